Context: an optimization exercise on an open-source flow, tuned for small area. The choices shown serve that exercise and are no tape-out recipe.
Only simulation tests tie the RTL to the original design; equivalence was not proved.
Runs are listed by start time; runs that overlapped did not see each other's results, and the first one shown may already differ from the original design.
Some runs may be left out. An edit can pass the tests and still lose a function that they never use.
No driver is modelled on the clock port, so clocking that relies on it looks cheaper here than on a real chip.
Power is estimated from default activity; no workload was simulated.

### flow/config.mk
export PLATFORM = sky130hd
export DESIGN_NAME = jdo
export DESIGN_NICKNAME = jdo
export VERILOG_FILES = /design/flow/design.v
export SDC_FILE = /design/flow/constraint.sdc
export NUM_CORES = 4
export LEC_CHECK = 0
export CAP_MARGIN = 20
export CORE_MARGIN = 2
export CORE_UTILIZATION = 40
export SLEW_MARGIN = 20
### flow/run.sh
#!/bin/bash
# synth_recipe.tcl (not shown) runs the flow's synth.tcl, then flattens the netlist and writes it again
# the make line also repeats each setting of config.mk as NAME=value (left out here)
make -C /OpenROAD-flow-scripts/flow DESIGN_CONFIG=/design/flow/config.mk WORK_HOME=/design/flow/orfs CLKGATE_MAP_FILE= SYNTH_SCRIPT=/design/flow/synth_recipe.tcl finish
### flow/design.v
module jdo_range_mapper #(
    parameter [7:0] SPAN_NON = 8'd120,
    parameter [7:0] SPAN_INV = 8'd56
) (
    input  wire [11:0] raw,
    output wire [7:0]  coord_non,
    output wire [7:0]  coord_inv,
    output wire [15:0] duty
);
    localparam [19:0] ADC_MAX  = 20'd4095;
    localparam [11:0] CENTER   = 12'd2048;
    wire [19:0] prod_non = {8'd0, raw} * {12'd0, SPAN_NON};
    wire [11:0] raw_inv  = 12'd4095 - raw;
    wire [19:0] prod_inv = {8'd0, raw_inv} * {12'd0, SPAN_INV};
    wire [19:0] quot_non = prod_non / ADC_MAX;
    wire [19:0] quot_inv = prod_inv / ADC_MAX;
    assign coord_non = quot_non[7:0];
    assign coord_inv = quot_inv[7:0];
    wire [11:0] offset    = (raw >= CENTER) ? (raw - CENTER) : (CENTER - raw);
    wire [16:0] duty_full = {5'd0, offset} * 17'd32;
    assign duty = (duty_full > 17'd65535) ? 16'hFFFF : duty_full[15:0];
endmodule
module jdo (
    input  wire        clk,
    input  wire        rst,          
    input  wire [31:0] op,           
    input  wire [31:0] now,          
    output wire [15:0] pwm_out0,
    output wire [15:0] pwm_out1,
    output wire [16:0] disp_out,
    output wire        ind_out,
    output wire [31:0] result_out,
    output wire        fault_out
);
    localparam [31:0] DEBOUNCE_W = 32'd200000;
    localparam [3:0] OP_NOP    = 4'h0;
    localparam [3:0] OP_FALL   = 4'h1;
    localparam [3:0] OP_SVC    = 4'h2;
    localparam [3:0] OP_SAMPLE = 4'h3;
    localparam [3:0] OP_DUTY   = 4'h4;
    localparam [3:0] OP_ACT    = 4'h5;
    localparam [3:0] OP_COORD  = 4'h6;
    localparam [3:0] OP_RENDER = 4'h7;
    localparam [3:0] OP_SLEEP  = 4'h8;
    localparam [3:0] OP_MAPCN  = 4'h9;
    localparam [3:0] OP_MAPCI  = 4'hA;
    localparam [3:0] OP_MAPD   = 4'hB;
    localparam [3:0] OP_READ   = 4'hC;
    localparam [3:0] F_ILLEGAL_OP     = 4'd1;
    localparam [3:0] F_RESERVED_FIELD = 4'd2;
    localparam [3:0] F_SEQUENCE       = 4'd3;
    localparam [3:0] F_SPURIOUS_SVC   = 4'd4;
    localparam [3:0] F_BAD_REG        = 4'd5;
    reg [31:0] last_a, last_j;
    reg        mod_en, border, ind;
    reg        pend_a, pend_j;
    reg [11:0] rx, ry;
    reg [15:0] duty0, duty1;
    reg [15:0] pwm0, pwm1;
    reg [7:0]  c_inv, c_non;
    reg [16:0] disp;
    reg [2:0]  phase;
    reg        faulted;
    reg [3:0]  fault_code;
    reg [31:0] result;
    wire [3:0]  opc  = op[31:28];
    wire        src  = op[27];
    wire [11:0] xval = op[11:0];
    wire [11:0] yval = op[23:12];
    wire [3:0]  idx  = op[3:0];
    reg [31:0] reserved_mask;
    always @(*) begin
        case (opc)
            OP_FALL, OP_SVC:               reserved_mask = 32'h07FFFFFF;
            OP_SAMPLE:                     reserved_mask = 32'h0F000000;
            OP_MAPCN, OP_MAPCI, OP_MAPD:   reserved_mask = 32'h0FFFF000;
            OP_READ:                       reserved_mask = 32'h0FFFFFF0;
            default:                       reserved_mask = 32'h0FFFFFFF;
        endcase
    end
    wire illegal_op     = (opc >= 4'hD);
    wire reserved_field = !illegal_op && ((op & reserved_mask) != 32'd0);
    wire decoded        = !illegal_op && !reserved_field;
    wire [7:0]  x_non, x_inv, y_non, y_inv, raw_non, raw_inv;
    wire [15:0] x_duty, y_duty, raw_duty;
    jdo_range_mapper map_x   (.raw(rx),   .coord_non(x_non),   .coord_inv(x_inv),   .duty(x_duty));
    jdo_range_mapper map_y   (.raw(ry),   .coord_non(y_non),   .coord_inv(y_inv),   .duty(y_duty));
    jdo_range_mapper map_raw (.raw(xval), .coord_non(raw_non), .coord_inv(raw_inv), .duty(raw_duty));
    wire [31:0] delta_a  = now - last_a;
    wire [31:0] delta_j  = now - last_j;
    wire        accept_a = (delta_a > DEBOUNCE_W);
    wire        accept_j = (delta_j > DEBOUNCE_W);
    reg [31:0] read_word;
    always @(*) begin
        case (idx)
            4'd0:    read_word = {29'd0, ind, border, mod_en};
            4'd1:    read_word = last_a;
            4'd2:    read_word = last_j;
            4'd3:    read_word = {30'd0, pend_j, pend_a};
            4'd4:    read_word = {8'd0, ry, rx};
            4'd5:    read_word = {duty1, duty0};
            4'd6:    read_word = {pwm1, pwm0};
            4'd7:    read_word = {16'd0, c_inv, c_non};
            4'd8:    read_word = {15'd0, disp};
            4'd9:    read_word = {29'd0, phase};
            4'd10:   read_word = {24'd0, fault_code, 3'd0, faulted};
            default: read_word = 32'd0;
        endcase
    end
    reg        raise;
    reg [3:0]  raise_code;
    always @(*) begin
        raise      = 1'b0;
        raise_code = 4'd0;
        if (illegal_op) begin
            raise = 1'b1; raise_code = F_ILLEGAL_OP;
        end else if (reserved_field) begin
            raise = 1'b1; raise_code = F_RESERVED_FIELD;
        end else begin
            case (opc)
                OP_SVC: begin
                    if ((src == 1'b0 && !pend_a) || (src == 1'b1 && !pend_j)) begin
                        raise = 1'b1; raise_code = F_SPURIOUS_SVC;
                    end
                end
                OP_SAMPLE: if (phase != 3'd0) begin raise = 1'b1; raise_code = F_SEQUENCE; end
                OP_DUTY:   if (phase != 3'd1) begin raise = 1'b1; raise_code = F_SEQUENCE; end
                OP_ACT:    if (phase != 3'd2) begin raise = 1'b1; raise_code = F_SEQUENCE; end
                OP_COORD:  if (phase != 3'd3) begin raise = 1'b1; raise_code = F_SEQUENCE; end
                OP_RENDER: if (phase != 3'd4) begin raise = 1'b1; raise_code = F_SEQUENCE; end
                OP_SLEEP:  if (phase != 3'd5) begin raise = 1'b1; raise_code = F_SEQUENCE; end
                OP_READ:   if (idx >= 4'd11)  begin raise = 1'b1; raise_code = F_BAD_REG;  end
                default: ;
            endcase
        end
    end
    always @(posedge clk) begin
        if (rst) begin
            last_a     <= 32'd0;
            last_j     <= 32'd0;
            mod_en     <= 1'b1;
            border     <= 1'b0;
            ind        <= 1'b0;
            pend_a     <= 1'b0;
            pend_j     <= 1'b0;
            rx         <= 12'd0;
            ry         <= 12'd0;
            duty0      <= 16'd0;
            duty1      <= 16'd0;
            pwm0       <= 16'd0;
            pwm1       <= 16'd0;
            c_inv      <= 8'd0;
            c_non      <= 8'd0;
            disp       <= 17'd0;
            phase      <= 3'd0;
            faulted    <= 1'b0;
            fault_code <= 4'd0;
            result     <= 32'd0;
        end else if (raise) begin
            if (!faulted)
                fault_code <= raise_code;
            faulted <= 1'b1;
        end else if (decoded) begin
            case (opc)
                OP_FALL: begin
                    if (src == 1'b0) pend_a <= 1'b1;
                    else             pend_j <= 1'b1;
                end
                OP_SVC: begin
                    if (src == 1'b0) begin
                        pend_a <= 1'b0;
                        if (accept_a) begin
                            last_a <= now;
                            mod_en <= !mod_en;
                        end
                    end else begin
                        pend_j <= 1'b0;
                        if (accept_j) begin
                            last_j <= now;
                            ind    <= !ind;
                            border <= !border;
                        end
                    end
                end
                OP_SAMPLE: begin
                    rx    <= xval;
                    ry    <= yval;
                    phase <= 3'd1;
                end
                OP_DUTY: begin
                    duty0 <= mod_en ? x_duty : 16'd0;
                    duty1 <= mod_en ? y_duty : 16'd0;
                    phase <= 3'd2;
                end
                OP_ACT: begin
                    pwm0  <= duty0;
                    pwm1  <= duty1;
                    phase <= 3'd3;
                end
                OP_COORD: begin
                    c_inv <= x_inv;
                    c_non <= y_non;
                    phase <= 3'd4;
                end
                OP_RENDER: begin
                    disp  <= {border, c_inv, c_non};
                    phase <= 3'd5;
                end
                OP_SLEEP: begin
                    phase <= 3'd0;
                end
                OP_MAPCN: result <= {24'd0, raw_non};
                OP_MAPCI: result <= {24'd0, raw_inv};
                OP_MAPD:  result <= {16'd0, raw_duty};
                OP_READ:  result <= read_word;
                default: ;
            endcase
        end
    end
    assign pwm_out0   = pwm0;
    assign pwm_out1   = pwm1;
    assign disp_out   = disp;
    assign ind_out    = ind;
    assign result_out = result;
    assign fault_out  = faulted;
endmodule
### flow/constraint.sdc
create_clock -name core_clock -period 25.0 [get_ports {clk}]
set_input_delay 5.0000 -clock core_clock [delete_from_list [all_inputs] [get_ports {clk}]]
set_output_delay 5.0000 -clock core_clock [all_outputs]
set_load 0.01 [all_outputs]
==> run summary, run 1 <==
Pre-Repair DR Iteration Count=7; skew final=35.1 ps; Post-Syn Area=21600 um^2; Critical Path End Type=flop; delay-heaviest family, CP=compound AO/OA/AOI/OAI gates; Synth area leaders=dfxtp_1 (20%), ha_1 (10%), nand2_1 (5.6%); Avg WL per Cell=20.5 um; f_max=67.4 MHz; I/O pin count=149; Synth top cells by count=nand2_1 (323), nor2_1 (282), a21oi_1 (228); met1 WL=36000 um; Final Setup Violations=0; slowest library cell on the worst path=clkdlybuf4s50_1; hold crit path type=flop to flop; Worst path max stage delay=800 ps; Finished Core Util=45.6%; Syn Inst Count=2863; Die ar.=55800 um^2; Multi-input gate area=16100 um^2; Final nets=3225; Placement Cell Area=23600 um^2; clock slew at reported path FFs=60 ps; Syn. warnings=1; total grt overflow=0; DRC=0; Crit path arrival time=15270 ps; share of post-route cells with drive strength above 1=4.62%; Tcrit/Tclk final=59.3%; Worst-Margin Slew=1090 ps; routed wire length=74800 um; Pleak=8.73 nW; Fill cells=5420; Setup Total Neg Slack=0 ps; initial antenna violation count=0; first-pass GRT wire length=117000 um; Worst Setup SP=op[2]; highest routing layer actually used=met4; clk latency of the worst-skew pair=570 ps; CTS Hold Buffers Added=0; status=timing/DRC/antenna clean; number of vias per cell=6.02; Max-slew headroom=26.0%; post-cts gate resize count=0; Final Hold Viols=0; #FFs+latches synth=211; die extent in x=236 um; Layout Cell Area excl Fill=24400 um^2; met3 wire len=5740 um; max-cap violations=0; port buffer count=147; detailed-route via count=21900; routed wl met2=31600 um; final std cells w/o fill=3642; Setup Fix Bufs, Post-CTS=0; initial core utilization=40.3%; clock sink count=211; final max-slew violation count=0; register area=4220 um^2; most common cell in the netlist=nand2_1; Root Driver=clkbuf_16; Async S/R FF share, synth=0%; Hold Path Origin=duty1[7]; total CTS buffers=26; FF-to-FF Start=ry[0]; Final Critical Period=14830 ps; Iteration-0 DRC Markers=2265; largest net degree at the start of global routing=118; PwrDens=50.0 nW/um^2; Avg Inst Size Synth=7.54 um^2; Worst Path Class, Setup=primary input to flop; Worst Path Buf+Inv=3; Final GP Congestion=0.948; dominant cell type by area after synthesis=dfxtp_1; Total GRT Usage=26.0%; die height=236 um; Req. time, crit path=25440 ps; ANT nets after route=0; total core area=53600 um^2; post-synthesis sequential area ratio=19.6%; CTS tree=done; number of synthesized flops with an enable pin=0; DP Cell Count=3594; Critical Path Start Type=primary input; Unique masters post-synth=106; worst-path fanout max=8; CTS Buffer Depth=3; hpwl dp=59000 um; Peak VDD IR=0.0000443 V; H-Tree Depth=1; Area Overhead vs Synth=13.3%; antenna cells=0; ys flop type=dfxtp_1; FP Rows=85; Synth top area share=19.6%; vias in the first global route=20000; RSZ-0062 raised after global routing=no
==> layout by cell type (no fill, tap or decap), types with 60 or more instances in the layout <==
cell type | Yosys | final
xnor2_1 | 70 | 70
mux2i_1 | 83 | 83
ha_1 | 172 | 172
fa_1 | 60 | 60
dfxtp_1 | 211 | 211
nor3_1 | 107 | 106
nand2_1 | 323 | 323
o21ai_0 | 99 | 99
a21oi_1 | 228 | 228
nor2_1 | 282 | 281
inv_1 | 208 | 208
clkdlybuf4s50_1 | 0 | 146
==> routing by layer <==
| metal | GRT usage [%] | vias to the layer above |
|---|---|---|
| met1 | 39.6 | 10500 |
| met4 | 4.83 | 0 |
| li1 | - | 10500 |
| met5 | 0 | - |
| met3 | 3.02 | 80 |
| met2 | 39.3 | 863 |
==> cells by family after synthesis <==
group                    count (synthesis)  share of synthesized area (%)
AO/OA/AOI/OAI                          842                           27.0
XOR/XNOR                               106                           4.30
adder cells (fa/ha/maj)                232                           15.5
buffers and inverters                  343                           6.20
flip-flops                             211                           19.6
multiplexers                            91                           4.27
other                                    1                         0.0174
AND/OR/NAND/NOR                       1037                           23.1
==> cell type report <==
| cell class | count | share of cell area (%) |
|---|---|---|
| tap | 696 | 3.56 |
| timing repair buffer | 171 | 6.78 |
| multi-input combinational | 2309 | 65.7 |
| inverter | 208 | 3.19 |
| clock buffer | 35 | 2.97 |
| clock inverter | 12 | 0.517 |
| sequential | 211 | 17.3 |
==> registers in the layout, summed over array words and instances, names as in the netlist, 3 cells and up <==
signal / count
c_inv: 7
c_non: 8
disp: 16
duty0: 12
duty1: 12
fault_code: 3
last_a: 32
last_j: 32
phase: 3
pwm0: 12
pwm1: 12
result: 32
rx: 12
ry: 12
==> worst min-delay path: cells and delay by family (launching register included) <==
kind | cells | cell delay (ps)
compound gates | 1 | 50
flops | 1 | 320
simple gates | 1 | 60
==> through the flow <==
| step | hold slack (ps) | total power [mW] | worst slack [ps] |
|---|---|---|---|
| 2_1_floorplan | 444 | 0.708 | 12120 |
| 3_3_place_gp | 455 | 0.835 | 10190 |
| 3_5_place_dp | 462 | 0.834 | 9880 |
| 4_1_cts | 457 | 1.22 | 10400 |
| 5_1_grt | 470 | 1.29 | 9320 |
| 6_report | 452 | 1.22 | 10170 |
==> power breakdown <==
part           switching, mW  internal [mW]
clock network          0.157          0.225
registers           0.000360          0.337
logic                  0.327          0.177
==> final timing paths <==
kind,endpoint,slack (ps),cells past startpoint
max,result[0],10170,33
min,pwm1[7],450,2
max reg2reg,c_non[0],15130,29
min reg2reg,pwm1[7],450,2
==> run 2: changes to the inputs <==
==> flow/design.v (replaced) <==
module jdo_coord_non (
    input  wire [11:0] raw,
    output wire [6:0]  coord
);
    wire [15:0] t = {raw, 4'd0} - {4'd0, raw} + {12'd0, raw[11:8]};
    assign coord = t[15:9];
endmodule
module jdo_coord_inv (
    input  wire [11:0] raw,
    output wire [5:0]  coord
);
    wire [11:0] s = ~raw;
    wire [14:0] t = {s, 3'd0} - {3'd0, s} + {12'd0, s[11:9]};
    assign coord = t[14:9];
endmodule
module jdo_duty_map (
    input  wire [11:0] raw,
    output wire [10:0] hi,      
    output wire        sat      
);
    wire [10:0] mag = raw[11] ? raw[10:0] : (~raw[10:0] + 11'd1);
    assign sat = (raw == 12'd0);
    assign hi  = mag | {11{sat}};
endmodule
module jdo (
    input  wire        clk,
    input  wire        rst,          
    input  wire [31:0] op,           
    input  wire [31:0] now,          
    output wire [15:0] pwm_out0,
    output wire [15:0] pwm_out1,
    output wire [16:0] disp_out,
    output wire        ind_out,
    output wire [31:0] result_out,
    output wire        fault_out
);
    localparam [31:0] DEBOUNCE_W = 32'd200000;
    reg [31:0] last_a, last_j;
    reg        mod_en;
    reg        bj;               
    reg        pend_a, pend_j;
    reg [11:0] rx, ry;
    reg        dm;               
    reg [10:0] pwm0_hi, pwm1_hi;
    reg        pwm0_sat, pwm1_sat;
    reg        disp_b;
    reg [5:0]  disp_inv;
    reg [6:0]  disp_non;
    reg [2:0]  phase;
    reg        faulted;
    reg [2:0]  fault_code;
    reg [31:0] result;
    wire [3:0]  opc  = op[31:28];
    wire        src  = op[27];
    wire [3:0]  idx  = op[3:0];
    wire z26 = (op[26:24] == 3'd0);
    wire z27 = z26 & ~op[27];
    wire z23 = (op[23:12] == 12'd0);
    wire z11 = (op[11:4] == 8'd0);
    wire z3  = (op[3:0] == 4'd0);
    wire is_nop    = (opc == 4'h0);
    wire is_fall   = (opc == 4'h1);
    wire is_svc    = (opc == 4'h2);
    wire is_sample = (opc == 4'h3);
    wire is_loopnz = (opc >= 4'h4) && (opc <= 4'h8);
    wire is_mapcn  = (opc == 4'h9);
    wire is_mapci  = (opc == 4'hA);
    wire is_mapd   = (opc == 4'hB);
    wire is_map    = is_mapcn | is_mapci | is_mapd;
    wire is_read   = (opc == 4'hC);
    wire illegal_op = (opc >= 4'hD);
    wire res_ok =
        ((is_nop | is_loopnz) & z27 & z23 & z11 & z3) |
        ((is_fall | is_svc)   & z26 & z23 & z11 & z3) |
        (is_sample & z27) |
        (is_map    & z27 & z23) |
        (is_read   & z27 & z23 & z11);
    wire reserved_field = !illegal_op && !res_ok;
    wire in_phase = (opc == {1'b0, phase} + 4'd3);
    wire is_loop  = is_sample | is_loopnz;
    wire pend_s   = src ? pend_j : pend_a;
    wire bad_reg  = (idx > 4'd10);
    wire seq_fault = is_loop & ~in_phase;
    wire spur      = is_svc & ~pend_s;
    wire exec_fault = seq_fault | spur | (is_read & bad_reg);
    wire raise = illegal_op | reserved_field | exec_fault;
    wire [2:0] raise_code = illegal_op ? 3'd1 : reserved_field ? 3'd2 :
                            seq_fault ? 3'd3 : spur ? 3'd4 : 3'd5;
    wire ok = ~raise;
    wire [11:0] u = is_map ? op[11:0] : rx;
    wire [11:0] v = is_map ? op[11:0] : ry;
    wire [6:0]  non_v;
    wire [5:0]  inv_u;
    wire [10:0] du_hi, dv_hi;
    wire        du_sat, dv_sat;
    jdo_coord_non cn (.raw(v), .coord(non_v));
    jdo_coord_inv ci (.raw(u), .coord(inv_u));
    jdo_duty_map  d0 (.raw(u), .hi(du_hi), .sat(du_sat));
    jdo_duty_map  d1 (.raw(v), .hi(dv_hi), .sat(dv_sat));
    wire        sel_j    = is_svc ? src : op[1];
    wire [31:0] last_s   = sel_j ? last_j : last_a;
    wire [31:0] delta    = now - last_s;
    wire        accept   = (delta > DEBOUNCE_W);
    wire ph2 = (phase == 3'd2);
    wire ph4 = (phase == 3'd4);
    wire [15:0] pwm0 = {pwm0_hi, {5{pwm0_sat}}};
    wire [15:0] pwm1 = {pwm1_hi, {5{pwm1_sat}}};
    wire [15:0] duty0 = ph2 ? (dm ? {du_hi, {5{du_sat}}} : 16'd0) : pwm0;
    wire [15:0] duty1 = ph2 ? (dm ? {dv_hi, {5{dv_sat}}} : 16'd0) : pwm1;
    wire [15:0] cword = ph4 ? {2'd0, inv_u, 1'b0, non_v} : {2'd0, disp_inv, 1'b0, disp_non};
    reg [31:0] read_word;
    always @(*) begin
        case (idx)
            4'd0:    read_word = {29'd0, bj, bj, mod_en};
            4'd1,
            4'd2:    read_word = last_s;
            4'd3:    read_word = {30'd0, pend_j, pend_a};
            4'd4:    read_word = {8'd0, ry, rx};
            4'd5:    read_word = {duty1, duty0};
            4'd6:    read_word = {pwm1, pwm0};
            4'd7:    read_word = {16'd0, cword};
            4'd8:    read_word = {15'd0, disp_b, 2'd0, disp_inv, 1'b0, disp_non};
            4'd9:    read_word = {29'd0, phase};
            default: read_word = {24'd0, 1'b0, fault_code, 3'd0, faulted};
        endcase
    end
    reg [31:0] result_next;
    always @(*) begin
        case (opc[1:0])
            2'b01:   result_next = {25'd0, non_v};                     
            2'b10:   result_next = {26'd0, inv_u};                     
            2'b11:   result_next = {16'd0, du_hi, {5{du_sat}}};        
            default: result_next = read_word;                          
        endcase
    end
    wire do_loop = ok & is_loop;
    wire wr_res  = ok & (is_map | is_read);
    always @(posedge clk) begin
        if (rst) begin
            last_a     <= 32'd0;
            last_j     <= 32'd0;
            mod_en     <= 1'b1;
            bj         <= 1'b0;
            pend_a     <= 1'b0;
            pend_j     <= 1'b0;
            rx         <= 12'd0;
            ry         <= 12'd0;
            pwm0_hi    <= 11'd0;
            pwm1_hi    <= 11'd0;
            pwm0_sat   <= 1'b0;
            pwm1_sat   <= 1'b0;
            disp_b     <= 1'b0;
            disp_inv   <= 6'd0;
            disp_non   <= 7'd0;
            phase      <= 3'd0;
            faulted    <= 1'b0;
            fault_code <= 3'd0;
            result     <= 32'd0;
        end else begin
            if (raise) begin
                if (!faulted)
                    fault_code <= raise_code;
                faulted <= 1'b1;
            end
            if (ok & is_fall) begin
                if (src == 1'b0) pend_a <= 1'b1;
                else             pend_j <= 1'b1;
            end
            if (ok & is_svc) begin
                if (src == 1'b0) begin
                    pend_a <= 1'b0;
                    if (accept) begin
                        last_a <= now;
                        mod_en <= !mod_en;
                    end
                end else begin
                    pend_j <= 1'b0;
                    if (accept) begin
                        last_j <= now;
                        bj     <= !bj;
                    end
                end
            end
            if (do_loop) begin
                phase <= (phase == 3'd5) ? 3'd0 : phase + 3'd1;
                case (opc)
                    4'h3: begin rx <= op[11:0]; ry <= op[23:12]; end
                    4'h5: begin
                        pwm0_hi  <= dm ? du_hi : 11'd0;
                        pwm0_sat <= dm & du_sat;
                        pwm1_hi  <= dm ? dv_hi : 11'd0;
                        pwm1_sat <= dm & dv_sat;
                    end
                    4'h7: begin
                        disp_b   <= bj;
                        disp_inv <= inv_u;
                        disp_non <= non_v;
                    end
                    default: ;
                endcase
            end
            if (wr_res)
                result <= result_next;
        end
    end
    always @(posedge clk)
        if (!rst && do_loop && opc == 4'h4)
            dm <= mod_en;
    assign pwm_out0   = pwm0;
    assign pwm_out1   = pwm1;
    assign disp_out   = {disp_b, 2'd0, disp_inv, 1'b0, disp_non};
    assign ind_out    = bj;
    assign result_out = result;
    assign fault_out  = faulted;
endmodule
==> run 2 against run 1 <==
Largest power group is now the clock network. Largest cell class unchanged. Cell count down 43%. Design area down 41%. Hold slack worse by 1.5 ps. Area after synthesis down 43%.
==> run summary, run 2 <==
crit path cell chain=clkdlybuf4s50_1 > nor4b_4 > mux2i_4 > buf_4 > mux2_2 > ha_1 > inv_1 > fa_1 > a211oi_1 > o211ai_1 > a21oi_1 > o21ai_0 > a2111oi_0 > a31oi_1 > a2111oi_0 > a41o_2 > buf_4 > mux2_2; Finished Core Util=48.3% (+2.7 points); routed wire length=46800 um (-37%); initial antenna violation count=1 (+1); Final Setup Violations=0 (unchanged); worst-path fanout max=33 (+25); Avg Inst Size Synth=7.65 um^2 (+1.4%); Final Critical Period=11190 ps (-3630 ps); Peak VDD IR=0.0000504 V (+14%); hold crit path type=flop to flop; clk latency of the worst-skew pair=440 ps (-130 ps); slowest library cell on the worst path=a2111oi_0; CTS Buffer Depth=2 (-1); ys flop type=dfxtp_1; Unique masters post-synth=83 (-22%); final max-slew violation count=0 (unchanged); number of synthesized flops with an enable pin=1 (+1); f_max=89.3 MHz (+32%); CTS tree=done; Tot Pwr=0.692 mW (-43%); total CTS buffers=17 (-35%); die extent in x=179 um (-24%); CTS Hold Buffers Added=0 (unchanged); Crit path arrival time=11520 ps (-3750 ps); total grt overflow=0 (unchanged); hpwl dp=35500 um (-40%); path length in cells of the critical path=18 (-45%); DRC=0 (unchanged); post-synthesis sequential area ratio=27.9% (+8.4 points); Synth top area share=27.7% (+8.1 points); number of vias per cell=6.15 (+2.2%); Area Overhead vs Synth=18.2%; H-Tree Depth=4 (+3); Switching Share=29.3% (-10 points); antenna cells=0 (unchanged); Async S/R FF share, synth=0% (unchanged); Die ar.=31900 um^2 (-43%); clock sink count=170 (-19%); Critical Path Start Type=primary input; worst r2r path cells=14 (-52%); Post-Syn Area=12200 um^2 (-43%); #FFs+latches synth=170 (-19%); Critical Path End Type=flop; PwrDens=47.9 nW/um^2 (-4.1%); Clock power frac=42.2% (+11 points); delay-heaviest family, CP=compound AO/OA/AOI/OAI gates; first-pass GRT wire length=70300 um (-40%); FP Rows=63 (-26%); Avg WL per Cell=22.6 um (+10%); Pre-Repair DR Iteration Count=6 (-1); Sequential Power Share=39.3% (+12 points); Setup Fix Bufs, Post-CTS=0 (unchanged); Final Hold Viols=0 (unchanged); Worst Path Class, Setup=primary input to flop; RSZ-0062 raised after global routing=no; Max-slew headroom=30.1% (+4.1 points); total core area=29900 um^2 (-44%); Tcrit/Tclk final=44.8% (-15 points); I/O pin count=149 (unchanged); Req. time, crit path=25330 ps (-110 ps); post-cts gate resize count=0 (unchanged); skew final=10.5 ps (-24.6 ps); Worst Path Buf+Inv=4 (+1); ANT nets after route=0 (unchanged); worst hold slack=450 ps (-1.46 ps); Hold Path Cell Cnt=2 (unchanged); Final nets=1790 (-44%); Worst-Margin Slew=1050 ps (-46.5 ps); Setup Total Neg Slack=0 ps (unchanged); die height=179 um (-24%); Switching Power=0.203 mW (-58%); Synth top cells by count=nand2_1 (267), dfxtp_1 (169), a21oi_1 (153); detailed-route via count=12700 (-42%); vias in the first global route=11700 (-42%); Iteration-0 DRC Markers=1520 (-33%); Final GP Congestion=0.994 (+4.9%); Worst path max stage delay=760 ps (-40 ps); Syn Inst Count=1597 (-44%); most frequent cells in the layout=nand2_1 (267), dfxtp_1 (169), a21oi_1 (153); Synth area leaders=dfxtp_1 (28%), mux2i_1 (9.8%), nand2_1 (8.2%); max-cap violations=0 (unchanged); dominant cell type by area after synthesis=dfxtp_1; Root Driver=clkbuf_16; pre-CTS setup slack=13410 ps (+3520 ps); Syn. warnings=1 (unchanged); port buffer count=145 (-1.4%); most common cell in the netlist=nand2_1; clock slew at reported path FFs=60 ps (about the same); largest net degree at the start of global routing=79 (-33%); share of post-route cells with drive strength above 1=4.59% (-0.022 points); initial core utilization=40.9% (+0.62 points); commonest non-fill, non-tap cell in the layout=nand2_1; biggest regs=last_a (32), last_j (32), result (32); status=timing/DRC/antenna clean; Comb pwr share=18.5% (-23 points); final worst slack=13810 ps (+3630 ps); Pleak=5.40 nW (-38%); Internal Power=0.489 mW (-34%); Total GRT Usage=29.0% (+3.0 points)
-- run 2: cell count changes after synthesis, moves of 28 or more --
cell and change:
a21oi_1 -75, dfxtp_1 -42, inv_1 -169, nand2_1 -56
nor3_1 -77, a31oi_1 -30, mux2i_1 +37, ha_1 -112
xor2_1 -28, xnor2_1 -36, fa_1 -59, nor2_1 -180
-- run 2: worst register-to-register path: stages, from the launching register on --
cell	delay [ps]
dfxtp_1	340
mux2_2	170
ha_1	150
inv_1	50
fa_1	420
a211oi_1	330
o211ai_1	230
a21oi_1	170
o21ai_0	230
a2111oi_0	460
a31oi_1	90
a2111oi_0	760
a41o_2	300
buf_4	490
mux2_2	430
-- run 2: cells by family (layout without fill, tap and decap cells) --
group,count (synthesis),after routing,share of synthesized area (%)
AOI/OAI and AO/OA,460,460,24.7
xor gates and xnor gates,42,42,3.01
adders and majority gates,61,61,6.31
buffers and inverters,160,237,5.70
DFF,170,170,27.9
muxes,127,127,10.5
other,1,3,0.0307
and+or+nand+nor,576,576,21.8
-- run 2: cell type report --
type	count	area [um^2]
Fill cell	2979	15400
Multi-Input combinational cell	1269	8150
Sequential cell	170	3410
Timing Repair Buffer	163	1590
Tap cell	390	488
Clock buffer	20	447
Clock inverter	12	188
Inverter	42	159
-- run 2: routing by layer --
layer | GRT usage (%) | up-vias | share of wire [%]
met5 | 0 | - | 0.024
met4 | 12.4 | 2 | 4.5
met3 | 5.96 | 120 | 8.5
met2 | 44.9 | 609 | 44
met1 | 38.9 | 6014 | 43
li1 | - | 5971 | -
-- run 2: power groups by stage --
stage,Combinational (mW),Sequential [mW],Clock (mW)
after detailed placement,0.124,0.278,0
after global routing,0.138,0.272,0.307
after global placement,0.124,0.278,0
after floorplan,0.0827,0.278,0
after CTS,0.125,0.272,0.296
final,0.128,0.272,0.292
-- run 2: path summary, 6_finish.rpt --
check,start,end,slack (ps)
setup / recovery,op[31],bj,13810
setup reg to reg,last_a[0],bj,20280
hold / removal,result[21],result[21],450
hold reg to reg,result[21],result[21],450
-- run 2: through the flow --
stage	std cells	instance area (um^2)
2_1_floorplan	1599	12200
3_3_place_gp	2033	13800
3_5_place_dp	2033	13800
4_1_cts	2065	14400
5_1_grt	2066	14400
6_report	2066	14400
==> run 3: changes to the inputs <==
==> flow/design.v (replaced) <==
module jdo_rca #(
    parameter W = 8
) (
    input  wire [W-1:0] a,
    input  wire [W-1:0] b,
    input  wire         ci,
    output wire [W-1:0] s,
    output wire         co
);
    wire [W:0] c;
    assign c[0] = ci;
    genvar i;
    generate for (i = 0; i < W; i = i + 1) begin : g_bit
        assign s[i]   = a[i] ^ b[i] ^ c[i];
        assign c[i+1] = (a[i] & b[i]) | (c[i] & (a[i] ^ b[i]));
    end endgenerate
    assign co = c[W];
endmodule
module jdo_coord_non (
    input  wire [11:0] raw,
    output wire [6:0]  coord
);
    wire [3:0]  lo;
    wire        c4, c16;
    wire [11:0] hi;
    jdo_rca #(4)  a_lo (.a(~raw[3:0]), .b(raw[11:8]), .ci(1'b1), .s(lo), .co(c4));
    jdo_rca #(12) a_hi (.a(raw), .b({4'hF, ~raw[11:4]}), .ci(c4), .s(hi), .co(c16));
    assign coord = hi[11:5];
endmodule
module jdo_coord_inv (
    input  wire [11:0] raw,
    output wire [5:0]  coord
);
    wire [2:0]  lo;
    wire        c3, c15;
    wire [11:0] hi;
    jdo_rca #(3)  a_lo (.a(raw[2:0]), .b(~raw[11:9]), .ci(1'b1), .s(lo), .co(c3));
    jdo_rca #(12) a_hi (.a(~raw), .b({3'h7, raw[11:3]}), .ci(c3), .s(hi), .co(c15));
    assign coord = hi[11:6];
endmodule
module jdo_duty_map (
    input  wire [11:0] raw,
    output wire [10:0] hi,      
    output wire        sat      
);
    wire [11:0] nz;             
    assign nz[0] = 1'b0;
    genvar i;
    generate for (i = 0; i < 11; i = i + 1) begin : g_nz
        assign nz[i+1] = nz[i] | raw[i];
    end endgenerate
    wire neg = ~raw[11];
    assign sat = neg & ~nz[11];
    assign hi  = (raw[10:0] ^ ({11{neg}} & nz[10:0])) | {11{sat}};
endmodule
module jdo (
    input  wire        clk,
    input  wire        rst,          
    input  wire [31:0] op,           
    input  wire [31:0] now,          
    output wire [15:0] pwm_out0,
    output wire [15:0] pwm_out1,
    output wire [16:0] disp_out,
    output wire        ind_out,
    output wire [31:0] result_out,
    output wire        fault_out
);
    localparam [31:0] DEBOUNCE_W = 32'd200000;
    reg [31:0] last_a, last_j;
    reg        va, vj;           
    reg        mod_en;
    reg        bj;               
    reg        pend_a, pend_j;
    reg [11:0] rx, ry;
    reg        vr;               
    reg        dm;               
    reg [10:0] pwm0_hi, pwm1_hi;
    reg        pwm0_sat, pwm1_sat;
    reg        disp_b;
    reg [5:0]  disp_inv;
    reg [6:0]  disp_non;
    reg [2:0]  phase;
    reg        faulted;
    reg [2:0]  fault_code;
    reg [31:0] result;
    wire [3:0]  opc  = op[31:28];
    wire        src  = op[27];
    wire [3:0]  idx  = op[3:0];
    wire z26 = (op[26:24] == 3'd0);
    wire z27 = z26 & ~op[27];
    wire z23 = (op[23:12] == 12'd0);
    wire z11 = (op[11:4] == 8'd0);
    wire z3  = (op[3:0] == 4'd0);
    wire is_nop    = (opc == 4'h0);
    wire is_fall   = (opc == 4'h1);
    wire is_svc    = (opc == 4'h2);
    wire is_sample = (opc == 4'h3);
    wire is_loopnz = (opc >= 4'h4) && (opc <= 4'h8);
    wire is_mapcn  = (opc == 4'h9);
    wire is_mapci  = (opc == 4'hA);
    wire is_mapd   = (opc == 4'hB);
    wire is_map    = is_mapcn | is_mapci | is_mapd;
    wire is_read   = (opc == 4'hC);
    wire illegal_op = (opc >= 4'hD);
    wire res_ok =
        ((is_nop | is_loopnz) & z27 & z23 & z11 & z3) |
        ((is_fall | is_svc)   & z26 & z23 & z11 & z3) |
        (is_sample & z27) |
        (is_map    & z27 & z23) |
        (is_read   & z27 & z23 & z11);
    wire reserved_field = !illegal_op && !res_ok;
    wire in_phase = (opc == {1'b0, phase} + 4'd3);
    wire is_loop  = is_sample | is_loopnz;
    wire pend_s   = src ? pend_j : pend_a;
    wire bad_reg  = (idx > 4'd10);
    wire seq_fault = is_loop & ~in_phase;
    wire spur      = is_svc & ~pend_s;
    wire exec_fault = seq_fault | spur | (is_read & bad_reg);
    wire raise = illegal_op | reserved_field | exec_fault;
    wire [2:0] raise_code = illegal_op ? 3'd1 : reserved_field ? 3'd2 :
                            seq_fault ? 3'd3 : spur ? 3'd4 : 3'd5;
    wire ok = ~raise;
    wire [11:0] u = is_map ? op[11:0] : rx;
    wire [11:0] v = is_map ? op[11:0] : ry;
    wire [6:0]  non_v;
    wire [5:0]  inv_u;
    wire [10:0] du_hi, dv_hi;
    wire        du_sat, dv_sat;
    jdo_coord_non cn (.raw(v), .coord(non_v));
    jdo_coord_inv ci (.raw(u), .coord(inv_u));
    jdo_duty_map  d0 (.raw(u), .hi(du_hi), .sat(du_sat));
    jdo_duty_map  d1 (.raw(v), .hi(dv_hi), .sat(dv_sat));
    wire        sel_j    = is_svc ? src : op[1];
    wire [31:0] last_s   = ({32{~sel_j & va}} & last_a) | ({32{sel_j & vj}} & last_j);
    wire [32:0] bc;
    wire [31:0] delta;
    assign bc[0] = 1'b1;
    genvar gi;
    generate for (gi = 0; gi < 32; gi = gi + 1) begin : g_sub
        wire nl = ~last_s[gi];
        assign delta[gi]  = now[gi] ^ nl ^ bc[gi];
        assign bc[gi+1]   = (now[gi] & nl) | (bc[gi] & (now[gi] ^ nl));
    end endgenerate
    wire [18:0] gt;
    assign gt[0] = 1'b0;
    generate for (gi = 0; gi < 18; gi = gi + 1) begin : g_cmp
        if (DEBOUNCE_W[gi]) assign gt[gi+1] = delta[gi] & gt[gi];
        else                assign gt[gi+1] = delta[gi] | gt[gi];
    end endgenerate
    wire accept = gt[18] | (|delta[31:18]);
    wire ph2 = (phase == 3'd2);
    wire ph4 = (phase == 3'd4);
    wire nr  = ~rst;
    wire rd  = is_read & nr;
    wire r0  = rd & (idx == 4'd0);
    wire r12 = rd & ((idx == 4'd1) | (idx == 4'd2));
    wire r3  = rd & (idx == 4'd3);
    wire r4  = rd & (idx == 4'd4) & vr;
    wire r5  = rd & (idx == 4'd5);
    wire r6  = rd & (idx == 4'd6);
    wire r7  = rd & (idx == 4'd7);
    wire r8  = rd & (idx == 4'd8);
    wire r9  = rd & (idx == 4'd9);
    wire r10 = rd & (idx == 4'd10);
    wire s_non  = (is_mapcn & nr) | (r7 & ph4);
    wire s_invl = is_mapci & nr;
    wire s_invh = r7 & ph4;
    wire s_dv   = r5 & ph2 & dm;
    wire s_du   = (is_mapd & nr) | s_dv;
    wire s_pwm  = r6 | (r5 & ~ph2);
    wire s_disp = r8 | (r7 & ~ph4);
    wire [15:0] du = {du_hi, {5{du_sat}}};
    wire [15:0] dv = {dv_hi, {5{dv_sat}}};
    wire [15:0] pwm0 = {pwm0_hi, {5{pwm0_sat}}};
    wire [15:0] pwm1 = {pwm1_hi, {5{pwm1_sat}}};
    wire [15:0] disp16 = {2'd0, disp_inv, 1'b0, disp_non};
    wire [31:0] result_next =
        ({32{s_non}}  & {25'd0, non_v}) |
        ({32{s_invl}} & {26'd0, inv_u}) |
        ({32{s_invh}} & {18'd0, inv_u, 8'd0}) |
        ({32{s_du}}   & {16'd0, du}) |
        ({32{s_dv}}   & {dv, 16'd0}) |
        ({32{s_pwm}}  & {pwm1, pwm0}) |
        ({32{s_disp}} & {16'd0, disp16}) |
        ({32{r8}}     & {15'd0, disp_b, 16'd0}) |
        ({32{r0}}     & {29'd0, bj, bj, mod_en}) |
        ({32{r12}}    & last_s) |
        ({32{r3}}     & {30'd0, pend_j, pend_a}) |
        ({32{r4}}     & {8'd0, ry, rx}) |
        ({32{r9}}     & {29'd0, phase}) |
        ({32{r10}}    & {25'd0, fault_code, 3'd0, faulted});
    wire do_loop = ok & is_loop;
    wire wr_res  = ok & (is_map | is_read);
    wire svc_ok  = ok & is_svc;
    wire we_a    = svc_ok & ~src & accept;
    wire we_j    = svc_ok &  src & accept;
    wire do_samp = do_loop & (opc == 4'h3);
    wire do_act  = do_loop & (opc == 4'h5);
    wire do_rend = do_loop & (opc == 4'h7);
    always @(posedge clk) begin
        if (rst | wr_res)
            result <= result_next;
        if (we_a) last_a <= now;
        if (we_j) last_j <= now;
        if (do_samp) begin
            rx <= op[11:0];
            ry <= op[23:12];
        end
        if (do_loop && opc == 4'h4)
            dm <= mod_en;
    end
    always @(posedge clk) begin
        if (rst) begin
            va         <= 1'b0;
            vj         <= 1'b0;
            vr         <= 1'b0;
            mod_en     <= 1'b1;
            bj         <= 1'b0;
            pend_a     <= 1'b0;
            pend_j     <= 1'b0;
            disp_b     <= 1'b0;
            disp_inv   <= 6'd0;
            disp_non   <= 7'd0;
            phase      <= 3'd0;
            faulted    <= 1'b0;
            fault_code <= 3'd0;
        end else begin
            if (raise) begin
                if (!faulted)
                    fault_code <= raise_code;
                faulted <= 1'b1;
            end
            if (ok & is_fall) begin
                if (src == 1'b0) pend_a <= 1'b1;
                else             pend_j <= 1'b1;
            end
            if (svc_ok) begin
                if (src == 1'b0) pend_a <= 1'b0;
                else             pend_j <= 1'b0;
            end
            if (we_a) begin
                va     <= 1'b1;
                mod_en <= !mod_en;
            end
            if (we_j) begin
                vj <= 1'b1;
                bj <= !bj;
            end
            if (do_loop)
                phase <= (phase == 3'd5) ? 3'd0 : phase + 3'd1;
            if (do_samp)
                vr <= 1'b1;
            if (do_rend) begin
                disp_b   <= bj;
                disp_inv <= inv_u;
                disp_non <= non_v;
            end
        end
    end
    wire pwm_ld = dm & nr;
    always @(posedge clk) begin
        if (rst | do_act) begin
            pwm0_hi  <= du_hi & {11{pwm_ld}};
            pwm0_sat <= du_sat & pwm_ld;
            pwm1_hi  <= dv_hi & {11{pwm_ld}};
            pwm1_sat <= dv_sat & pwm_ld;
        end
    end
    assign pwm_out0   = pwm0;
    assign pwm_out1   = pwm1;
    assign disp_out   = {disp_b, disp16};
    assign ind_out    = bj;
    assign result_out = result;
    assign fault_out  = faulted;
endmodule
==> run 3 against run 2 <==
Still clean on timing, DRC and antenna. Flip-flop and latch count rose by 3. Global-route usage fell by 4.3 points. Clock power fell by 11%. Area after synthesis fell by 17%. Critical path depth rose by 36. Non-clock buffer count fell by 5. Register-to-register slack got worse by 9900 ps. Combinational power fell by 41%. Die area fell by 17%. First-iteration DRC count fell by 40%. Cell count fell by 32%. Wire length fell by 31%. Critical path type unchanged.
==> run summary, run 3 <==
hold endpoint=vr; Avg WL per Cell=23.2 um (+2.3%); antenna cells=0 (unchanged); die height=163 um (-8.6%); f_max=48.0 MHz (-46%); Clock power frac=39.8% (-2.4 points); Worst path max stage delay=730 ps (-30 ps); Tot Pwr=0.656 mW (-5.2%); worst-path fanout max=30 (-9.1%); pre-CTS setup slack=3720 ps (-9680 ps); CTS tree=done; detailed-route via count=8362 (-34%); CTS Buffer Depth=2 (unchanged); Peak VDD IR=0.0000315 V (-38%); post-cts gate resize count=0 (unchanged); CTS Hold Buffers Added=0 (unchanged); delay-heaviest family, CP=adder cells; clock sink count=173 (+1.8%); Worst Path Class, Setup=primary input to flop; die extent in x=163 um (-8.6%); Total GRT Usage=24.7% (-4.3 points); Syn Inst Count=947 (-41%); Hold Path Origin=vr; total CTS buffers=17 (unchanged); Final Critical Period=20820 ps (+9620 ps); port buffer count=145 (unchanged); Area Overhead vs Synth=21.6%; Worst path most repeated cell=fa_1; biggest regs=last_a (32), last_j (32), result (32); post-synthesis sequential area ratio=48.4% (+20 points); Worst Path Buf+Inv=15 (+11); PwrDens=53.1 nW/um^2 (+11%); Tcrit/Tclk final=83.3% (+38 points); ys flop type=edfxtp_1; status=timing/DRC/antenna clean; Post-Syn Area=10200 um^2 (-17%); Root Driver=clkbuf_16; Final nets=1184 (-34%); dominant cell type by area after synthesis=edfxtp_1; Synth top area share=42.9% (+15 points); most frequent cells in the layout=edfxtp_1 (145), clkdlybuf4s50_1 (145), nor2_1 (75); worst r2r path cells=49 (+35); Switching Share=25.8% (-3.5 points); Critical Path End Type=flop; max-cap violations=0 (unchanged); hpwl dp=24200 um (-32%); Critical Path Start Type=primary input; clk latency of the worst-skew pair=440 ps (about the same); Comb pwr share=11.6% (-6.9 points); number of synthesized flops with an enable pin=145 (+144); Final Setup Violations=0 (unchanged); Final GP Congestion=0.960 (-3.5%); Sequential Power Share=48.6% (+9.3 points); slowest library cell on the worst path=mux2_2; Unique masters post-synth=79 (-4.8%); Final Hold Viols=0 (unchanged); share of post-route cells with drive strength above 1=7.21% (+2.6 points); final max-slew violation count=0 (unchanged); total core area=25000 um^2 (-16%); vias in the first global route=7963 (-32%); total grt overflow=0 (unchanged); largest net degree at the start of global routing=37 (-53%); Setup Total Neg Slack=0 ps (unchanged); Req. time, crit path=25120 ps (-210 ps); Hold Path Cell Cnt=1 (-1); I/O pin count=149 (unchanged); R2R Path End=last_j[9]; Max-slew headroom=30.1% (+0.068 points); routed wire length=32400 um (-31%); clock slew at reported path FFs=60 ps (about the same); Worst-Margin Slew=1050 ps (-0.621 ps); Synth area leaders=edfxtp_1 (43%), fa_1 (7.1%), dfxtp_1 (5.5%); initial antenna violation count=0 (-1); H-Tree Depth=4 (unchanged); #FFs+latches synth=173 (+1.8%); skew final=10.5 ps (+0.0535 ps); Async S/R FF share, synth=0% (unchanged); number of vias per cell=5.98 (-2.8%); ANT nets after route=0 (unchanged); Avg Inst Size Synth=10.7 um^2 (+40%); Internal Power=0.487 mW (-0.47%); Crit path arrival time=20930 ps (+9410 ps); Pleak=4.40 nW (-18%); RSZ-0062 raised after global routing=no; FP Rows=58 (-7.9%); first-pass GRT wire length=48800 um (-31%); Worst Setup SP=op[31]; final worst slack=4180 ps (-9620 ps); FF-to-FF Start=vj; initial core utilization=40.5% (-0.33 points); Die ar.=26700 um^2 (-17%); FF-to-FF setup slack=10360 ps (-9920 ps); DRC=0 (unchanged); Syn. warnings=1 (unchanged); most common cell in the netlist=edfxtp_1; Setup Fix Bufs, Post-CTS=0 (unchanged); Switching Power=0.169 mW (-17%); Synth top cells by count=edfxtp_1 (145), nor2_1 (77), a21oi_1 (61), inv_1 (61), nand2_1 (49); hold crit path type=flop to flop; Pre-Repair DR Iteration Count=6 (unchanged); Iteration-0 DRC Markers=912 (-40%)
-- run 3: cell count changes after synthesis, moves of 25 or more --
cell	previous run	this run
a21oi_1	153	61
clkbuf_1	87	36
dfxtp_1	169	28
edfxtp_1	1	145
fa_1	1	36
ha_1	60	27
mux2i_1	120	11
nand2_1	267	49
nor2_1	102	77
o21ai_0	78	35
xnor2_1	34	8
-- run 3: cells by family after synthesis --
group           synth area share (%)
fa+ha+maj                       10.4
mux                             1.42
other cells                   0.0369
buf+inv                         5.79
compound gates                  17.9
simple gates                    15.0
xor+xnor                        1.04
flops                           48.4
-- run 3: how the worst max path moves through the flow --
stage                      end  slack [ps]  depth (start not counted)
global route        last_j[31]        3280                         54
CTS                  last_j[9]        4140                         54
floorplan            last_a[0]        4830                         54
global placement     last_j[0]        3950                         54
finish               last_j[9]        4180                         54
detailed placement   last_j[1]        3720                         54
-- run 3: worst reg2reg max path: cells and delay by family, from the launching register on --
| family | cells | cell delay [ps] |
|---|---|---|
| simple gates | 2 | 620 |
| xor+xnor | 2 | 360 |
| buf+inv | 14 | 1610 |
| compound gates | 1 | 200 |
| fa+ha+maj | 30 | 11170 |
| flops | 1 | 360 |
-- run 3: layout make-up --
cell class / instances / area, um^2
clock buffers: 18 / 429
fillers: 2281 / 12700
multi-input cells: 643 / 4670
flip-flops and latches: 173 / 4910
clock inverters: 14 / 133
repair buffers: 158 / 1550
well taps: 330 / 413
inverters: 62 / 233
-- run 3: stage by stage --
stage                     util (%)  instances  instance area, um^2  hold WS, ps
final                         49.3       1398                12300          468
after global routing          49.3       1398                12300          489
after CTS                     49.3       1398                12300          470
after detailed placement      47.1       1366                11800          456
after global placement        47.1       1366                11800          448
after floorplan                  -        949                10200          434
-- run 3: power groups by stage --
stage / logic, mW / registers [mW] / clock network (mW)
detailed placement: 0.0749 / 0.325 / 0
global placement: 0.0747 / 0.325 / 0
floorplan: 0.0363 / 0.327 / 0
CTS: 0.0755 / 0.319 / 0.262
finish: 0.0761 / 0.319 / 0.261
global route: 0.0824 / 0.319 / 0.274
-- run 3: per-layer routing --
metal | GRT usage, % | wire (um)
met3 | 4.57 | 2550
met5 | 0 | 0
met1 | 32.9 | 13500
met4 | 8.41 | 761
met2 | 40.4 | 15600
==> run 4: changes to the inputs <==
--- a/flow/design.v
+++ b/flow/design.v
@@ -14,3 +14,3 @@
         assign s[i]   = a[i] ^ b[i] ^ c[i];
-        assign c[i+1] = (a[i] & b[i]) | (c[i] & (a[i] ^ b[i]));
+        assign c[i+1] = (a[i] & b[i]) | (a[i] & c[i]) | (b[i] & c[i]);
     end endgenerate
@@ -141,3 +141,3 @@
         assign delta[gi]  = now[gi] ^ nl ^ bc[gi];
-        assign bc[gi+1]   = (now[gi] & nl) | (bc[gi] & (now[gi] ^ nl));
+        assign bc[gi+1]   = (now[gi] & nl) | (now[gi] & bc[gi]) | (nl & bc[gi]);
     end endgenerate
@@ -153,3 +153,3 @@
     wire nr  = ~rst;
-    wire rd  = is_read & nr;
+    wire rd  = is_read & nr & ok;
     wire r0  = rd & (idx == 4'd0);
@@ -164,7 +164,8 @@
     wire r10 = rd & (idx == 4'd10);
-    wire s_non  = (is_mapcn & nr) | (r7 & ph4);
-    wire s_invl = is_mapci & nr;
+    wire mp  = nr & ok;
+    wire s_non  = (is_mapcn & mp) | (r7 & ph4);
+    wire s_invl = is_mapci & mp;
     wire s_invh = r7 & ph4;
     wire s_dv   = r5 & ph2 & dm;
-    wire s_du   = (is_mapd & nr) | s_dv;
+    wire s_du   = (is_mapd & mp) | s_dv;
     wire s_pwm  = r6 | (r5 & ~ph2);
@@ -200,4 +201,3 @@
     always @(posedge clk) begin
-        if (rst | wr_res)
-            result <= result_next;
+        result <= (result & {32{~rst & ~wr_res}}) | result_next;
         if (we_a) last_a <= now;
@@ -220,5 +220,2 @@
             pend_j     <= 1'b0;
-            disp_b     <= 1'b0;
-            disp_inv   <= 6'd0;
-            disp_non   <= 7'd0;
             phase      <= 3'd0;
@@ -252,17 +249,16 @@
                 vr <= 1'b1;
-            if (do_rend) begin
-                disp_b   <= bj;
-                disp_inv <= inv_u;
-                disp_non <= non_v;
-            end
         end
     end
-    wire pwm_ld = dm & nr;
+    wire pwm_ld  = do_act & dm & nr;
+    wire pwm_hd  = ~do_act & nr;
+    wire disp_ld = do_rend & nr;
+    wire disp_hd = ~do_rend & nr;
     always @(posedge clk) begin
-        if (rst | do_act) begin
-            pwm0_hi  <= du_hi & {11{pwm_ld}};
-            pwm0_sat <= du_sat & pwm_ld;
-            pwm1_hi  <= dv_hi & {11{pwm_ld}};
-            pwm1_sat <= dv_sat & pwm_ld;
-        end
+        pwm0_hi  <= (du_hi & {11{pwm_ld}}) | (pwm0_hi & {11{pwm_hd}});
+        pwm0_sat <= (du_sat & pwm_ld) | (pwm0_sat & pwm_hd);
+        pwm1_hi  <= (dv_hi & {11{pwm_ld}}) | (pwm1_hi & {11{pwm_hd}});
+        pwm1_sat <= (dv_sat & pwm_ld) | (pwm1_sat & pwm_hd);
+        disp_b   <= (bj & disp_ld) | (disp_b & disp_hd);
+        disp_inv <= (inv_u & {6{disp_ld}}) | (disp_inv & {6{disp_hd}});
+        disp_non <= (non_v & {7{disp_ld}}) | (disp_non & {7{disp_hd}});
     end
==> flow/flow/run.sh (new file) <==
#!/bin/bash
set -euo pipefail
export BUFFER_PORTS_ARGS="-buffer_cell sky130_fd_sc_hd__buf_1"
export CTS_ARGS="-sink_clustering_enable -repair_clock_nets -sink_clustering_size 12 -sink_clustering_max_diameter 60 -root_buf sky130_fd_sc_hd__clkbuf_8 -buf_list sky130_fd_sc_hd__clkbuf_8 -dont_use_dummy_load"
bash standard.sh > flow_make.log 2>&1
==> flow/standard.sh (new file) <==
#!/bin/bash
# synth_recipe.tcl (not shown) runs the flow's synth.tcl, then flattens the netlist and writes it again
# the make line also repeats each setting of config.mk as NAME=value (left out here)
make -C /OpenROAD-flow-scripts/flow DESIGN_CONFIG=/design/flow/config.mk WORK_HOME=/design/flow/orfs CLKGATE_MAP_FILE= SYNTH_SCRIPT=/design/flow/synth_recipe.tcl "${@:-finish}"
--- a/flow/config.mk
+++ b/flow/config.mk
@@ -9,3 +9,3 @@
 export CORE_MARGIN = 2
-export CORE_UTILIZATION = 40
+export CORE_UTILIZATION = 60
 export SLEW_MARGIN = 20
removed: flow/run.sh
==> run 4 against run 3 <==
Total power decreased by 24%. Critical path depth down 1. Core utilization grew 17 points. Area after synthesis fell by 3.8%. Via count up 0.97%. First-iteration DRC count grew 13%. Global-route usage grew 9.7 points. Cell count is 10% lower. Critical path type unchanged. Highest routed layer unchanged.
==> run summary, run 4 <==
Setup Total Neg Slack=0 ps (unchanged); CTS tree=done; hpwl dp=22200 um (-8.3%); post-synthesis sequential area ratio=44.6% (-3.8 points); Crit path arrival time=21020 ps (+90 ps); Critical Path Start Type=primary input; CTS Hold Buffers Added=0 (unchanged); total grt overflow=0 (unchanged); Avg WL per Cell=23.5 um (+1.3%); number of vias per cell=6.72 (+12%); Final Critical Period=20890 ps (+74.0 ps); Req. time, crit path=25130 ps (about the same); Final nets=1156 (-2.4%); Synth area leaders=edfxtp_1 (27%), dfxtp_1 (17%), fa_1 (7.4%); #FFs+latches synth=173 (unchanged); initial core utilization=61.5% (+21 points); Synth top area share=27.4% (-16 points); FP Rows=46 (-21%); post-cts gate resize count=0 (unchanged); Total GRT Usage=34.4% (+9.7 points); total core area=15900 um^2 (-37%); initial antenna violation count=0 (unchanged); Placement Cell Area=10400 um^2 (-12%); ys flop type=edfxtp_1; f_max=47.9 MHz (-0.35%); vias in the first global route=7936 (-0.34%); max-cap violations=0 (unchanged); final worst slack=4110 ps (-74.0 ps); Peak VDD IR=0.0000322 V (+2.3%); Synth top cells by count=edfxtp_1 (89), dfxtp_1 (84), nand2_1 (61); Critical Path End Type=flop; DRC=0 (unchanged); port buffer count=145 (unchanged); die height=132 um (-19%); clock slew at reported path FFs=70 ps (about the same); clk latency of the worst-skew pair=470 ps (+30 ps); Async S/R FF share, synth=0% (unchanged); Die ar.=17300 um^2 (-35%); CTS Buffer Depth=2 (unchanged); Worst-Margin Slew=1060 ps (+12.7 ps); Syn. warnings=1 (unchanged); Setup Fix Bufs, Post-CTS=0 (unchanged); Post-Syn Area=9770 um^2 (-3.8%); most frequent cells in the layout=buf_1 (145), edfxtp_1 (89), dfxtp_1 (84); routed wire length=29500 um (-8.9%); detailed-route via count=8443 (+0.97%); Unique masters post-synth=86 (+8.9%); I/O pin count=149 (unchanged); status=timing/DRC/antenna clean; worst-path fanout max=31 (+3.3%); most common cell in the netlist=edfxtp_1; Iteration-0 DRC Markers=1027 (+13%); Pleak=3.63 nW (-18%); hold crit path type=flop to flop; Area Overhead vs Synth=8.48%; Final Setup Violations=0 (unchanged); ANT nets after route=0 (unchanged); RSZ-0062 raised after global routing=no; clock sink count=173 (unchanged); antenna cells=0 (unchanged); commonest non-fill, non-tap cell in the layout=buf_1; biggest regs=last_a (32), last_j (32), result (32); H-Tree Depth=4 (unchanged); final max-slew violation count=0 (unchanged); Final Hold Viols=0 (unchanged); PwrDens=47.3 nW/um^2 (-11%); Worst path most repeated cell=fa_1; Final GP Congestion=0.964 (+0.43%); Avg Inst Size Synth=10.5 um^2 (-2.1%); Syn Inst Count=931 (-1.7%); Max-slew headroom=29.4% (-0.68 points); dominant cell type by area after synthesis=edfxtp_1; Tcrit/Tclk final=83.6% (+0.30 points); Worst Path Class, Setup=primary input to flop; total CTS buffers=17 (unchanged); first-pass GRT wire length=45900 um (-6.0%); Layout Cell Area excl Fill=10600 um^2 (-14%); largest net degree at the start of global routing=35 (-5.4%); die extent in x=132 um (-19%); share of post-route cells with drive strength above 1=7.01% (-0.20 points); skew final=27.4 ps (+16.8 ps); Root Driver=clkbuf_8; number of synthesized flops with an enable pin=89 (-39%); pre-CTS setup slack=3590 ps (-129 ps); Worst path max stage delay=820 ps (+90 ps); slowest library cell on the worst path=a2111oi_4; Pre-Repair DR Iteration Count=6 (unchanged)
## run 4: kinds of logic (layout without fill, tap and decap cells)
| logic type | Yosys count | count (layout) | synth area share (%) |
|---|---|---|---|
| AO/OA/AOI/OAI | 297 | 297 | 23.2 |
| AND/OR/NAND/NOR | 253 | 253 | 14.0 |
| flip-flops | 173 | 173 | 44.6 |
| buffers and inverters | 125 | 233 | 6.01 |
| adder cells (fa/ha/maj) | 52 | 52 | 9.30 |
| XOR/XNOR | 19 | 19 | 1.70 |
| multiplexers | 11 | 11 | 1.14 |
| other | 1 | 3 | 0.0384 |
## run 4: power breakdown
group / switching, mW / internal (mW) / leakage (nW)
combinational: 0.0366 / 0.0164 / 2.03
clock: 0.0899 / 0.0601 / 0.122
sequential: 0.000349 / 0.298 / 1.48
## run 4: through the flow
stage          hold WS, ps  cells  utilization [%]  power, mW
3_5_place_dp           446   1240             65.2      0.356
4_1_cts                462   1257             66.7      0.501
2_1_floorplan          443    933                -      0.338
3_3_place_gp           441   1240             65.2      0.356
5_1_grt                482   1257             66.7      0.518
6_report               460   1257             66.7      0.501
## run 4: worst paths after layout
path,start,end,slack (ps),depth (start not counted)
setup / recovery,op[29],last_j[30],4110,53
hold / removal,result[27],result[27],460,2
setup reg to reg,vj,last_j[30],9650,50
hold reg to reg,result[27],result[27],460,2
## run 4: critical path: cells and delay by family
kind,cells,cell delay (ps)
AO/OA/AOI/OAI,3,1250
AND/OR/NAND/NOR,3,840
buffers and inverters,14,1900
multiplexers,1,430
adder cells (fa/ha/maj),31,11370
XOR/XNOR,1,200
## run 4: routing by layer
| metal | global-route usage, % | vias up | wire, um |
|---|---|---|---|
| li1 | - | 3765 | - |
| met3 | 7.18 | 67 | 2880 |
| met1 | 46.2 | 4115 | 11800 |
| met2 | 56.0 | 496 | 14000 |
| met5 | 0 | - | 0 |
| met4 | 11.2 | 0 | 834 |
## run 4: area by class of cell
class / instances / area, um^2
inverters: 56 / 210
multi-input cells: 635 / 4870
repair buffers: 160 / 657
fillers: 1347 / 5290
clock buffers: 17 / 234
flip-flops and latches: 173 / 4350
well taps: 216 / 270
==> run 5: changes to the inputs <==
--- a/flow/flow/run.sh
+++ b/flow/flow/run.sh
@@ -2,2 +2,3 @@
 set -euo pipefail
+export POST_FLOORPLAN_TCL="$PWD/flow/port_bufs.tcl"
 export BUFFER_PORTS_ARGS="-buffer_cell sky130_fd_sc_hd__buf_1"
==> flow/flow/port_bufs.tcl (new file) <==
# POST_FLOORPLAN hook: remove the buffers that synthesis put in front of
# output ports (several ports on one net, or a constant). Global placement's
# buffer_ports then gives every output port a buffer of its own, as it does
# for all other ports.
set bufs {}
foreach inst [get_cells *] {
  if {![get_property [get_lib_cells -of_objects $inst] is_buffer]} continue
  foreach pin [get_pins -of_objects $inst -filter "direction==output"] {
    if {[llength [get_ports -quiet -of_objects [get_nets -of_objects $pin]]] > 0} {
      lappend bufs $inst
    }
  }
}
puts "port_bufs.tcl: removing [llength $bufs] buffers in front of output ports"
if {[llength $bufs] > 0} { remove_buffers $bufs }
==> run 5 against run 4 <==
Total power fell by 0.34%. Sequential power barely moved. Design area is 0.19% higher. Core utilization grew 0.13 points. Non-clock buffer count rose by 2. Hold slack improved by 3.1 ps. First-iteration DRC count rose by 27%. Count of clock-buffer cells in the layout unchanged. Combinational power is essentially flat. Cell count up 0.16%. Global-route usage decreased by 0.47 points. Critical endpoint is now mod_en. Largest power group unchanged.
==> run summary, run 5 <==
status=timing/DRC/antenna clean; Final Hold Viols=0 (unchanged); CTS Buffer Depth=2 (unchanged); hpwl dp=21800 um (-1.9%); ys flop type=edfxtp_1; Iteration-0 DRC Markers=1309 (+27%); worst r2r path cells=52 (+4.0%); largest net degree at the start of global routing=35 (unchanged); Post-Syn Area=9770 um^2 (unchanged); detailed-route via count=8451 (+0.095%); Critical Path End Type=flop; number of synthesized flops with an enable pin=89 (unchanged); I/O pin count=149 (unchanged); Avg WL per Cell=23.2 um (-1.1%); final max-slew violation count=0 (unchanged); Critical Path Start Type=primary input; CTS Hold Buffers Added=0 (unchanged); ANT nets after route=0 (unchanged); Synth area leaders=edfxtp_1 (27%), dfxtp_1 (17%), fa_1 (7.4%); clk latency of the worst-skew pair=480 ps (about the same); total grt overflow=0 (unchanged); clock slew at reported path FFs=80 ps (about the same); delay-heaviest family, CP=adder cells; Worst Path Class, Setup=primary input to flop; number of vias per cell=6.71 (about the same); Sequential Power Share=59.7% (+0.2 points); Worst Path Buf+Inv=14 (unchanged); first-pass GRT wire length=45100 um (-1.7%); CTS tree=done; post-synthesis sequential area ratio=44.6% (unchanged); Die ar.=17300 um^2 (unchanged); Pre-Repair DR Iteration Count=6 (unchanged); die extent in x=132 um (unchanged); initial antenna violation count=0 (unchanged); clock sink count=173 (unchanged); Root Driver=clkbuf_8; Crit path arrival time=20760 ps (-260 ps); Worst path max stage delay=520 ps (-300 ps); FF-to-FF setup slack=10220 ps (+570 ps); worst-path fanout max=34 (+9.7%); RSZ-0062 raised after global routing=no; #FFs+latches synth=173 (unchanged); PwrDens=47.0 nW/um^2 (-0.53%); FF-to-FF Start=vj; Syn Inst Count=931 (unchanged); slowest library cell on the worst path=nor4b_2; DP Cell Count=1242 (+0.16%); total CTS buffers=17 (unchanged); biggest regs=last_a (32), last_j (32), result (32); H-Tree Depth=4 (unchanged); Worst-Margin Slew=943 ps (-115 ps); Hold Path Cell Cnt=2 (unchanged); Avg Inst Size Synth=10.5 um^2 (unchanged); Clock power frac=29.7% (-0.2 points); Unique masters post-synth=86 (unchanged); Async S/R FF share, synth=0% (unchanged); vias in the first global route=7794 (-1.8%); Setup Fix Bufs, Post-CTS=0 (unchanged); DRC=0 (unchanged); Req. time, crit path=25370 ps (+240 ps); Switching Share=25.0% (-0.26 points); Setup Total Neg Slack=0 ps (unchanged); initial core utilization=61.5% (unchanged); Final nets=1158 (+0.17%); Syn. warnings=1 (unchanged); antenna cells=0 (unchanged); commonest non-fill, non-tap cell in the layout=buf_1; dominant cell type by area after synthesis=edfxtp_1; hold crit path type=flop to flop; share of post-route cells with drive strength above 1=7.29% (+0.27 points); max-cap violations=0 (unchanged); Comb pwr share=10.6% (about the same); Area Overhead vs Synth=8.68%; FP Rows=46 (unchanged); most frequent cells in the layout=buf_1 (145), edfxtp_1 (89), dfxtp_1 (84); total core area=15900 um^2 (unchanged); Pleak=3.64 nW (+0.29%); skew final=32.3 ps (+4.96 ps); Peak VDD IR=0.0000405 V (+26%); routed wire length=29200 um (-0.97%); final std cells w/o fill=1259 (+0.16%); post-cts gate resize count=0 (unchanged); Final Setup Violations=0 (unchanged); most common cell in the netlist=edfxtp_1; Worst path most repeated cell=fa_1; hold endpoint=result[27]; Total GRT Usage=33.9% (-0.47 points); Max-slew headroom=36.9% (+7.5 points); Synth top cells by count=edfxtp_1 (89), dfxtp_1 (84), nand2_1 (61); R2R Path End=mod_en; Synth top area share=27.4% (unchanged); f_max=49.0 MHz (+2.4%); Hold Path Origin=result[27]; Switching Power=0.125 mW (-1.4%); port buffer count=145 (unchanged); Internal Power=0.374 mW (about the same); Final GP Congestion=0.957 (-0.71%); Tcrit/Tclk final=81.6% (-2.0 points); die height=132 um (unchanged); Final Critical Period=20400 ps (-495 ps)
==> run 5: cell counts after synthesis <==
Identical to the previous run, type by type.
==> run 5: routing by layer <==
layer  share of wire [%]  up-vias  GRT usage, %
li1                    -     3763             -
met1                  42     4031          51.3
met2                  43      582          48.9
met3                  12       75          7.48
met4                 2.9        0          9.96
met5                   0        -             0
==> run 5: metrics by stage <==
step / power, mW / area [um^2] / util (%) / setup slack (ps) / hold WS (ps)
final: 0.500 / 10600 / 66.8 / 4600 / 463
after global routing: 0.516 / 10600 / 66.8 / 3700 / 499
after CTS: 0.499 / 10600 / 66.8 / 4560 / 468
after detailed placement: 0.356 / 10400 / 65.4 / 4080 / 453
after global placement: 0.356 / 10400 / 65.3 / 4340 / 442
after floorplan: 0.338 / 9780 / - / 5070 / 443
==> run 5: logic make-up (layout without fill, tap and decap cells) <==
logic type                 Yosys count  count (layout)  share of synthesized area (%)
xor gates and xnor gates            19              19                           1.70
adders and majority gates           52              52                           9.30
muxes                               11              11                           1.14
other                                1               3                         0.0384
DFF                                173             173                           44.6
buffers and inverters              125             235                           6.01
and+or+nand+nor                    253             253                           14.0
AOI/OAI and AO/OA                  297             297                           23.2
==> run 5: tightest hold or removal path, delay by kind of cell (launching register included) <==
kind | cells | cell delay [ps]
and+or+nand+nor | 2 | 110
DFF | 1 | 330
==> run 5: power groups by stage <==
stage | Clock (mW) | Sequential, mW | Combinational [mW]
floorplan | 0 | 0.305 | 0.0328
global placement | 0 | 0.305 | 0.0509
CTS | 0.150 | 0.298 | 0.0515
finish | 0.148 | 0.298 | 0.0528
global route | 0.160 | 0.298 | 0.0574
detailed placement | 0 | 0.305 | 0.0513
==> run 5: how the worst max path moves through the flow <==
stage / depth (start not counted) / startpoint / to / slack (ps)
floorplan: 51 / op[29] / last_a[0] / 5070
finish: 55 / op[29] / mod_en / 4600
CTS: 55 / op[29] / mod_en / 4560
global placement: 55 / op[30] / bj / 4340
global route: 55 / op[29] / bj / 3700
detailed placement: 55 / op[29] / bj / 4080
==> run 5: final cells by class <==
cell class | instances | area, um^2
Timing Repair Buffer | 162 | 672
Tap cell | 216 | 270
Sequential cell | 173 | 4350
Inverter | 56 | 210
Clock buffer | 17 | 234
Multi-Input combinational cell | 635 | 4880
Fill cell | 1338 | 5270
==> run 6: changes to the inputs <==
--- a/flow/config.mk
+++ b/flow/config.mk
@@ -9,3 +9,3 @@
 export CORE_MARGIN = 2
-export CORE_UTILIZATION = 60
+export CORE_UTILIZATION = 70
 export SLEW_MARGIN = 20
==> run 6 against run 5 <==
Combinational power is 0.9% higher. Via count up 2.1%. Sequential share of layout area increased by 0.26 points. Total power hardly changed. Register-to-register slack got worse by 540 ps. First-iteration DRC count down 5.0%. Die area fell by 14%. Synthesized cell count unchanged. Hold slack lost 2.6 ps. Wire length up 1.3%. Worst setup slack got worse by 550 ps. Global-route usage up 6.1 points.
==> run summary, run 6 <==
status=timing/DRC/antenna clean; Final GP Congestion=0.985 (+2.9%); Worst path most repeated cell=fa_1; Final Setup Violations=0 (unchanged); CTS Hold Buffers Added=0 (unchanged); antenna cells=0 (unchanged); Final Hold Viols=0 (unchanged); total CTS buffers=17 (unchanged); Area Overhead vs Synth=7.99%; RSZ-0062 raised after global routing=no; post-synthesis simple-gate area fraction=14.0% (unchanged); delay-heaviest family, CP=adder cells; Final nets=1155 (-0.26%); #FFs+latches synth=173 (unchanged); f_max=47.7 MHz (-2.6%); adder-cell share of the synthesized area=9.30% (unchanged); I/O pin count=149 (unchanged); biggest regs=last_a (32), last_j (32), result (32); Avg Inst Size Synth=10.5 um^2 (unchanged); ys flop type=edfxtp_1; hold crit path type=flop to flop; final max-slew violation count=0 (unchanged); Die ar.=14900 um^2 (-14%); first-pass GRT wire length=44300 um (-1.7%); Synth area leaders=edfxtp_1 (27%), dfxtp_1 (17%), fa_1 (7.4%); Synth top cells by count=edfxtp_1 (89), dfxtp_1 (84), nand2_1 (61); initial core utilization=70.9% (+9.4 points); Crit path arrival time=21060 ps (+300 ps); Worst Path Buf+Inv=14 (unchanged); skew final=29.5 ps (-2.84 ps); CTS tree=done; die height=122 um (-7.2%); Critical Path Start Type=primary input; total grt overflow=0 (unchanged); Peak VDD IR=0.0000740 V (+83%); slowest library cell on the worst path=a2111oi_4; commonest non-fill, non-tap cell in the layout=buf_1; clock slew at reported path FFs=70 ps (about the same); vias in the first global route=8079 (+3.7%); Worst-Margin Slew=1110 ps (+168 ps); Unique masters post-synth=86 (unchanged); dominant cell type by area after synthesis=edfxtp_1; largest net degree at the start of global routing=33 (-5.7%); CTS Buffer Depth=2 (unchanged); Max-slew headroom=25.9% (-11 points); post-synthesis sequential area ratio=44.6% (unchanged); Final Critical Period=20950 ps (+555 ps); Avg WL per Cell=24.3 um (+4.5%); clock sink count=173 (unchanged); ANT nets after route=0 (unchanged); Pre-Repair DR Iteration Count=6 (unchanged); clk latency of the worst-skew pair=470 ps (about the same); xor/xnor share of the synthesized area=1.70% (unchanged); H-Tree Depth=4 (unchanged); die extent in x=122 um (-7.2%); port buffer count=145 (unchanged); largest family of logic cells by synthesized area=compound AO/OA/AOI/OAI gates; number of vias per cell=7.08 (+5.4%); worst-path fanout max=31 (-8.8%); most common cell in the netlist=edfxtp_1; Iteration-0 DRC Markers=1243 (-5.0%); max-cap violations=0 (unchanged); Req. time, crit path=25110 ps (-260 ps); number of synthesized flops with an enable pin=89 (unchanged); Root Driver=clkbuf_8; Syn. warnings=1 (unchanged); Async S/R FF share, synth=0% (unchanged); post-synthesis compound-gate area fraction=23.2% (unchanged); Setup Fix Bufs, Post-CTS=0 (unchanged); routed wire length=29600 um (+1.3%); Syn Inst Count=931 (unchanged); DRC=0 (unchanged); Total GRT Usage=40.1% (+6.1 points); most frequent cells in the layout=buf_1 (145), edfxtp_1 (89), dfxtp_1 (84); Tcrit/Tclk final=83.8% (+2.2 points); Setup Total Neg Slack=0 ps (unchanged); Pleak=3.62 nW (-0.37%); PwrDens=47.3 nW/um^2 (+0.62%); Post-Syn Area=9770 um^2 (unchanged); mux contribution to synthesized area=1.14% (unchanged); Synth top area share=27.4% (unchanged); Worst path max stage delay=630 ps (+110 ps); post-cts gate resize count=0 (unchanged); detailed-route via count=8632 (+2.1%); hpwl dp=21600 um (-0.88%); Worst Path Class, Setup=primary input to flop; Critical Path End Type=flop; total core area=13800 um^2 (-13%); initial antenna violation count=0 (unchanged); Tot Pwr=0.499 mW (about the same); share of post-route cells with drive strength above 1=7.02% (-0.27 points); FP Rows=43 (-6.5%)
## run 6: where the power goes
group	internal (mW)	leakage (nW)	switching, mW
registers	0.298	1.48	0.000350
clock network	0.0601	0.122	0.0878
logic	0.0163	2.03	0.0369
total	0.374	3.62	0.125
## run 6: logic make-up after synthesis
group | count (synthesis)
AOI/OAI and AO/OA | 297
adders and majority gates | 52
other | 1
xor gates and xnor gates | 19
DFF | 173
and+or+nand+nor | 253
muxes | 11
buffers and inverters | 125
## run 6: per-layer routing
layer | vias to the layer above | wire length, um | track usage (%)
li1 | 3747 | - | -
met1 | 4090 | 11200 | 55.7
met2 | 683 | 13000 | 58.7
met3 | 112 | 4030 | 11.8
met4 | 0 | 1350 | 17.4
met5 | - | 0 | 0
## run 6: final cells by class
cell class | instances | area [um^2]
multi-input cells | 635 | 4880
flip-flops and latches | 173 | 4350
fillers | 954 | 3220
repair buffers | 159 | 649
clock buffers | 17 | 234
well taps | 180 | 225
inverters | 56 | 210
## run 6: path summary, 6_finish.rpt
| check | startpoint | slack, ps | end | depth (start not counted) |
|---|---|---|---|---|
| worst max register to register | vj | 9680 | last_j[20] | 50 |
| worst min register to register | result[27] | 460 | result[27] | 2 |
| worst max-delay path | op[29] | 4050 | last_j[20] | 53 |
| worst min-delay path | result[27] | 460 | result[27] | 2 |
## run 6: tightest hold or removal path, stage by stage, from the launching register on
cell and delay [ps]:
dfxtp_1 330, nand2_1 50, nand4_1 50
## run 6: stage by stage
step / util [%] / std cells / hold WS [ps] / instance area, um^2 / setup slack, ps
after floorplan: - / 933 / 443 / 9780 / 5070
after global placement: 74.9 / 1203 / 447 / 10300 / 4170
after detailed placement: 74.9 / 1203 / 445 / 10300 / 3710
after CTS: 76.6 / 1220 / 462 / 10500 / 4090
after global routing: 76.6 / 1220 / 489 / 10600 / 3320
final: 76.6 / 1220 / 460 / 10600 / 4050
==> run 7: changes to the inputs <==
--- a/flow/design.v
+++ b/flow/design.v
@@ -111,3 +111,14 @@
     wire reserved_field = !illegal_op && !res_ok;
-    wire in_phase = (opc == {1'b0, phase} + 4'd3);
+    reg in_phase;
+    always @(*) begin
+        case (phase)
+            3'd0:    in_phase = (opc == 4'h3);
+            3'd1:    in_phase = (opc == 4'h4);
+            3'd2:    in_phase = (opc == 4'h5);
+            3'd3:    in_phase = (opc == 4'h6);
+            3'd4:    in_phase = (opc == 4'h7);
+            3'd5:    in_phase = (opc == 4'h8);
+            default: in_phase = 1'b0;
+        endcase
+    end
     wire is_loop  = is_sample | is_loopnz;
@@ -246,3 +257,10 @@
             if (do_loop)
-                phase <= (phase == 3'd5) ? 3'd0 : phase + 3'd1;
+                case (phase)
+                    3'd0:    phase <= 3'd1;
+                    3'd1:    phase <= 3'd2;
+                    3'd2:    phase <= 3'd3;
+                    3'd3:    phase <= 3'd4;
+                    3'd4:    phase <= 3'd5;
+                    default: phase <= 3'd0;
+                endcase
             if (do_samp)
==> run 7 against run 6 <==
Clock power about the same. Maximum frequency increased by 3.6%. Area after synthesis decreased by 1.9%. Critical path type unchanged.
==> run summary, run 7 <==
Switching Power=0.121 mW (-3.2%); H-Tree Depth=4 (unchanged); Crit path arrival time=20340 ps (-720 ps); Sequential Power Share=60.3% (+0.6 points); Worst-Margin Slew=941 ps (-170 ps); largest net degree at the start of global routing=35 (+6.1%); Die ar.=14600 um^2 (-1.8%); Clock power frac=29.5% (about the same); f_max=49.4 MHz (+3.6%); ANT nets after route=0 (unchanged); Final nets=1155 (unchanged); Synth area leaders=edfxtp_1 (28%), dfxtp_1 (18%), fa_1 (7.5%); met1 global-route usage=54.1% (-1.6 points); Final Critical Period=20230 ps (-721 ps); Avg WL per Cell=23.0 um (-5.1%); Max-slew headroom=36.6% (+11 points); Setup Fix Bufs, Post-CTS=0 (unchanged); die height=121 um (-0.91%); Syn Inst Count=932 (+0.11%); CTS Hold Buffers Added=0 (unchanged); clock slew at reported path FFs=80 ps (about the same); PwrDens=47.8 nW/um^2 (+1.0%); Synth top area share=27.9% (+0.52 points); Peak VDD IR=0.0000514 V (-31%); Critical Path End Type=flop; Post-Syn Area=9590 um^2 (-1.9%); Unique masters post-synth=91 (+5.8%); #FFs+latches synth=173 (unchanged); number of synthesized flops with an enable pin=89 (unchanged); dominant cell type by area after synthesis=edfxtp_1; Req. time, crit path=25110 ps (about the same); Synth top cells by count=nand2_1 (91), edfxtp_1 (89), dfxtp_1 (84); initial antenna violation count=0 (unchanged); register area=4350 um^2 (unchanged); Fill cells=903 (-5.3%); Switching Share=24.5% (-0.57 points); Final GP Congestion=0.994 (+0.92%); Comb pwr share=10.2% (-0.5 points); Final Setup Violations=0 (unchanged); slowest library cell on the worst path=mux2i_1; Worst path max stage delay=570 ps (-60 ps); Setup Total Neg Slack=0 ps (unchanged); Total GRT Usage=39.5% (-0.53 points); Area Overhead vs Synth=7.95% (about the same); Worst path most repeated cell=fa_1; antenna cells=0 (unchanged); Pleak=3.56 nW (-1.8%); ys flop type=edfxtp_1; I/O pin count=149 (unchanged); number of vias per cell=6.82 (-3.5%); total CTS buffers=17 (unchanged); commonest non-fill, non-tap cell in the layout=buf_1; die extent in x=121 um (-0.91%); most frequent cells in the layout=buf_1 (145), nand2_1 (91), edfxtp_1 (89); Most Crowded Layer GR=met2; RSZ-0062 raised after global routing=no; biggest regs=last_a (32), last_j (32), result (32); Worst Path Class, Setup=primary input to flop; clk latency of the worst-skew pair=470 ps (about the same); Tot Pwr=0.495 mW (-0.92%); DRC=0 (unchanged); Tcrit/Tclk final=80.9% (-2.9 points); hold crit path type=flop to flop; worst-path fanout max=32 (+3.2%); skew final=28.6 ps (-0.898 ps); met3 Resource Use GR=12.3% (+0.51 points); first-pass GRT wire length=43100 um (-2.6%); Root Driver=clkbuf_8; total grt overflow=0 (unchanged); clock sink count=173 (unchanged); port buffer count=145 (unchanged); post-synthesis sequential area ratio=45.4% (+0.85 points); post-cts gate resize count=0 (unchanged); detailed-route via count=8333 (-3.5%); Internal Power=0.374 mW (-0.17%); FF-to-FF setup slack=10210 ps (+530 ps); initial core utilization=72.1% (+1.2 points); grt met2 use=58.3% (-0.44 points); Syn. warnings=1 (unchanged); Final Hold Viols=0 (unchanged); FP Rows=42 (-2.3%); Async S/R FF share, synth=0% (unchanged); Pre-Repair DR Iteration Count=6 (unchanged); CTS tree=done; Multi-input gate area=4660 um^2 (-4.5%); share of post-route cells with drive strength above 1=7.37% (+0.35 points); vias in the first global route=7786 (-3.6%); total core area=13300 um^2 (-3.5%); Iteration-0 DRC Markers=1107 (-11%); final max-slew violation count=0 (unchanged); routed wire length=28100 um (-5.0%); worst hold slack=456 ps (-4.34 ps); most common cell in the netlist=nand2_1; max-cap violations=0 (unchanged); Avg Inst Size Synth=10.3 um^2 (-2.0%); status=timing/DRC/antenna clean; Critical Path Start Type=primary input; CTS Buffer Depth=2 (unchanged); hpwl dp=21000 um (-2.8%)
run 7: cell types whose count changed in the layout (fill, tap and decap cells not counted), moves of 9 or more:
cell	delta
a222oi_1	-11
a2bb2oi_1	+15
nand2_1	+30
nand3_1	+12
o21ai_0	+25
o21ai_1	-12
o2bb2ai_1	-9
run 7: path summary, 6_finish.rpt:
check / startpoint / to / depth (start not counted)
worst min register to register: result[20] / result[20] / 2
worst min-delay path: result[20] / result[20] / 2
worst max register to register: va / last_a[10] / 50
worst max-delay path: op[29] / last_a[10] / 53
run 7: through the flow:
stage / instance area [um^2] / util (%) / instances / setup slack (ps)
after floorplan: 9600 / - / 934 / 4870
after global placement: 10100 / 76.1 / 1204 / 4880
after detailed placement: 10100 / 76.1 / 1204 / 4430
after CTS: 10300 / 77.8 / 1221 / 4830
after global routing: 10300 / 77.8 / 1221 / 4000
final: 10300 / 77.8 / 1221 / 4770
run 7: layout make-up:
cell class / instances / share of cell area [%]
Tap cell: 176 / 2.13
Sequential cell: 173 / 42.1
Timing Repair Buffer: 163 / 6.56
Multi-Input combinational cell: 638 / 45.0
Inverter: 54 / 1.96
Clock buffer: 17 / 2.26
run 7: cells by family after synthesis:
group,Yosys count,share of synthesized area [%]
buffers and inverters,123,6.36
adder cells (fa/ha/maj),45,8.61
XOR/XNOR,22,2.01
AO/OA/AOI/OAI,280,21.0
other,1,0.0391
multiplexers,8,0.861
AND/OR/NAND/NOR,280,15.7
flip-flops,173,45.4
run 7: metal layers:
metal / up-vias / share of wire (%)
met1: 3950 / 38
met4: 0 / 4.5
li1: 3679 / -
met3: 94 / 14
met5: - / 0
met2: 610 / 44
run 7: critical path, delay by kind of cell:
family | cells | cell delay [ps]
AO/OA/AOI/OAI | 2 | 390
XOR/XNOR | 2 | 370
adder cells (fa/ha/maj) | 31 | 11390
buffers and inverters | 14 | 1830
multiplexers | 1 | 570
AND/OR/NAND/NOR | 3 | 790
run 7: power by group through the flow:
stage | combinational [mW] | clock, mW | sequential, mW
finish | 0.0507 | 0.146 | 0.298
global route | 0.0547 | 0.156 | 0.298
CTS | 0.0492 | 0.147 | 0.298
detailed placement | 0.0488 | 0 | 0.305
global placement | 0.0483 | 0 | 0.305
floorplan | 0.0319 | 0 | 0.305
==> run 8: changes to the inputs <==
--- a/flow/config.mk
+++ b/flow/config.mk
@@ -7,5 +7,5 @@
 export LEC_CHECK = 0
-export CAP_MARGIN = 20
+export CAP_MARGIN = 0
 export CORE_MARGIN = 2
 export CORE_UTILIZATION = 70
-export SLEW_MARGIN = 20
+export SLEW_MARGIN = 0
==> run 8 against run 7 <==
Still clean. Area after synthesis unchanged. Cell count unchanged. Count of clock-buffer cells in the layout is the same. Global-route usage is the same.
==> run summary, run 8 <==
xor/xnor share of the synthesized area=2.01% (unchanged); die extent in x=121 um (unchanged); Die ar.=14600 um^2 (unchanged); Unique masters post-synth=91 (unchanged); Crit path arrival time=20340 ps (about the same); Setup Total Neg Slack=0 ps (unchanged); Most Crowded Layer GR=met2; Max-slew headroom=21.3% (-15 points); share of post-route cells with drive strength above 1=7.27% (-0.096 points); register area=4350 um^2 (unchanged); slowest library cell on the worst path=mux2i_1; skew final=27.8 ps (-0.755 ps); most common cell in the netlist=nand2_1; max-cap violations=0 (unchanged); number of synthesized flops with an enable pin=89 (unchanged); Area Overhead vs Synth=7.93% (about the same); H-Tree Depth=4 (unchanged); Fill cells=904 (+0.11%); Worst path max stage delay=570 ps (about the same); CTS Hold Buffers Added=0 (unchanged); Syn. warnings=1 (unchanged); Syn Inst Count=932 (unchanged); Critical Path Start Type=primary input; post-synthesis simple-gate area fraction=15.7% (unchanged); Peak VDD IR=0.0000513 V (about the same); routed wire length=28100 um (about the same); f_max=49.4 MHz (about the same); FP Rows=42 (unchanged); largest family of logic cells by synthesized area=compound AO/OA/AOI/OAI gates; FF-to-FF setup slack=10220 ps (about the same); adder-cell share of the synthesized area=8.61% (unchanged); initial antenna violation count=0 (unchanged); Hold Path Cell Cnt=2 (unchanged); post-cts gate resize count=0 (unchanged); Final GP Congestion=0.994 (unchanged); Synth area leaders=edfxtp_1 (28%), dfxtp_1 (18%), fa_1 (7.5%); post-synthesis compound-gate area fraction=21.0% (unchanged); Total GRT Usage=39.5% (unchanged); Worst-Margin Slew=1180 ps (+239 ps); Final Critical Period=20230 ps (+1.30 ps); Pre-Repair DR Iteration Count=6 (unchanged); Synth top cells by count=nand2_1 (91), edfxtp_1 (89), dfxtp_1 (84); Final Hold Viols=0 (unchanged); Hold Path Origin=result[20]; hold endpoint=result[20]; clock slew at reported path FFs=80 ps (about the same); number of vias per cell=6.84 (+0.20%); Setup Fix Bufs, Post-CTS=0 (unchanged); initial core utilization=72.1% (unchanged); CTS Buffer Depth=2 (unchanged); Avg Inst Size Synth=10.3 um^2 (unchanged); port buffer count=145 (unchanged); Final nets=1155 (unchanged); FF-to-FF Start=va; I/O pin count=149 (unchanged); total CTS buffers=17 (unchanged); commonest non-fill, non-tap cell in the layout=buf_1; Multi-input gate area=4660 um^2 (about the same); Avg WL per Cell=23.0 um (about the same); die height=121 um (unchanged); CTS tree=done; Pleak=3.56 nW (about the same); Req. time, crit path=25110 ps (about the same); most frequent cells in the layout=buf_1 (145), nand2_1 (91), edfxtp_1 (89); post-synthesis sequential area ratio=45.4% (unchanged); DRC=0 (unchanged); worst-path fanout max=32 (unchanged); status=timing/DRC/antenna clean; total core area=13300 um^2 (unchanged); Worst Path Class, Setup=primary input to flop; ys flop type=edfxtp_1; final max-slew violation count=0 (unchanged); antenna cells=0 (unchanged); mux contribution to synthesized area=0.861% (unchanged); largest net degree at the start of global routing=35 (unchanged); total grt overflow=0 (unchanged); clock sink count=173 (unchanged); Post-Syn Area=9590 um^2 (unchanged); hold crit path type=flop to flop; Iteration-0 DRC Markers=1107 (unchanged); grt met2 use=58.3% (unchanged); met1 global-route usage=54.1% (unchanged); worst r2r path cells=50 (unchanged); Critical Path End Type=flop; Final Setup Violations=0 (unchanged); Async S/R FF share, synth=0% (unchanged); first-pass GRT wire length=43100 um (unchanged); ANT nets after route=0 (unchanged); hpwl dp=21000 um (unchanged); vias in the first global route=7786 (unchanged); Worst path most repeated cell=fa_1; #FFs+latches synth=173 (unchanged); met3 Resource Use GR=12.3% (unchanged); Synth top area share=27.9% (unchanged); Finished Core Util=77.8% (about the same); dominant cell type by area after synthesis=edfxtp_1; Root Driver=clkbuf_8; PwrDens=47.8 nW/um^2 (about the same); detailed-route via count=8350 (+0.20%); Tcrit/Tclk final=80.9% (about the same); biggest regs=last_a (32), last_j (32), result (32); clk latency of the worst-skew pair=470 ps (about the same); R2R Path End=last_a[10]; RSZ-0062 raised after global routing=no
run 8: area by class of cell:
| cell class | count | area share (%) |
|---|---|---|
| clock buffer | 17 | 2.26 |
| inverter | 54 | 1.96 |
| multi-input combinational | 638 | 45.0 |
| sequential | 173 | 42.1 |
| tap | 176 | 2.13 |
| timing repair buffer | 163 | 6.57 |
run 8: critical path, delay by kind of cell:
kind                       cells  cell delay (ps)
AOI/OAI and AO/OA              2              390
xor gates and xnor gates       2              370
adders and majority gates     31            11390
buffers and inverters         14             1830
muxes                          1              570
and+or+nand+nor                3              790
run 8: logic make-up (layout without fill, tap and decap cells):
| group | count (synthesis) | in the layout |
|---|---|---|
| fa+ha+maj | 45 | 45 |
| flops | 173 | 173 |
| buf+inv | 123 | 234 |
| mux | 8 | 8 |
| other cells | 1 | 3 |
| xor+xnor | 22 | 22 |
| simple gates | 280 | 280 |
| compound gates | 280 | 280 |
run 8: metal layers:
layer | up-vias | routed length [um] | share of wire (%)
met3 | 91 | 3930 | 14
met2 | 622 | 12300 | 44
met4 | 0 | 1240 | 4.4
li1 | 3679 | - | -
met1 | 3958 | 10700 | 38
met5 | - | 0 | 0
run 8: per-stage QoR:
step / setup slack (ps) / instances / power [mW] / hold WS (ps) / instance area (um^2)
floorplan: 4870 / 934 / 0.337 / 441 / 9600
global placement: 4880 / 1204 / 0.353 / 437 / 10100
detailed placement: 4430 / 1204 / 0.354 / 439 / 10100
CTS: 4830 / 1221 / 0.494 / 458 / 10300
global route: 4000 / 1221 / 0.509 / 491 / 10300
finish: 4770 / 1221 / 0.495 / 456 / 10300
run 8: how the worst max path moves through the flow:
stage / start / to / slack (ps) / cells after the start
final: op[29] / last_a[10] / 4770 / 53
after global routing: op[29] / last_a[15] / 4000 / 53
after CTS: op[29] / last_a[10] / 4830 / 53
after detailed placement: op[29] / last_a[1] / 4430 / 53
after global placement: op[29] / last_a[1] / 4880 / 53
after floorplan: op[31] / last_a[0] / 4870 / 50
run 8: power breakdown:
part	internal [mW]	leakage, nW	total [mW]	switching [mW]
Combinational	0.0158	1.96	0.0507	0.0349
Clock	0.0600	0.122	0.146	0.0859
Sequential	0.298	1.48	0.298	0.000378
Total	0.374	3.56	0.495	0.121
==> run 9: changes to the inputs <==
--- a/flow/design.v
+++ b/flow/design.v
@@ -229,4 +229,2 @@
             bj         <= 1'b0;
-            pend_a     <= 1'b0;
-            pend_j     <= 1'b0;
             phase      <= 3'd0;
@@ -239,10 +237,2 @@
                 faulted <= 1'b1;
-            end
-            if (ok & is_fall) begin
-                if (src == 1'b0) pend_a <= 1'b1;
-                else             pend_j <= 1'b1;
-            end
-            if (svc_ok) begin
-                if (src == 1'b0) pend_a <= 1'b0;
-                else             pend_j <= 1'b0;
             end
@@ -269,2 +259,7 @@
     end
+    wire fall_ok = ok & is_fall;
+    always @(posedge clk) begin
+        pend_a <= nr & ((fall_ok & ~src) | (pend_a & ~(svc_ok & ~src)));
+        pend_j <= nr & ((fall_ok &  src) | (pend_j & ~(svc_ok &  src)));
+    end
     wire pwm_ld  = do_act & dm & nr;
==> flow/flow/run.sh (replaced) <==
#!/bin/bash
# Own layout flow: the standard flow (standard.sh), with these changes:
#  - synthesis is the standard synthesis script (synth_recipe.tcl), except
#    that its one ABC call (technology mapping of the combinational logic)
#    uses flow/area.abc, an area-oriented mapping script, instead of ORFS's
#    abc_speed.script. Everything before ABC, including the flip-flops and
#    their names and cell types, is unchanged;
#  - after floorplan, the buffers synthesis put in front of output ports are
#    removed (flow/port_bufs.tcl), since every port gets its own buffer in
#    global placement anyway;
#  - those port buffers are the smallest buffer cell, buf_1, instead of
#    clkdlybuf4s50_1;
#  - clock tree synthesis uses clkbuf_8 buffers and no dummy loads; after it,
#    leaf clock buffers that drive at most 10 flip-flops become clkbuf_4
#    (flow/clk_leaf.tcl).
# The full make output goes to flow_make.log here; ORFS keeps each step's
# log under orfs/logs/.
set -euo pipefail
here="$PWD"
cat > "$here/flow/area_synth.tcl" <<EOF
proc abc {args} {
  set i [lsearch -exact \$args -script]
  if {\$i >= 0} { lset args [expr {\$i + 1}] {$here/flow/area.abc} }
  puts "area_synth.tcl: abc \$args"
  yosys abc {*}\$args
}
source {$here/synth_recipe.tcl}
EOF
export POST_FLOORPLAN_TCL="$here/flow/port_bufs.tcl"
export POST_CTS_TCL="$here/flow/clk_leaf.tcl"
export BUFFER_PORTS_ARGS="-buffer_cell sky130_fd_sc_hd__buf_1"
export CTS_ARGS="-sink_clustering_enable -repair_clock_nets -sink_clustering_size 12 -sink_clustering_max_diameter 60 -root_buf sky130_fd_sc_hd__clkbuf_8 -buf_list sky130_fd_sc_hd__clkbuf_8 -dont_use_dummy_load"
bash standard.sh SYNTH_SCRIPT="$here/flow/area_synth.tcl" finish > flow_make.log 2>&1
==> flow/flow/area.abc (new file) <==
&get -n
&st
&syn2
&dch
&nf -R 1000 -p
&put
==> flow/flow/clk_leaf.tcl (new file) <==
# POST_CTS hook: a clock tree leaf buffer that drives few flip-flops does not
# need a clkbuf_8; one that drives at most 10 of them gets a clkbuf_4 (same
# function, smaller).
set small [get_lib_cells sky130_fd_sc_hd__clkbuf_4]
set n 0
foreach inst [get_cells *] {
  if {[get_property $inst ref_name] ne "sky130_fd_sc_hd__clkbuf_8"} continue
  set out [get_pins -of_objects $inst -filter "direction==output"]
  set loads [get_pins -quiet -of_objects [get_nets -of_objects $out] -filter "direction==input"]
  set leaf 1
  foreach p $loads {
    if {[get_property [get_lib_cells -of_objects [get_cells -of_objects $p]] is_buffer]} { set leaf 0 }
  }
  if {$leaf && [llength $loads] <= 10} {
    replace_cell $inst $small
    incr n
  }
}
puts "clk_leaf.tcl: $n leaf clock buffers resized to clkbuf_4"
--- a/flow/config.mk
+++ b/flow/config.mk
@@ -7,5 +7,5 @@
 export LEC_CHECK = 0
-export CAP_MARGIN = 0
+export CAP_MARGIN = 20
 export CORE_MARGIN = 2
-export CORE_UTILIZATION = 70
-export SLEW_MARGIN = 0
+export CORE_UTILIZATION = 55
+export SLEW_MARGIN = 20
==> run 9 against run 8 <==
Register-to-register slack got worse by 340 ps. First-iteration DRC count fell by 18%. Core utilization fell by 15 points. Clock skew rose by 5.7 ps. Global-route usage fell by 5.0 points. Flip-flop and latch count did not move. Hold slack improved by 26 ps. Clock power fell by 7%. Synthesized cell count fell by 16%. Sequential power barely moved. Worst setup slack got worse by 61 ps. Largest power group unchanged.
==> run summary, run 9 <==
I/O pin count=149 (unchanged); ys flop type=edfxtp_1; Worst path max stage delay=500 ps (-70 ps); skew final=33.5 ps (+5.68 ps); Crit path arrival time=20620 ps (+280 ps); hpwl dp=21400 um (+1.9%); Total GRT Usage=34.5% (-5.0 points); largest net degree at the start of global routing=36 (+2.9%); clock sink count=173 (unchanged); post-synthesis sequential area ratio=51.2% (+5.8 points); Syn Inst Count=786 (-16%); hold crit path type=flop to flop; CTS tree=done; Iteration-0 DRC Markers=905 (-18%); Final nets=1059 (-8.3%); port buffer count=145 (unchanged); Worst-Margin Slew=1090 ps (-93.8 ps); number of synthesized flops with an enable pin=89 (unchanged); Tcrit/Tclk final=81.2% (+0.24 points); Post-Syn Area=8510 um^2 (-11%); total grt overflow=0 (unchanged); total core area=15100 um^2 (+14%); clk latency of the worst-skew pair=470 ps (about the same); Tot Pwr=0.479 mW (-3.2%); worst r2r path cells=50 (unchanged); Req. time, crit path=25320 ps (+210 ps); Avg WL per Cell=24.7 um (+7.4%); Area Overhead vs Synth=12.0%; share of post-route cells with drive strength above 1=4.21% (-3.1 points); FP Rows=45 (+7.1%); status=timing/DRC/antenna clean; Hold Path Cell Cnt=2 (unchanged); Final Hold Viols=0 (unchanged); initial antenna violation count=0 (unchanged); Async S/R FF share, synth=0% (unchanged); Worst Path Class, Setup=primary input to flop; vias in the first global route=7048 (-9.5%); Final Setup Violations=0 (unchanged); PwrDens=50.3 nW/um^2 (+5.2%); detailed-route via count=7454 (-11%); RSZ-0062 raised after global routing=no; routed wire length=28100 um (about the same); Unique masters post-synth=54 (-41%); Avg Inst Size Synth=10.8 um^2 (+5.2%); ANT nets after route=0 (unchanged); max-cap violations=0 (unchanged); Peak VDD IR=0.0000277 V (-46%); #FFs+latches synth=173 (unchanged); antenna cells=0 (unchanged); number of vias per cell=6.56 (-4.1%); Pre-Repair DR Iteration Count=5 (-1); final max-slew violation count=0 (unchanged); commonest non-fill, non-tap cell in the layout=buf_1; Synth top area share=31.4% (+3.5 points); f_max=49.3 MHz (-0.30%); most frequent cells in the layout=buf_1 (145), nand2_1 (101), edfxtp_1 (89); die height=128 um (+6.0%); most common cell in the netlist=nand2_1; Max-slew headroom=27.5% (+6.2 points); slowest library cell on the worst path=nor3_1; Worst path most repeated cell=fa_1; worst-path fanout max=35 (+9.4%); Synth area leaders=edfxtp_1 (31%), dfxtp_1 (20%), fa_1 (8.5%); Die ar.=16500 um^2 (+12%); Final Critical Period=20290 ps (+60.9 ps); DRC=0 (unchanged); first-pass GRT wire length=41500 um (-3.9%); Critical Path End Type=flop; initial core utilization=56.2% (-16 points); Syn. warnings=1 (unchanged); Synth top cells by count=nand2_1 (101), edfxtp_1 (89), dfxtp_1 (84); biggest regs=last_a (32), last_j (32), result (32); Setup Total Neg Slack=0 ps (unchanged); Pleak=3.17 nW (-11%); Critical Path Start Type=primary input; die extent in x=128 um (+6.0%); dominant cell type by area after synthesis=edfxtp_1; clock slew at reported path FFs=110 ps (+30 ps); Final GP Congestion=0.940 (-5.4%)
-- run 9: cell count changes after synthesis, sizes merged, moves of 13 or more --
cell / previous run / this run
o21ai: 64 / 48
inv: 54 / 0
clkinv: 0 / 36
clkbuf: 21 / 0
nand3: 35 / 13
and2: 4 / 17
buf: 48 / 14
a2bb2oi: 17 / 0
-- run 9: power breakdown --
part	switching, mW	internal (mW)
Sequential	0.000372	0.298
Clock	0.0875	0.0486
Combinational	0.0312	0.0140
-- run 9: worst paths after layout --
path                 to        from  slack, ps
max                  bj      op[28]       4710
max reg2reg          bj          vj       9880
min reg2reg  result[21]  result[21]        480
min          result[21]  result[21]        480
-- run 9: stage by stage --
step                      worst slack (ps)  hold slack (ps)  instance area, um^2  instances  utilization, %
after detailed placement              4100              461                 9340       1120            61.6
after global routing                  3890              510                 9530       1137            62.9
after global placement                4620              450                 9340       1120            61.6
final                                 4710              482                 9530       1137            62.9
after floorplan                       2860              426                 8510        788               -
-- run 9: final cells by class --
type / instances / area [um^2]
Fill cell: 1300 / 5620
Sequential cell: 173 / 4350
Multi-Input combinational cell: 565 / 3970
Timing Repair Buffer: 158 / 642
Tap cell: 188 / 235
Clock buffer: 17 / 190
Inverter: 36 / 135
-- run 9: kinds of logic (layout without fill, tap and decap cells) --
logic type	Yosys count	after routing	synth area share [%]
AOI/OAI and AO/OA	230	230	19.0
other	1	3	0.0441
buffers and inverters	50	211	2.82
muxes	1	1	0.118
adders and majority gates	48	48	10.1
DFF	173	173	51.2
and+or+nand+nor	262	262	14.6
xor gates and xnor gates	21	21	2.16
-- run 9: per-layer routing --
metal	part of all wire, %	vias up	GRT usage [%]	routed length, um
li1	-	3270	-	-
met1	40	3701	45.8	11200
met2	49	425	56.6	13700
met3	8.1	58	5.95	2290
met4	3.1	0	14.4	864
met5	0	-	0	0
-- run 9: critical path, delay by kind of cell --
family                     cells  cell delay (ps)
AOI/OAI and AO/OA              4              670
adders and majority gates     30            11320
and+or+nand+nor                9             2360
buffers and inverters         12             1280

[what the ideal ports hide]
No port has a modelled driver above. Below, the same layouts with a new extraction and two added sets of constraints. Step 1, drivers: a clkbuf_16 drives clk and a buf_2 each remaining input, both assumed. Step 2 also shifts input and output timing later by t, the mid clock arrival at the registers, as if the neighbouring blocks saw the same clock. a / b / c = no drivers / after step 1 / after step 2; a / b = the first two.
run	t, ns	slack for setup (ns)	hold slack, ns	clock arrival spread, ns	pins driven straight from the clock port
run 1	0.595	10.173 / 10.196 / 9.601	0.452 / 0.452 / 0.452	0.036 / 0.035	1
run 2	0.488	13.806 / 13.835 / 13.347	0.450 / 0.450 / 0.450	0.011 / 0.011	1
run 3	0.483	4.183 / 4.209 / 3.726	0.468 / 0.468 / 0.468	0.011 / 0.010	1
run 4	0.502	4.109 / 4.121 / 3.619	0.460 / 0.460 / 0.460	0.027 / 0.027	1
run 5	0.508	4.603 / 4.620 / 4.113	0.463 / 0.463 / 0.463	0.033 / 0.033	1
run 6	0.495	4.049 / 4.062 / 3.567	0.460 / 0.460 / 0.460	0.030 / 0.030	1
run 7	0.499	4.770 / 4.786 / 4.286	0.456 / 0.456 / 0.456	0.028 / 0.029	1
run 8	0.499	4.768 / 4.784 / 4.285	0.456 / 0.456 / 0.456	0.027 / 0.028	1
run 9	0.490	4.707 / 4.728 / 4.237	0.482 / 0.482 / 0.482	0.034 / 0.035	1
After both steps setup and hold are still met in every run listed. The setup slack of run 1, which loses most, moves by +0.023 ns with the drivers and by -0.572 ns with both steps.
